From an optimization exercise on the open Yosys and OpenROAD flow, aimed at small area, a short achievable clock period and few clock cycles; shortcuts taken in it are not production practice.
RTL that was checked went through simulation tests only; none was proved equivalent to the original.
Runs are listed by start time; runs that overlapped did not see each other's results, and the first one shown may already differ from the original design.
Not every run is shown, and edits may drop behaviour that the tests do not exercise.
Only the layout flow was run in runs 2 and 3; the RTL was not checked for function there.
Power figures rest on the tool's default switching activity, not on a simulated workload.

<file path="flow/design.v">
module scc_expgain (
    input  wire        clk,
    input  wire        rst,
    input  wire        cmd_valid,
    output wire        cmd_ready,
    input  wire [63:0] cmd_word,
    input  wire        ctx_inited,
    input  wire        ctx_mode_valid,
    input  wire [15:0] ctx_vts,
    output wire        bw_valid,
    output wire [15:0] bw_addr,
    output wire [7:0]  bw_data,
    input  wire        bw_ack,
    input  wire        bw_fail,
    output wire        rsp_valid,
    output wire [63:0] rsp_word,
    input  wire        rsp_ready,
    output wire [15:0] st_exp,
    output wire [8:0]  st_gain
);
    localparam [15:0] A_EXP_LO = 16'h1000;
    localparam [15:0] A_EXP_HI = 16'h1001;
    localparam [15:0] A_FL_LO  = 16'h1002;
    localparam [15:0] A_FL_HI  = 16'h1003;
    localparam [15:0] A_GAIN   = 16'h1004;
    localparam [7:0] OP_SETEXP     = 8'h05;
    localparam [7:0] OP_SETGAIN    = 8'h06;
    localparam [7:0] OP_SETEXPGAIN = 8'h07;
    localparam [7:0] ST_OK          = 8'h00;
    localparam [7:0] ST_CONTROL_BUS = 8'h50;
    localparam [7:0] ST_NO_MODE     = 8'h51;
    localparam [7:0] ST_NOT_INIT    = 8'hE0;
    localparam [7:0] ST_ILLEGAL     = 8'hF0;
    localparam NBAND = 54;
    localparam [1:0] S_IDLE   = 2'd0;
    localparam [1:0] S_DECODE = 2'd1;
    localparam [1:0] S_WRITE  = 2'd2;
    localparam [1:0] S_RESP   = 2'd3;
    reg [1:0]  state;
    reg [63:0] cur;
    reg        cur_inited;
    reg        cur_mode_valid;
    reg [15:0] cur_vts;
    reg [15:0] upc;
    reg [2:0]  wsel;       
    reg [63:0] rsp_r;
    reg [15:0] shutter_r;
    reg [16:0] frame_r;
    reg [8:0]  gain_r;
    reg        code_ok_r;
    reg [7:0]  code_r;
    reg [15:0] exp_q;
    reg [8:0]  gain_q;
    function [33:0] band_rom(input [5:0] k);
        begin
            case (k)
            6'd0:    band_rom = {13'd160, 13'd167, 8'd2};
            6'd1:    band_rom = {13'd167, 13'd177, 8'd8};
            6'd2:    band_rom = {13'd177, 13'd188, 8'd10};
            6'd3:    band_rom = {13'd188, 13'd203, 8'd12};
            6'd4:    band_rom = {13'd203, 13'd213, 8'd14};
            6'd5:    band_rom = {13'd213, 13'd219, 8'd19};
            6'd6:    band_rom = {13'd219, 13'd229, 8'd24};
            6'd7:    band_rom = {13'd229, 13'd237, 8'd27};
            6'd8:    band_rom = {13'd237, 13'd248, 8'd33};
            6'd9:    band_rom = {13'd248, 13'd257, 8'd38};
            6'd10:    band_rom = {13'd257, 13'd269, 8'd42};
            6'd11:    band_rom = {13'd269, 13'd277, 8'd46};
            6'd12:    band_rom = {13'd277, 13'd291, 8'd49};
            6'd13:    band_rom = {13'd291, 13'd303, 8'd52};
            6'd14:    band_rom = {13'd303, 13'd311, 8'd54};
            6'd15:    band_rom = {13'd311, 13'd323, 8'd56};
            6'd16:    band_rom = {13'd323, 13'd333, 8'd61};
            6'd17:    band_rom = {13'd333, 13'd353, 8'd66};
            6'd18:    band_rom = {13'd353, 13'd365, 8'd70};
            6'd19:    band_rom = {13'd365, 13'd382, 8'd74};
            6'd20:    band_rom = {13'd382, 13'd402, 8'd76};
            6'd21:    band_rom = {13'd402, 13'd415, 8'd80};
            6'd22:    band_rom = {13'd415, 13'd432, 8'd83};
            6'd23:    band_rom = {13'd432, 13'd446, 8'd86};
            6'd24:    band_rom = {13'd446, 13'd461, 8'd89};
            6'd25:    band_rom = {13'd461, 13'd483, 8'd94};
            6'd26:    band_rom = {13'd483, 13'd498, 8'd97};
            6'd27:    band_rom = {13'd498, 13'd513, 8'd100};
            6'd28:    band_rom = {13'd513, 13'd544, 8'd106};
            6'd29:    band_rom = {13'd544, 13'd574, 8'd109};
            6'd30:    band_rom = {13'd574, 13'd611, 8'd115};
            6'd31:    band_rom = {13'd611, 13'd643, 8'd118};
            6'd32:    band_rom = {13'd643, 13'd672, 8'd124};
            6'd33:    band_rom = {13'd672, 13'd702, 8'd130};
            6'd34:    band_rom = {13'd702, 13'd738, 8'd136};
            6'd35:    band_rom = {13'd738, 13'd766, 8'd142};
            6'd36:    band_rom = {13'd766, 13'd803, 8'd147};
            6'd37:    band_rom = {13'd803, 13'd832, 8'd149};
            6'd38:    band_rom = {13'd832, 13'd877, 8'd154};
            6'd39:    band_rom = {13'd877, 13'd927, 8'd160};
            6'd40:    band_rom = {13'd927, 13'd977, 8'd162};
            6'd41:    band_rom = {13'd977, 13'd1027, 8'd168};
            6'd42:    band_rom = {13'd1027, 13'd1069, 8'd172};
            6'd43:    band_rom = {13'd1069, 13'd1119, 8'd178};
            6'd44:    band_rom = {13'd1119, 13'd1170, 8'd180};
            6'd45:    band_rom = {13'd1170, 13'd1214, 8'd184};
            6'd46:    band_rom = {13'd1214, 13'd1262, 8'd188};
            6'd47:    band_rom = {13'd1262, 13'd1312, 8'd193};
            6'd48:    band_rom = {13'd1312, 13'd1363, 8'd195};
            6'd49:    band_rom = {13'd1363, 13'd1408, 8'd199};
            6'd50:    band_rom = {13'd1408, 13'd1456, 8'd228};
            6'd51:    band_rom = {13'd1456, 13'd1504, 8'd228};
            6'd52:    band_rom = {13'd1504, 13'd1601, 8'd229};
            6'd53:    band_rom = {13'd1601, 13'd1696, 8'd234};
            default:  band_rom = 34'd0;
            endcase
        end
    endfunction
    wire [7:0]  op    = cur[63:56];
    wire [27:0] opa   = cur[55:28];
    wire [27:0] opb   = cur[27:0];
    wire is_exp     = (op == OP_SETEXP);
    wire is_gain    = (op == OP_SETGAIN);
    wire is_expgain = (op == OP_SETEXPGAIN);
    wire legal = (is_exp && opb == 28'd0) ||
                 (is_gain && opa == 28'd0) ||
                 is_expgain;
    wire [19:0] exp_clamped = (opa > 28'hFFFFF) ? 20'hFFFFF : opa[19:0];
    wire [15:0] shutter     = exp_clamped[19:4];
    wire [16:0] shutter_p4  = {1'b0, shutter} + 17'd4;
    wire [16:0] frame_len   = (shutter_p4 > {1'b0, cur_vts}) ? shutter_p4 : {1'b0, cur_vts};
    wire [8:0] gain_hi   = is_expgain ? 9'd159 : 9'd511;
    wire [8:0] gain_clamped = (opb < 28'd16) ? 9'd16 :
                              (opb > {19'd0, gain_hi}) ? gain_hi : opb[8:0];
    wire [12:0] gain_x10 = gain_clamped * 13'd10;
    reg        code_ok;
    reg [7:0]  code;
    reg [33:0] band;
    integer    k;
    always @(*) begin
        code_ok = 1'b0;
        code    = 8'd0;
        band    = 34'd0;
        if (gain_clamped == 9'd16) begin
            code_ok = 1'b1;
            code    = 8'h01;
        end else begin
            for (k = 0; k < NBAND; k = k + 1) begin
                band = band_rom(k[5:0]);
                if (!code_ok && band[33:21] < gain_x10 && gain_x10 <= band[20:8]) begin
                    code_ok = 1'b1;
                    code    = band[7:0];
                end
            end
        end
    end
    always @(posedge clk) begin
        if (rst) begin
            state  <= S_IDLE;
            upc    <= 16'd0;
            wsel   <= 3'd0;
            exp_q  <= 16'd0;
            gain_q <= 9'd0;
        end else begin
            case (state)
                S_IDLE: begin
                    if (cmd_valid) begin
                        cur            <= cmd_word;
                        cur_inited     <= ctx_inited;
                        cur_mode_valid <= ctx_mode_valid;
                        cur_vts        <= ctx_vts;
                        upc            <= 16'd0;
                        state          <= S_DECODE;
                    end
                end
                S_DECODE: begin
                    shutter_r <= shutter;
                    frame_r   <= frame_len;
                    gain_r    <= gain_clamped;
                    code_ok_r <= code_ok;
                    code_r    <= code;
                    if (!legal) begin
                        rsp_r <= {ST_ILLEGAL, 56'd0};
                        state <= S_RESP;
                    end else if (!cur_inited) begin
                        rsp_r <= {ST_NOT_INIT, 56'd0};
                        state <= S_RESP;
                    end else if (!is_gain && !cur_mode_valid) begin
                        rsp_r <= {ST_NO_MODE, 56'd0};
                        state <= S_RESP;
                    end else if (is_gain) begin
                        if (code_ok) begin
                            wsel  <= 3'd4;
                            upc   <= 16'd0;
                            state <= S_WRITE;
                        end else begin
                            gain_q <= gain_clamped;
                            rsp_r  <= {ST_OK, 56'd0};
                            state  <= S_RESP;
                        end
                    end else begin
                        wsel  <= 3'd0;
                        upc   <= 16'd0;
                        state <= S_WRITE;
                    end
                end
                S_WRITE: begin
                    if (bw_ack) begin
                        if (bw_fail) begin
                            rsp_r <= {ST_CONTROL_BUS, 8'd0, upc, 32'd0};
                            upc   <= 16'd0;
                            state <= S_RESP;
                        end else if (wsel == 3'd3) begin
                            exp_q <= shutter_r;
                            if (is_expgain && code_ok_r) begin
                                wsel <= 3'd4;
                                upc  <= upc + 16'd1;
                            end else begin
                                if (is_expgain)
                                    gain_q <= gain_r;
                                rsp_r <= {ST_OK, 56'd0};
                                upc   <= 16'd0;
                                state <= S_RESP;
                            end
                        end else if (wsel == 3'd4) begin
                            gain_q <= gain_r;
                            rsp_r  <= {ST_OK, 56'd0};
                            upc    <= 16'd0;
                            state  <= S_RESP;
                        end else begin
                            wsel <= wsel + 3'd1;
                            upc  <= upc + 16'd1;
                        end
                    end
                end
                S_RESP: begin
                    if (rsp_ready)
                        state <= S_IDLE;
                end
            endcase
        end
    end
    reg [15:0] addr_mux;
    reg [7:0]  data_mux;
    always @(*) begin
        case (wsel)
            3'd0:    begin addr_mux = A_EXP_LO; data_mux = shutter_r[7:0];  end
            3'd1:    begin addr_mux = A_EXP_HI; data_mux = shutter_r[15:8]; end
            3'd2:    begin addr_mux = A_FL_LO;  data_mux = frame_r[7:0];    end
            3'd3:    begin addr_mux = A_FL_HI;  data_mux = frame_r[15:8];   end
            default: begin addr_mux = A_GAIN;   data_mux = code_r;          end
        endcase
    end
    assign cmd_ready = (state == S_IDLE);
    assign bw_valid  = (state == S_WRITE);
    assign bw_addr   = addr_mux;
    assign bw_data   = data_mux;
    assign rsp_valid = (state == S_RESP);
    assign rsp_word  = rsp_r;
    assign st_exp    = exp_q;
    assign st_gain   = gain_q;
endmodule
</file>
<file path="flow/run.sh">
#!/bin/bash
# synth_recipe.tcl (not shown) runs the flow's synth.tcl, then flattens the netlist and writes it again
# the make line also repeats each setting of config.mk as NAME=value (left out here)
make -C /OpenROAD-flow-scripts/flow DESIGN_CONFIG=/design/flow/config.mk WORK_HOME=/design/flow/orfs CLKGATE_MAP_FILE= SYNTH_SCRIPT=/design/flow/synth_recipe.tcl finish
</file>
<file path="flow/config.mk">
export PLATFORM = sky130hd
export DESIGN_NAME = scc_expgain
export DESIGN_NICKNAME = scc_expgain
export VERILOG_FILES = /design/flow/design.v
export SDC_FILE = /design/flow/constraint.sdc
export NUM_CORES = 4
export LEC_CHECK = 0
export CAP_MARGIN = 20
export CORE_AREA = 5 5 185 185
export DIE_AREA = 0 0 190 190
export SLEW_MARGIN = 20
</file>
<file path="flow/constraint.sdc">
create_clock -name core_clock -period 8.0 [get_ports {clk}]
set_input_delay 1.6000 -clock core_clock [delete_from_list [all_inputs] [get_ports {clk}]]
set_output_delay 1.6000 -clock core_clock [all_outputs]
set_load 0.01 [all_outputs]
</file>
==> results of run 1 <==
## area by class of cell
| class | instances | share of cell area (%) |
|---|---|---|
| tap | 442 | 3.976 |
| timing repair buffer | 178 | 12.25 |
| multi-input combinational | 829 | 38.82 |
| clock inverter | 13 | 1.007 |
| inverter | 52 | 1.403 |
| clock buffer | 19 | 3.112 |
| sequential | 198 | 39.43 |
## cell families (layout without fill, tap and decap cells)
| logic type | count (synthesis) | in the layout |
|---|---|---|
| XOR/XNOR | 23 | 23 |
| buffers and inverters | 162 | 262 |
| AND/OR/NAND/NOR | 400 | 400 |
| flip-flops | 198 | 198 |
| multiplexers | 36 | 36 |
| AO/OA/AOI/OAI | 271 | 271 |
| other | 2 | 56 |
| adder cells (fa/ha/maj) | 43 | 43 |
## power by group through the flow
stage / sequential [mW] / clock (mW) / combinational (mW)
3_3_place_gp: 1.34 / 0 / 0.768
6_report: 1.32 / 0.833 / 0.770
3_5_place_dp: 1.35 / 0 / 0.776
2_1_floorplan: 1.35 / 0 / 0.468
5_1_grt: 1.34 / 0.897 / 0.835
4_1_cts: 1.32 / 0.857 / 0.778
## critical path: stages (launching register included)
cell and delay, ns:
edfxtp_1 0.39, nor4_2 0.35, and4_4 0.32, nand2_4 0.08
or4_2 0.80, ha_1 0.38, ha_1 0.35, a211oi_2 0.37
nor2_1 0.17, nor2_1 0.51, buf_4 0.28, o21ai_2 0.11
a21oi_1 0.23, o22ai_1 0.14, o31ai_1 0.33, nand4_1 0.30
o41ai_4 0.37, buf_4 0.26, inv_2 0.07, a2111oi_4 0.34
buf_4 0.31
## metal layers
layer | vias to the layer above | share of wire [%] | global-route usage [%]
li1 | 4403 | - | -
met1 | 4455 | 45 | 25.32
met2 | 425 | 44 | 27.44
met3 | 63 | 8.6 | 5.266
met4 | 0 | 3.2 | 6.956
met5 | - | 0 | 0
## per-stage QoR
step | util, % | area, um^2
6_report | 43.08 | 13910
4_1_cts | 43.08 | 13910
3_5_place_dp | 41.31 | 13340
5_1_grt | 43.08 | 13910
2_1_floorplan | - | 11790
3_3_place_gp | 41.31 | 13340
## state kept, by name, summed over array words and instances, names as in the netlist, 3 cells and up
| name | cells |
|---|---|
| frame_r | 16 |
| rsp_r | 20 |
| upc | 16 |
| exp_q | 16 |
| shutter_r | 16 |
| cur_vts | 16 |
| code_r | 8 |
| gain_r | 9 |
| gain_q | 9 |
| wsel | 3 |
| cur | 64 |
## worst paths after layout
path          endpoint  cells after the start  slack [ns]  startpoint
min reg2reg   exp_q[5]                      2        0.46    exp_q[5]
max          rsp_r[43]                     20        1.17     cur[13]
min           exp_q[5]                      2        0.46    exp_q[5]
max reg2reg  rsp_r[43]                     20        1.17     cur[13]
## synthesized netlist by cell type, drive strengths merged (3+ instances only)
library cell	n	share of area, %
nor4	24	1.7
a21o	6	0.46
edfxtp	152	39
o21ai	49	2.2
and3	17	0.92
ha	42	4.5
and2	7	0.38
a211o	9	0.69
dfxtp	46	8.0
a222oi	8	0.69
o41ai	3	0.39
o21a	15	0.97
nor3b	4	0.26
or3	6	0.34
buf	67	4.4
xnor2	16	1.2
a31oi	13	0.70
a2111oi	6	0.62
nand2b	7	0.38
nand4	20	1.1
a211oi	22	1.5
xor2	7	0.53
a32oi	4	0.30
a311oi	6	0.51
inv	50	1.6
o21bai	3	0.19
nor2	105	3.4
o31a	3	0.23
clkbuf	41	1.8
nor3	39	1.8
o31ai	5	0.32
nand3	22	0.95
mux2i	12	1.0
o32ai	3	0.23
a31o	8	0.61
nor2b	8	0.43
or4	3	0.24
nand2	109	3.6
mux2	24	2.3
a221oi	3	0.23
o22ai	11	0.65
o211ai	11	0.80
a21oi	62	2.8
or2	15	0.81
==> summary.txt, run 1 <==
Status
  – Status: finished clean

STA
  – Total negative setup slack: 0 ns
  – Final period util: 85.38%
  – Slack of the critical path: 1.170 ns
  – Final setup violation count: 0
  – Fin Clk Skew: 0.02107 ns
  – Fin. max-slew vios: 0
  – FMAX: 0.1464 GHz
  – Slew @ Worst Pin: 0.9998 ns
  – Hold WS: 0.4585 ns
  – Hold Fails Final Rpt: 0
  – RSZ-0062 raised after global routing: false
  – Slew Limit Headroom: 33.35%
  – Clock period minus worst slack: 6.830 ns

Critical path
  – Startpoint types: flop
  – Critical Path End Type: flop
  – Worst-path maximum fanout: 20
  – Crit path DAT: 6.95 ns
  – CP Data Required Time: 8.12 ns
  – Crit Path Class: flop to flop

Drt
  – Vias: 9,346
  – Post-route ant nets: 0
  – # DRC: 0
  – Final WL: 34.36 mm
  – DRT Pass-1 Iters: 5
  – Vias/cell: 5.399
  – Wire length per cell: 19.85 um
  – First DRT Iteration DRCs: 779

Die
  – Core Rows: 66
  – CORE AREA: 32,290 um^2
  – Total Die Area: 36,100 um^2
  – # IOs: 204
  – Initial core utilization: 35.86%
  – Die X: 190 um
  – Die height: 190 um

Yosys
  – Avg Cell Area, Syn: 10.20 um^2
  – Post-synthesis cell count: 1,135
  – Cell variety after synth: 102
  – Synth Flop Type: edfxtp_1
  – Cell area after synthesis: 11,580 um^2
  – Number of synthesized flops with an enable pin: 152
  – #FFs+latches synth: 198
  – XOR/XNOR share of the synthesized area: 1.740%
  – Simple-gate share of the synthesized area: 17.65%
  – Mux cell area share after synthesis: 3.372%
  – Main combinational cell family by area after synthesis: simple AND/OR/NAND/NOR gates
  – Synth Warn #: 1
  – Post-synthesis compound-gate area fraction: 16.97%
  – Post-synthesis adder-cell area fraction: 4.712%
  – Sequential cell area fraction in the yosys report: 47.38%
  – Synth async-reset ratio: 0%

Placement
  – Placement Setup Slack: 1.271 ns
  – Port Buf Inserts: 147
  – Placer Congestion: 0.9785
  – DP HPWL: 26.85 mm
  – Placed cells: 1,699

Layout
  – Non-filler cells, final: 1,731
  – Antenna cell count: 0
  – Share of cells above drive strength 1: 12.34%
  – Area grow syn2layout: 20.16%
  – # nets final: 1,407
  – Reg area: 5485 um^2
  – Multi-input logic area: 5400 um^2
  – Commonest non-fill, non-tap cell in the layout: edfxtp_1
  – Fill cell count: 3,089
  – Most frequent cells in the layout: edfxtp_1 (152), clkdlybuf4s50_1 (147), nand2_1 (107)

Worst hold path
  – HP Class: flop to flop

Clock network
  – Post-CTS sizing: 0
  – Post-CTS setup buffers: 0
  – Clock Tree Buf Depth: 2
  – CTS Sinks: 198
  – Clock-pin slew on the worst setup and hold paths: 0.08 ns
  – Worst skew pair latency: 0.45 ns
  – Root Buffer: clkbuf_16
  – CTS Buf Count: 17
  – Htree depth: 4
  – CTS Hold Bufs: 0
  – CTS tree: done

Power and ir drop
  – Max VDD drop: 0.1690 mV
  – Switching share of power: 31.21%
  – Part of the power in registers: 45.2%
  – Combinational Power Share: 26.3%
  – Internal power: 2.013 mW
  – Pwr dens: 210.3 nW/um^2
  – Power share of the clock group: 28.5%
  – Final Power: 2.926 mW
  – Psw: 0.9131 mW
  – Static leakage: 4.775 nW

GRT
  – Largest net degree at the start of global routing: 81
  – All-Layer GR Usage: 18.36%
  – Vias in the first global route: 9,033
  – Initial antenna violation count: 0
  – First-pass GRT wire length: 51.81 mm
  – Global route total overflow: 0

Job
  – Max_cap viols: 0
Testbench counts, summed over its fixed seeds: cycles 21,026.
==> inputs of run 2 (changes only) <==
==> flow/design.v (replaced) <==
module scc_expgain (
    input  wire        clk,
    input  wire        rst,
    input  wire        cmd_valid,
    output wire        cmd_ready,
    input  wire [63:0] cmd_word,
    input  wire        ctx_inited,
    input  wire        ctx_mode_valid,
    input  wire [15:0] ctx_vts,
    output wire        bw_valid,
    output wire [15:0] bw_addr,
    output wire [7:0]  bw_data,
    input  wire        bw_ack,
    input  wire        bw_fail,
    output wire        rsp_valid,
    output wire [63:0] rsp_word,
    input  wire        rsp_ready,
    output wire [15:0] st_exp,
    output wire [8:0]  st_gain
);
    reg        idle_q;
    reg        bwv_q;
    reg        rspv_q;
    reg [2:0]  step_q;     
    reg        eg_q;       
    reg        sb75_q, sb6_q, sb4_q, sb0_q;
    reg [15:0] s_q;        
    reg [15:0] v_q;        
    reg [8:0]  g_q;        
    reg        sl_q;       
    reg [7:0]  d_q;        
    reg [15:0] exp_q;
    reg [8:0]  gain_q;
    reg [7:0] code;
    always @(*) begin
        casez (g_q[7:0])
            8'b0000????, 8'b00010000: code = 8'd1;
            8'b00010001: code = 8'd8;
            8'b00010010: code = 8'd10;
            8'b00010011, 8'b00010100: code = 8'd12;
            8'b00010101: code = 8'd14;
            8'b00010110: code = 8'd24;
            8'b00010111: code = 8'd27;
            8'b00011000: code = 8'd33;
            8'b00011001: code = 8'd38;
            8'b00011010: code = 8'd42;
            8'b00011011: code = 8'd46;
            8'b0001110?: code = 8'd49;
            8'b00011110: code = 8'd52;
            8'b00011111: code = 8'd54;
            8'b00100000: code = 8'd56;
            8'b00100001: code = 8'd61;
            8'b0010001?: code = 8'd66;
            8'b00100100: code = 8'd70;
            8'b00100101, 8'b00100110: code = 8'd74;
            8'b00100111, 8'b00101000: code = 8'd76;
            8'b00101001: code = 8'd80;
            8'b0010101?: code = 8'd83;
            8'b00101100: code = 8'd86;
            8'b00101101, 8'b00101110: code = 8'd89;
            8'b00101111, 8'b00110000: code = 8'd94;
            8'b00110001: code = 8'd97;
            8'b0011001?: code = 8'd100;
            8'b0011010?, 8'b00110110: code = 8'd106;
            8'b00110111, 8'b0011100?: code = 8'd109;
            8'b0011101?, 8'b0011110?: code = 8'd115;
            8'b0011111?, 8'b01000000: code = 8'd118;
            8'b01000001, 8'b0100001?: code = 8'd124;
            8'b0100010?, 8'b01000110: code = 8'd130;
            8'b01000111, 8'b0100100?: code = 8'd136;
            8'b0100101?, 8'b01001100: code = 8'd142;
            8'b01001101, 8'b0100111?, 8'b01010000: code = 8'd147;
            8'b01010001, 8'b0101001?: code = 8'd149;
            8'b010101??: code = 8'd154;
            8'b010110??, 8'b01011100: code = 8'd160;
            8'b01011101, 8'b0101111?, 8'b0110000?: code = 8'd162;
            8'b0110001?, 8'b0110010?, 8'b01100110: code = 8'd168;
            8'b01100111, 8'b0110100?, 8'b01101010: code = 8'd172;
            8'b01101011, 8'b011011??: code = 8'd178;
            8'b011100??, 8'b0111010?: code = 8'd180;
            8'b0111011?, 8'b0111100?: code = 8'd184;
            8'b0111101?, 8'b0111110?, 8'b01111110: code = 8'd188;
            8'b01111111, 8'b100000??: code = 8'd193;
            8'b100001??, 8'b10001000: code = 8'd195;
            8'b10001001, 8'b1000101?, 8'b10001100: code = 8'd199;
            8'b10001101, 8'b1000111?, 8'b100100??, 8'b1001010?, 8'b10010110: code = 8'd228;
            8'b10010111, 8'b10011???, 8'b10100000: code = 8'd229;
            8'b10100001, 8'b1010001?, 8'b101001??, 8'b10101???, 8'b1011????, 8'b11??????: code = 8'd234;
            default: code = 8'd1;
        endcase
    end
    wire [7:0]  op = cmd_word[63:56];
    wire [27:0] ca = cmd_word[55:28];
    wire [27:0] cb = cmd_word[27:0];
    wire is_exp  = (op == 8'h05);
    wire is_gain = (op == 8'h06);
    wire is_eg   = (op == 8'h07);
    wire a_zero  = ~|ca;
    wire b_zero  = ~|cb;
    wire legal    = (is_exp & b_zero) | (is_gain & a_zero) | is_eg;
    wire e_ill    = ~legal;
    wire e_init   = legal & ~ctx_inited;
    wire e_mode   = legal & ctx_inited & ~is_gain & ~ctx_mode_valid;
    wire err      = e_ill | e_init | e_mode;
    wire [15:0] s_in = (|ca[27:20]) ? 16'hFFFF : ca[19:4];
    wire b_over511 = |cb[27:9];
    wire b_under16 = ~|cb[27:4];
    wire b_over159 = b_over511 | cb[8] | (cb[7] & (cb[6] | cb[5]));
    wire [8:0] g_in = b_under16 ? 9'd16 :
                      is_eg ? (b_over159 ? 9'd159 : cb[8:0]) :
                              (b_over511 ? 9'd511 : cb[8:0]);
    wire g_has_code = ~g_q[8] & ~(g_q[7] & (g_q[6] | (g_q[5] & (g_q[4] | (g_q[3] & (g_q[2] | g_q[1]))))));
    wire [16:0] s_p4 = {1'b0, s_q} + 17'd4;
    wire [15:0] fl   = sl_q ? s_p4[15:0] : v_q;
    wire ack_ok  = bwv_q & bw_ack & ~bw_fail;
    wire ack_bad = bwv_q & bw_ack & bw_fail;
    wire last_w  = (step_q == 3'd4) | ((step_q == 3'd3) & ~eg_q);
    wire gsel    = ~idle_q & ~bwv_q & ~rspv_q;
    always @(posedge clk) begin
        if (rst) begin
            idle_q <= 1'b1;
            bwv_q  <= 1'b0;
            rspv_q <= 1'b0;
            exp_q  <= 16'd0;
            gain_q <= 9'd0;
        end else begin
            if (idle_q) begin
                if (cmd_valid) begin
                    idle_q <= 1'b0;
                    if (err)
                        rspv_q <= 1'b1;
                    else if (~is_gain)
                        bwv_q <= 1'b1;
                end
            end
            if (gsel) begin
                if (g_has_code) begin
                    bwv_q <= 1'b1;
                end else begin
                    gain_q <= g_q;
                    rspv_q <= 1'b1;
                end
            end
            if (ack_bad) begin
                bwv_q  <= 1'b0;
                rspv_q <= 1'b1;
            end
            if (ack_ok) begin
                if (step_q == 3'd3)
                    exp_q <= s_q;
                if (step_q == 3'd4)
                    gain_q <= g_q;
                if (last_w) begin
                    bwv_q  <= 1'b0;
                    rspv_q <= 1'b1;
                end
            end
            if (rspv_q & rsp_ready) begin
                rspv_q <= 1'b0;
                idle_q <= 1'b1;
            end
        end
    end
    always @(posedge clk) begin
        sl_q <= (s_p4 > {1'b0, v_q});
        if (idle_q) begin
            s_q    <= s_in;
            v_q    <= ctx_vts;
            g_q    <= g_in;
            eg_q   <= is_eg;
            step_q <= {is_gain & a_zero & ctx_inited, 2'b00};
            d_q    <= s_in[7:0];
            sb75_q <= e_ill | e_init;
            sb6_q  <= err;
            sb4_q  <= e_ill | e_mode;
            sb0_q  <= e_mode;
        end
        if (gsel) begin
            d_q <= code;
            if (~g_has_code)
                step_q <= 3'd0;
        end
        if (ack_bad) begin
            sb6_q     <= 1'b1;
            sb4_q     <= 1'b1;
            step_q[2] <= step_q[2] & eg_q;
        end
        if (ack_ok) begin
            step_q <= last_w ? 3'd0 : step_q + 3'd1;
            case (step_q)
                3'd0:    d_q <= s_q[15:8];
                3'd1:    d_q <= fl[7:0];
                3'd2:    d_q <= fl[15:8];
                default: d_q <= code;
            endcase
        end
    end
    assign cmd_ready = idle_q;
    assign bw_valid  = bwv_q;
    assign bw_addr   = {13'h0200, step_q};
    assign bw_data   = d_q;
    assign rsp_valid = rspv_q;
    assign rsp_word  = {sb75_q, sb6_q, sb75_q, sb4_q, 3'b000, sb0_q,
                        8'd0, 13'd0, step_q, 32'd0};
    assign st_exp    = exp_q;
    assign st_gain   = gain_q;
endmodule
--- a/flow/config.mk
+++ b/flow/config.mk
@@ -6,6 +6,7 @@
 export NUM_CORES = 4
 export LEC_CHECK = 0
 export CAP_MARGIN = 20
-export CORE_AREA = 5 5 185 185
-export DIE_AREA = 0 0 190 190
+export CORE_MARGIN = 2
+export CORE_UTILIZATION = 55
+export SETUP_SLACK_MARGIN = 3.5
 export SLEW_MARGIN = 20
==> run 2 against run 1 <==
Clock skew fell by 0.016 ns. Global-route usage rose by 11 points. Critical endpoint is now sb6_q. Highest routed layer unchanged. Critical path type is now input pin to flop. Still clean on timing, DRC and antenna. Synthesized cell count fell by 36%.
==> summary.txt, run 2 <==
Placement
  – DP HPWL: 13.92 mm (-48%)
  – Port Buf Inserts: 134 (-8.8%)
  – Placed Area: 7318 um^2 (-45%)
  – Placer Congestion: 0.9965 (+1.8%)
  – Placed cells: 957 (-44%)

STA
  – Total negative setup slack: 0 ns (unchanged)
  – Clock period minus worst slack: 3.718 ns (-3.112 ns)
  – Final period util: 46.48% (-39 points)
  – Hold Fails Final Rpt: 0 (unchanged)
  – Slew Limit Headroom: 29.57% (-3.8 points)
  – Fin. max-slew vios: 0 (unchanged)
  – FMAX: 0.2689 GHz (+84%)
  – Final setup violation count: 0 (unchanged)
  – Fin Clk Skew: 0.005061 ns (-0.01601 ns)
  – Hold WS: 0.4552 ns (-0.003322 ns)
  – Slew @ Worst Pin: 1.053 ns (+0.05282 ns)
  – RSZ-0062 raised after global routing: false

Layout
  – Commonest non-fill, non-tap cell in the layout: clkdlybuf4s50_1
  – Reg area: 2243 um^2 (-59%)
  – # nets final: 938 (-33%)
  – Non-filler cells, final: 973 (-44%)
  – Area grow syn2layout: 21.07%
  – Multi-input logic area: 3386 um^2 (-37%)
  – Antenna cell count: 0 (unchanged)
  – Share of cells above drive strength 1: 7.083% (-5.3 points)
  – Post-layout util: 69.07% (+26 points)
  – Post-route cell area: 7586 um^2 (-45%)
  – Fill cell count: 847 (-73%)
  – Largest registers: exp_q (16), s_q (16), v_q (16)
  – Most frequent cells in the layout: clkdlybuf4s50_1 (133), nand2_1 (69), conb_1 (69)

Critical path
  – CP Data Required Time: 8.23 ns (+0.11 ns)
  – CP cell instances: clkdlybuf4s50_1, nor4_1, nand2_1, or2_2, nor3_1, a31o_2, and4_1, o21ai_0
  – Startpoint types: input pin
  – Worst-path maximum fanout: 19 (-5.0%)
  – Worst r2r src: g_q[1]
  – Reg2reg path depth: 7 (-65%)
  – Peak per-stage delay on the critical path: 0.42 ns (-0.38 ns)
  – Top delay family on crit path: simple AND/OR/NAND/NOR gates
  – Critical Path End Type: flop
  – R2r setup slk: 4.93 ns (+3.76 ns)
  – Slowest CP cell: clkdlybuf4s50_1
  – CP bufs+invs: 1 (-3)
  – Critical R2R Capture: d_q[0]
  – Crit path DAT: 3.95 ns (-3.00 ns)
  – Crit Path Class: input pin to flop

Status
  – Status: finished clean

Clock network
  – Post-CTS sizing: 0 (unchanged)
  – Htree depth: 3 (-1)
  – Clock Tree Buf Depth: 2 (unchanged)
  – CTS Buf Count: 9 (-8)
  – CTS Hold Bufs: 0 (unchanged)
  – Clock-pin slew on the worst setup and hold paths: 0.07 ns (about the same)
  – Post-CTS setup buffers: 0 (unchanged)
  – Worst skew pair latency: 0.35 ns (-0.10 ns)
  – CTS tree: done
  – CTS Sinks: 86 (-57%)
  – Root Buffer: clkbuf_16

Worst hold path
  – Worst hold stages: 2 (unchanged)
  – Hold Crit Endpoint: exp_q[14]
  – Worst min-delay path startpoint: exp_q[14]
  – HP Class: flop to flop

Yosys
  – Number of synthesized flops with an enable pin: 52 (-66%)
  – Dominant cell by count in the synthesized netlist: buf_4
  – Simple-gate share of the synthesized area: 22.44% (+4.8 points)
  – Synth Flop Type: edfxtp_1
  – Cell area after synthesis: 6266 um^2 (-46%)
  – XOR/XNOR share of the synthesized area: 2.097% (+0.36 points)
  – Yosys top cell area share: 24.92% (-15 points)
  – Post-synthesis cell count: 728 (-36%)
  – Mux cell area share after synthesis: 2.117% (-1.3 points)
  – Post-synth top cells: buf_4 (81), nand2_1 (69), edfxtp_1 (52)
  – Sequential cell area fraction in the yosys report: 35.78% (-12 points)
  – Area contributors post-synth: edfxtp_1 (25%), dfxtp_1 (11%), buf_4 (9.7%)
  – Main combinational cell family by area after synthesis: simple AND/OR/NAND/NOR gates
  – Synth Warn #: 1 (unchanged)
  – Post-synthesis adder-cell area fraction: 4.393% (-0.32 points)
  – Post-synthesis compound-gate area fraction: 18.75% (+1.8 points)
  – Synth async-reset ratio: 0% (unchanged)
  – Synth area leader: edfxtp_1
  – Cell variety after synth: 76 (-25%)
  – #FFs+latches synth: 86 (-57%)
  – Avg Cell Area, Syn: 8.607 um^2 (-16%)

Power and ir drop
  – Pwr dens: 135.4 nW/um^2 (-36%)
  – Max VDD drop: 0.1587 mV (-6.1%)
  – Static leakage: 2.904 nW (-39%)

Die
  – # IOs: 204 (unchanged)
  – CORE AREA: 10,980 um^2 (-66%)
  – Total Die Area: 12,260 um^2 (-66%)
  – Die X: 110.7 um (-42%)
  – Initial core utilization: 57.05% (+21 points)
  – Die height: 110.7 um (-42%)
  – Core Rows: 38 (-42%)

GRT
  – Vias in the first global route: 5,716 (-37%)
  – Initial antenna violation count: 0 (unchanged)
  – All-Layer GR Usage: 29.33% (+11 points)
  – Global route total overflow: 0 (unchanged)
  – Largest net degree at the start of global routing: 58 (-28%)
  – First-pass GRT wire length: 29.21 mm (-44%)

Drt
  – Vias/cell: 6.050 (+12%)
  – # DRC: 0 (unchanged)
  – Post-route ant nets: 0 (unchanged)
  – Final WL: 18.52 mm (-46%)
  – First DRT Iteration DRCs: 652 (-16%)
  – Wire length per cell: 19.03 um (-4.1%)
  – Vias: 5,887 (-37%)
  – DRT Pass-1 Iters: 5 (unchanged)

Job
  – Max_cap viols: 0 (unchanged)
## run 2: report_power, final
part / switching, mW / internal [mW] / total, mW
sequential: 0.00993 / 0.487 / 0.497
combinational: 0.0687 / 0.0685 / 0.137
clock: 0.181 / 0.212 / 0.393
total: 0.259 / 0.768 / 1.03
## run 2: tightest hold or removal path, stage by stage (launching register included)
cell and delay [ns]:
dfxtp_1 0.31, nand2_1 0.05, a21oi_1 0.05
## run 2: per-stage QoR
stage	setup WS, ns	power (mW)
after global routing	4.166	1.062
after detailed placement	4.006	0.6421
after CTS	4.283	1.030
after global placement	4.164	0.6382
final	4.282	1.027
after floorplan	4.775	0.5892
## run 2: kinds of logic (layout without fill, tap and decap cells)
| logic type | after synthesis | count (layout) |
|---|---|---|
| and+or+nand+nor | 263 | 263 |
| AOI/OAI and AO/OA | 176 | 176 |
| other | 2 | 69 |
| xor gates and xnor gates | 15 | 15 |
| muxes | 13 | 13 |
| adders and majority gates | 22 | 22 |
| DFF | 86 | 86 |
| buffers and inverters | 151 | 189 |
## run 2: how the worst max path moves through the flow
stage / startpoint / end / slack (ns) / cells after the start
6_report: cmd_word[49] / sb6_q / 4.28 / 8
5_1_grt: cmd_word[49] / rspv_q / 4.17 / 8
4_1_cts: cmd_word[49] / rspv_q / 4.28 / 8
3_5_place_dp: cmd_word[49] / sb6_q / 4.01 / 8
3_3_place_gp: cmd_word[49] / rspv_q / 4.16 / 8
2_1_floorplan: cmd_word[20] / g_q[4] / 4.78 / 5
## run 2: per-layer routing
layer  track usage [%]  vias to the layer above  part of all wire, %
met4             11.17                        0                  3.4
met1             34.94                     2761                   37
met3             7.545                       56                  9.2
met5                 0                        -                    0
met2             50.80                      352                   50
li1                  -                     2718                    -
## run 2: layout make-up
type                    instances  share of cell area (%)
clock buffers                  10                   3.018
clock inverters                 6                  0.5773
inverters                      32                   1.583
multi-input cells             558                   44.63
flip-flops and latches         86                   29.57
well taps                     140                   2.309
repair buffers                141                   18.31
==> inputs of run 3 (changes only) <==
--- a/flow/config.mk
+++ b/flow/config.mk
@@ -8,5 +8,5 @@
 export CAP_MARGIN = 20
 export CORE_MARGIN = 2
 export CORE_UTILIZATION = 55
-export SETUP_SLACK_MARGIN = 3.5
+export SETUP_SLACK_MARGIN = 5
 export SLEW_MARGIN = 20
==> run 3 against run 2 <==
Critical path type unchanged. Still clean on timing, DRC and antenna. First-iteration DRC count up 12%. Global-route usage up 3.1 points. Synthesized cell count unchanged. Worst setup slack better by 0.69 ns. Flip-flop and latch count unchanged. Clock-buffer cell count unchanged. Core utilization up 4.3 points. Clock skew up 0.0059 ns. Cell area up 6.2%. Highest routed layer unchanged. Combinational power up 9%.
==> summary.txt, run 3 <==
Status
  – Status: finished clean

Yosys
  – Cell variety after synth: 76 (unchanged)
  – XOR/XNOR share of the synthesized area: 2.097% (unchanged)
  – Cell area after synthesis: 6266 um^2 (unchanged)
  – Yosys top cell area share: 24.92% (unchanged)
  – Post-synthesis cell count: 728 (unchanged)
  – Mux cell area share after synthesis: 2.117% (unchanged)
  – Dominant cell by count in the synthesized netlist: buf_4
  – Main combinational cell family by area after synthesis: simple AND/OR/NAND/NOR gates
  – #FFs+latches synth: 86 (unchanged)
  – Post-synth top cells: buf_4 (81), nand2_1 (69), edfxtp_1 (52)
  – Simple-gate share of the synthesized area: 22.44% (unchanged)
  – Synth async-reset ratio: 0% (unchanged)
  – Avg Cell Area, Syn: 8.607 um^2 (unchanged)
  – Synth Warn #: 1 (unchanged)
  – Post-synthesis compound-gate area fraction: 18.75% (unchanged)
  – Area contributors post-synth: edfxtp_1 (25%), dfxtp_1 (11%), buf_4 (9.7%)
  – Post-synthesis adder-cell area fraction: 4.393% (unchanged)
  – Synth area leader: edfxtp_1
  – Synth Flop Type: edfxtp_1
  – Number of synthesized flops with an enable pin: 52 (unchanged)
  – Sequential cell area fraction in the yosys report: 35.78% (unchanged)

Critical path
  – Worst r2r src: g_q[4]
  – Crit Path Class: input pin to flop
  – CP Data Required Time: 8.23 ns (about the same)
  – Critical Path End Type: flop
  – Crit path DAT: 3.26 ns (-0.69 ns)
  – Startpoint types: input pin
  – Worst-path maximum fanout: 4 (-15)
  – Setup crit start: cmd_word[13]
  – Reg2reg path depth: 8 (+1)

Clock network
  – Htree depth: 3 (unchanged)
  – CTS Hold Bufs: 0 (unchanged)
  – CTS tree: done
  – Clock-pin slew on the worst setup and hold paths: 0.07 ns (about the same)
  – CTS Buf Count: 9 (unchanged)
  – CTS Sinks: 86 (unchanged)
  – Worst skew pair latency: 0.35 ns (about the same)
  – Clock Tree Buf Depth: 2 (unchanged)
  – Root Buffer: clkbuf_16

Placement
  – Placer Congestion: 0.9773 (-1.9%)
  – DP HPWL: 14.20 mm (+2.0%)
  – Placement Setup Slack: 4.086 ns (+0.08014 ns)
  – Port Buf Inserts: 134 (unchanged)

Power and ir drop
  – Psw: 0.2777 mW (+7.1%)
  – Switching share of power: 25.71% (+0.47 points)
  – Power share of the clock group: 40.0% (+1.8 points)
  – Static leakage: 3.199 nW (+10%)
  – Internal power: 0.8024 mW (+4.5%)
  – Combinational Power Share: 13.9% (+0.5 points)
  – Final Power: 1.080 mW (+5.1%)
  – Part of the power in registers: 46.1% (-2.3 points)
  – Pwr dens: 134.1 nW/um^2 (-0.97%)
  – Max VDD drop: 0.1079 mV (-32%)

GRT
  – Global route total overflow: 0 (unchanged)
  – Vias in the first global route: 5,946 (+4.0%)
  – Largest net degree at the start of global routing: 38 (-34%)
  – All-Layer GR Usage: 32.41% (+3.1 points)
  – First-pass GRT wire length: 31.96 mm (+9.4%)
  – Initial antenna violation count: 0 (unchanged)

STA
  – Fin. max-slew vios: 0 (unchanged)
  – Fin Clk Skew: 0.01096 ns (+0.005903 ns)
  – Slack of the critical path: 4.971 ns (+0.6892 ns)
  – Final period util: 37.86% (-8.6 points)
  – FMAX: 0.3301 GHz (+23%)
  – Slew Limit Headroom: 30.02% (+0.46 points)
  – Hold Fails Final Rpt: 0 (unchanged)
  – Slew @ Worst Pin: 1.050 ns (-0.002947 ns)
  – Final setup violation count: 0 (unchanged)
  – Total negative setup slack: 0 ns (unchanged)
  – RSZ-0062 raised after global routing: true
  – Clock period minus worst slack: 3.029 ns (-0.6892 ns)

Die
  – Initial core utilization: 57.05% (unchanged)
  – CORE AREA: 10,980 um^2 (unchanged)
  – Die height: 110.7 um (unchanged)
  – Total Die Area: 12,260 um^2 (unchanged)
  – Core Rows: 38 (unchanged)
  – Die X: 110.7 um (unchanged)
  – # IOs: 204 (unchanged)

Drt
  – Post-route ant nets: 0 (unchanged)
  – Metal2 WL: 10.99 mm (+18%)
  – DRT Pass-1 Iters: 6 (+1)
  – DR top layer: met4
  – Vias/cell: 6.315 (+4.4%)
  – Vias: 6,283 (+6.7%)
  – Wire length per cell: 21.42 um (+13%)
  – Routed length on met3: 1.739 mm (+2.1%)
  – # DRC: 0 (unchanged)
  – Metal-1 WL: 7.803 mm (+14%)
  – Final WL: 21.31 mm (+15%)
  – First DRT Iteration DRCs: 733 (+12%)

Layout
  – Area grow syn2layout: 28.53%
  – Reg area: 2253 um^2 (+0.45%)
  – Most frequent cells in the layout: clkdlybuf4s50_1 (79), conb_1 (69), nand2_1 (64)
  – # nets final: 960 (+2.3%)
  – Post-layout util: 73.33% (+4.3 points)
  – Multi-input logic area: 3641 um^2 (+7.5%)
  – Antenna cell count: 0 (unchanged)
  – Fill cell count: 765 (-9.7%)
  – Largest registers: exp_q (16), s_q (16), v_q (16)
  – Share of cells above drive strength 1: 16.84% (+9.8 points)
  – Commonest non-fill, non-tap cell in the layout: clkdlybuf4s50_1

Worst hold path
  – HP Class: flop to flop
  – Worst hold stages: 2 (unchanged)
  – Worst min-delay path startpoint: exp_q[6]

Job
  – Max_cap viols: 0 (unchanged)
## run 3: changes by cell type in the layout (fill, tap and decap cells not counted), moves of 5 or more
cell	change
nor4_1	-8
nand2_1	-5
clkdlybuf4s15_1	+12
clkbuf_2	+7
buf_2	+8
buf_4	+15
clkdlybuf4s50_1	-54
buf_6	+9
nand2_2	+5
nor4_4	+6
dlygate4sd2_1	+15
## run 3: per-layer routing
layer | vias up | global-route usage, %
met1 | 3021 | 38.74
met4 | 0 | 13.17
met2 | 421 | 58.20
met3 | 71 | 4.866
met5 | - | 0
li1 | 2770 | -
## run 3: worst max-delay path, cell delays in order
cell and delay, ns:
clkdlybuf4s15_1 0.16, or4_4 0.54, nor4_4 0.32, a31o_2 0.22, a31o_4 0.16, and4_1 0.20
o21ai_2 0.06
## run 3: final timing paths
kind | slack, ns | endpoint
worst max-delay path | 4.97 | sb6_q
worst min-delay path | 0.46 | exp_q[6]
worst max register to register | 5.10 | d_q[0]
worst min register to register | 0.46 | exp_q[6]
## run 3: cell families after synthesis
kind of cell / count (synthesis)
XOR/XNOR: 15
AO/OA/AOI/OAI: 176
multiplexers: 13
AND/OR/NAND/NOR: 263
adder cells (fa/ha/maj): 22
other: 2
buffers and inverters: 151
flip-flops: 86
## run 3: timing repair
item / in CTS / in global routing
setup endpoints to repair: 62 / 26
setup buffers: 12 / 9
gates cloned: 2 / 0
gates resized for setup: 164 / 32
pin swaps: 31 / 29
## run 3: layout make-up
class	instances	area share [%]
inverter	32	1.491
clock inverter	6	0.8700
clock buffer	10	2.843
multi-input combinational	558	45.21
timing repair buffer	163	19.43
tap	140	2.175
sequential	86	27.98
## run 3: per-stage QoR
step	std cells	cell area [um^2]	hold WS, ns
2_1_floorplan	795	6600	0.4735
3_3_place_gp	956	7386	0.4400
3_5_place_dp	956	7386	0.4482
4_1_cts	986	7938	0.4635
5_1_grt	995	8054	0.4869
6_report	995	8054	0.4603
## run 3: power groups by stage
stage	Sequential, mW	Combinational (mW)	Clock [mW]
floorplan	0.512	0.0787	0
global placement	0.507	0.134	0
detailed placement	0.507	0.137	0
CTS	0.498	0.144	0.427
global route	0.499	0.160	0.446
finish	0.498	0.150	0.432
==> inputs of run 4 (changes only) <==
--- a/flow/design.v
+++ b/flow/design.v
@@ -24,6 +24,9 @@
     reg [2:0]  step_q;     
     reg        eg_q;       
     reg        sb75_q, sb6_q, sb4_q, sb0_q;
+    reg        lg_q;       
+    reg        ini_q;      
+    reg        nm_q;       
     reg [15:0] s_q;        
     reg [15:0] v_q;        
     reg [8:0]  g_q;        
@@ -97,11 +100,8 @@
     wire is_eg   = (op == 8'h07);
     wire a_zero  = ~|ca;
     wire b_zero  = ~|cb;
-    wire legal    = (is_exp & b_zero) | (is_gain & a_zero) | is_eg;
-    wire e_ill    = ~legal;
-    wire e_init   = legal & ~ctx_inited;
-    wire e_mode   = legal & ctx_inited & ~is_gain & ~ctx_mode_valid;
-    wire err      = e_ill | e_init | e_mode;
+    wire legal = (is_exp & b_zero) | (is_gain & a_zero) | is_eg;
+    wire wr_ok = ctx_inited & ctx_mode_valid & ((is_exp & b_zero) | is_eg);
     wire [15:0] s_in = (|ca[27:20]) ? 16'hFFFF : ca[19:4];
     wire b_over511 = |cb[27:9];
     wire b_under16 = ~|cb[27:4];
@@ -110,12 +110,18 @@
                       is_eg ? (b_over159 ? 9'd159 : cb[8:0]) :
                               (b_over511 ? 9'd511 : cb[8:0]);
     wire g_has_code = ~g_q[8] & ~(g_q[7] & (g_q[6] | (g_q[5] & (g_q[4] | (g_q[3] & (g_q[2] | g_q[1]))))));
-    wire [16:0] s_p4 = {1'b0, s_q} + 17'd4;
-    wire [15:0] fl   = sl_q ? s_p4[15:0] : v_q;
+    wire [5:0]  sm  = s_q[7:2];
+    wire [5:0]  smc = {&sm[4:0], &sm[3:0], &sm[2:0], &sm[1:0], sm[0], 1'b1};
+    wire        c_lo = &sm;
+    wire [7:0]  sh  = s_q[15:8];
+    wire [7:0]  shc = {&sh[6:0], &sh[5:0], &sh[4:0], &sh[3:0], &sh[2:0], &sh[1:0], sh[0], 1'b1};
+    wire [16:0] s_p4 = {c_lo & (&sh), sh ^ (shc & {8{c_lo}}), sm ^ smc, s_q[1:0]};
+    wire [15:0] fl = sl_q ? s_p4[15:0] : v_q;
+    wire x_err = ~lg_q | ~ini_q | nm_q;
     wire ack_ok  = bwv_q & bw_ack & ~bw_fail;
     wire ack_bad = bwv_q & bw_ack & bw_fail;
     wire last_w  = (step_q == 3'd4) | ((step_q == 3'd3) & ~eg_q);
-    wire gsel    = ~idle_q & ~bwv_q & ~rspv_q;
+    wire gsel    = ~idle_q & ~bwv_q & ~rspv_q;    
     always @(posedge clk) begin
         if (rst) begin
             idle_q <= 1'b1;
@@ -127,14 +133,14 @@
             if (idle_q) begin
                 if (cmd_valid) begin
                     idle_q <= 1'b0;
-                    if (err)
-                        rspv_q <= 1'b1;
-                    else if (~is_gain)
+                    if (wr_ok)
                         bwv_q <= 1'b1;
                 end
             end
             if (gsel) begin
-                if (g_has_code) begin
+                if (x_err) begin
+                    rspv_q <= 1'b1;
+                end else if (g_has_code) begin
                     bwv_q <= 1'b1;
                 end else begin
                     gain_q <= g_q;
@@ -168,17 +174,26 @@
             v_q    <= ctx_vts;
             g_q    <= g_in;
             eg_q   <= is_eg;
-            step_q <= {is_gain & a_zero & ctx_inited, 2'b00};
+            lg_q   <= legal;
+            ini_q  <= ctx_inited;
+            nm_q   <= ~is_gain & ~ctx_mode_valid;
+            step_q <= 3'd0;
             d_q    <= s_in[7:0];
-            sb75_q <= e_ill | e_init;
-            sb6_q  <= err;
-            sb4_q  <= e_ill | e_mode;
-            sb0_q  <= e_mode;
+            sb75_q <= 1'b0;
+            sb6_q  <= 1'b0;
+            sb4_q  <= 1'b0;
+            sb0_q  <= 1'b0;
         end
         if (gsel) begin
             d_q <= code;
-            if (~g_has_code)
-                step_q <= 3'd0;
+            if (x_err) begin
+                sb75_q <= ~lg_q | ~ini_q;
+                sb6_q  <= 1'b1;
+                sb4_q  <= ~lg_q | (ini_q & nm_q);
+                sb0_q  <= lg_q & ini_q & nm_q;
+            end else if (g_has_code) begin
+                step_q <= 3'd4;
+            end
         end
         if (ack_bad) begin
             sb6_q     <= 1'b1;
==> flow/flow/run.sh (new file) <==
#!/bin/bash
# Layout flow: the standard flow (standard.sh, unchanged synthesis and
# steps) with two knobs that ORFS reads from the environment:
#  - the port buffers that buffer_ports inserts are sky130_fd_sc_hd__buf_2
#    (its default pick here is a slow clkdlybuf4s50_1 delay cell);
#  - repair_timing aims for a setup slack margin of 5 ns.
# The full output of the ORFS make run goes to standard.log; ORFS keeps its
# per-step logs under orfs/logs/.
set -euo pipefail
export BUFFER_PORTS_ARGS="-buffer_cell sky130_fd_sc_hd__buf_2"
export SETUP_SLACK_MARGIN=5
bash standard.sh > standard.log 2>&1
==> flow/standard.sh (new file) <==
#!/bin/bash
# synth_recipe.tcl (not shown) runs the flow's synth.tcl, then flattens the netlist and writes it again
# the make line also repeats each setting of config.mk as NAME=value (left out here)
make -C /OpenROAD-flow-scripts/flow DESIGN_CONFIG=/design/flow/config.mk WORK_HOME=/design/flow/orfs CLKGATE_MAP_FILE= SYNTH_SCRIPT=/design/flow/synth_recipe.tcl "${@:-finish}"
--- a/flow/config.mk
+++ b/flow/config.mk
@@ -8,5 +8,4 @@
 export CAP_MARGIN = 20
 export CORE_MARGIN = 2
 export CORE_UTILIZATION = 55
-export SETUP_SLACK_MARGIN = 5
 export SLEW_MARGIN = 20
removed: flow/run.sh
==> run 4 against run 3 <==
Still clean. First-iteration DRC count down 5.6%. Cell area down 8.5%. Global-route usage down 3.5 points. Synthesized area up 5.9%. Sequential share of layout area up 3.4 points. Cell count up 2.8%. Wire length down 9.6%. Sequential power up 3%. Combinational power down about 30%. Synthesized cell count up 5.2%. Clock-buffer cell count down 1. Critical endpoint is now g_q[4].
==> summary.txt, run 4 <==
Worst hold path
  – HP Class: flop to flop

Die
  – Total Die Area: 12,960 um^2 (+5.7%)
  – Core Rows: 40 (+5.3%)
  – Initial core utilization: 55.70% (-1.3 points)
  – Die height: 113.8 um (+2.8%)
  – Die X: 113.8 um (+2.8%)
  – # IOs: 204 (unchanged)
  – CORE AREA: 11,910 um^2 (+8.5%)

Clock network
  – Htree depth: 3 (unchanged)
  – Worst skew pair latency: 0.35 ns (about the same)
  – CTS Sinks: 89 (+3.5%)
  – Clock-pin slew on the worst setup and hold paths: 0.07 ns (about the same)
  – Root Buffer: clkbuf_16
  – Clock Tree Buf Depth: 2 (unchanged)
  – CTS Buf Count: 9 (unchanged)
  – CTS Hold Bufs: 0 (unchanged)
  – CTS tree: done

GRT
  – GR peak layer: met2
  – Met2 layer usage reported by global route: 50.86% (-7.3 points)
  – Met1 Track Usage GR: 35.23% (-3.5 points)
  – GR Util met3: 6.164% (+1.3 points)
  – Largest net degree at the start of global routing: 55 (+45%)
  – First-pass GRT wire length: 29.25 mm (-8.5%)
  – All-Layer GR Usage: 28.92% (-3.5 points)
  – Global route total overflow: 0 (unchanged)
  – Initial antenna violation count: 0 (unchanged)
  – Vias in the first global route: 5,682 (-4.4%)

Critical path
  – Critical Path End Type: flop
  – Crit Path Class: input pin to flop
  – Startpoint types: input pin
  – Crit path DAT: 3.09 ns (-0.17 ns)
  – Worst-path maximum fanout: 7 (+3)
  – CP Data Required Time: 8.10 ns (-0.13 ns)

Yosys
  – Synth area leader: edfxtp_1
  – Avg Cell Area, Syn: 8.662 um^2 (+0.64%)
  – Cell area after synthesis: 6635 um^2 (+5.9%)
  – Yosys top cell area share: 23.99% (-0.93 points)
  – Synth async-reset ratio: 0% (unchanged)
  – Cell variety after synth: 86 (+13%)
  – Synth Warn #: 1 (unchanged)
  – Number of synthesized flops with an enable pin: 53 (+1.9%)
  – Area contributors post-synth: edfxtp_1 (24%), dfxtp_1 (11%), buf_4 (8.8%)
  – Sequential cell area fraction in the yosys report: 34.85% (-0.93 points)
  – #FFs+latches synth: 89 (+3.5%)
  – Post-synth top cells: buf_4 (78), nand2_1 (78), edfxtp_1 (53)
  – Post-synthesis cell count: 766 (+5.2%)
  – Synth Flop Type: edfxtp_1

Placement
  – Placed cells: 1,004 (+5.0%)
  – Port Buf Inserts: 134 (unchanged)
  – DP HPWL: 14.52 mm (+2.2%)
  – Placer Congestion: 0.9755 (-0.18%)

Layout
  – Area grow syn2layout: 11.01%
  – Largest registers: exp_q (16), s_q (16), v_q (16)
  – Most frequent cells in the layout: buf_2 (134), nand2_1 (75), conb_1 (69)
  – Commonest non-fill, non-tap cell in the layout: buf_2
  – # nets final: 984 (+2.5%)
  – Antenna cell count: 0 (unchanged)
  – Share of cells above drive strength 1: 25.46% (+8.6 points)
  – Multi-input logic area: 3692 um^2 (+1.4%)
  – Fill cell count: 1,046 (+37%)
  – Non-filler cells, final: 1,023 (+2.8%)
  – Reg area: 2313 um^2 (+2.7%)

STA
  – Fin Clk Skew: 0.007061 ns (-0.003902 ns)
  – Hold Fails Final Rpt: 0 (unchanged)
  – Slew Limit Headroom: 42.66% (+13 points)
  – Total negative setup slack: 0 ns (unchanged)
  – Final period util: 37.38% (-0.48 points)
  – FMAX: 0.3344 GHz (+1.3%)
  – Final setup violation count: 0 (unchanged)
  – Clock period minus worst slack: 2.990 ns (-0.03878 ns)
  – Hold WS: 0.4570 ns (-0.003324 ns)
  – Slew @ Worst Pin: 0.8600 ns (-0.1896 ns)
  – RSZ-0062 raised after global routing: true
  – Fin. max-slew vios: 0 (unchanged)

Drt
  – First DRT Iteration DRCs: 692 (-5.6%)
  – # DRC: 0 (unchanged)
  – Wire length per cell: 18.83 um (-12%)
  – DRT Pass-1 Iters: 5 (-1)
  – Vias: 6,197 (-1.4%)
  – Vias/cell: 6.058 (-4.1%)
  – Post-route ant nets: 0 (unchanged)
  – Final WL: 19.26 mm (-9.6%)

Power and ir drop
  – Psw: 0.2650 mW (-4.6%)
  – Part of the power in registers: 50.2% (+4.1 points)
  – Switching share of power: 26.03% (+0.32 points)
  – Pwr dens: 138.2 nW/um^2 (+3.1%)
  – Max VDD drop: 0.1009 mV (-6.4%)
  – Internal power: 0.7530 mW (-6.2%)
  – Power share of the clock group: 39.5% (-0.5 points)
  – Static leakage: 3.190 nW (-0.29%)
  – Combinational Power Share: 10.3% (-3.6 points)

Job
  – Max_cap viols: 0 (unchanged)

Status
  – Status: finished clean
[run 4: cell types whose count changed in the layout (fill, tap and decap cells not counted), sizes merged, moves of 10 or more]
cell           change
clkdlybuf4s15     -14
buf              +103
clkdlybuf4s50     -79
dlygate4sd2       -15
clkbuf            -10
[run 4: cell type report]
class,instances,share of cell area [%]
multi-input combinational,590,50.13
sequential,89,31.41
timing repair buffer,146,10.38
clock buffer,9,3.058
tap,147,2.497
inverter,35,1.784
clock inverter,7,0.7474
[run 4: worst max-delay path, stage by stage]
cell and delay, ns:
buf_2 0.09, or4b_1 0.52, nor3_2 0.22, and2_4 0.19
nand2_4 0.07, nand2_1 0.05, or3b_1 0.33
[run 4: stage by stage]
step	setup slack (ns)	power [mW]	cell area [um^2]	utilization [%]
3_5_place_dp	4.453	0.6222	7012	58.87
5_1_grt	4.918	1.051	7366	61.84
3_3_place_gp	4.611	0.6194	7012	58.87
6_report	5.010	1.018	7366	61.84
2_1_floorplan	4.852	0.6039	6898	-
4_1_cts	5.023	1.023	7325	61.49
[run 4: per-layer routing]
layer	part of all wire (%)	wire, um
met1	39	7541
met3	7.6	1467
met5	0	0
met4	3.2	609
met2	50	9641
[run 4: power by group through the flow]
stage | sequential (mW) | combinational [mW] | clock (mW)
after floorplan | 0.525 | 0.0793 | 0
after global routing | 0.512 | 0.115 | 0.424
after detailed placement | 0.521 | 0.101 | 0
final | 0.511 | 0.105 | 0.402
after CTS | 0.511 | 0.103 | 0.409
after global placement | 0.521 | 0.0982 | 0
[run 4: worst paths after layout]
path,startpoint,end,slack [ns],depth (start not counted)
setup reg to reg,g_q[6],d_q[2],5.13,6
hold / removal,exp_q[12],exp_q[12],0.46,2
setup / recovery,cmd_word[59],g_q[4],5.01,7
hold reg to reg,exp_q[12],exp_q[12],0.46,2
[run 4: timing repair]
item	CTS	global route
endpoints found under the setup margin	35	15
pin swaps	1	5
gates resized for setup	7	4
setup buffers	0	3
[run 4: cells by family (layout without fill, tap and decap cells)]
kind of cell               after synthesis  after routing  synth area share, %
other                                    2             69               0.1132
adders and majority gates               25             25                4.714
muxes                                    8              8                1.301
buffers and inverters                  154            197                14.16
and+or+nand+nor                        285            285                23.40
xor gates and xnor gates                 9              9                1.188
DFF                                     89             89                34.85
AOI/OAI and AO/OA                      194            194                20.27
Testbench counts for the RTL of run 4, summed over its fixed seeds: cycles 18,641.
==> inputs of run 5 (changes only) <==
==> flow/design.v (replaced) <==
module scc_expgain (
    input  wire        clk,
    input  wire        rst,
    input  wire        cmd_valid,
    output wire        cmd_ready,
    input  wire [63:0] cmd_word,
    input  wire        ctx_inited,
    input  wire        ctx_mode_valid,
    input  wire [15:0] ctx_vts,
    output wire        bw_valid,
    output wire [15:0] bw_addr,
    output wire [7:0]  bw_data,
    input  wire        bw_ack,
    input  wire        bw_fail,
    output wire        rsp_valid,
    output wire [63:0] rsp_word,
    input  wire        rsp_ready,
    output wire [15:0] st_exp,
    output wire [8:0]  st_gain
);
    reg        idle_q;
    reg        bwv_q;
    reg        rspv_q;
    reg        ld_q;       
    reg [2:0]  step_q;     
    reg        eg_q;       
    reg        sb75_q, sb6_q, sb4_q, sb0_q;
    reg        lg_q;       
    reg        ini_q;      
    reg        nm_q;       
    reg [15:0] s_q;        
    reg [15:0] v_q;        
    reg [8:0]  gr_q;       
    reg        gu_q;       
    reg        gh_q;       
    reg        gm_q;       
    reg        sl_q;       
    reg [7:0]  d_q;        
    reg [15:0] exp_q;
    reg [8:0]  gain_q;
    wire [7:0]  op = cmd_word[63:56];
    wire [27:0] ca = cmd_word[55:28];
    wire [27:0] cb = cmd_word[27:0];
    wire is_exp  = (op == 8'h05);
    wire is_gain = (op == 8'h06);
    wire is_eg   = (op == 8'h07);
    wire a_zero  = ~|ca;
    wire b_zero  = ~|cb;
    wire legal = (is_exp & b_zero) | (is_gain & a_zero) | is_eg;
    wire wr_ok = ctx_inited & ctx_mode_valid & ((is_exp & b_zero) | is_eg);
    wire [15:0] s_in = ca[19:4] | {16{|ca[27:20]}};
    wire       g_hi = eg_q ? gm_q : gh_q;
    wire [8:0] g    = gu_q ? 9'd16 : g_hi ? (eg_q ? 9'd159 : 9'd511) : gr_q;
    wire g_has_code = ~gh_q & ~gr_q[8] &
                      ~(gr_q[7] & (gr_q[6] | (gr_q[5] & (gr_q[4] | (gr_q[3] & (gr_q[2] | gr_q[1]))))));
    reg [7:0] code_t;
    always @(*) begin
        casez (gr_q[7:0])
            8'b0000????, 8'b00010000: code_t = 8'd1;
            8'b00010001: code_t = 8'd8;
            8'b00010010: code_t = 8'd10;
            8'b00010011, 8'b00010100: code_t = 8'd12;
            8'b00010101: code_t = 8'd14;
            8'b00010110: code_t = 8'd24;
            8'b00010111: code_t = 8'd27;
            8'b00011000: code_t = 8'd33;
            8'b00011001: code_t = 8'd38;
            8'b00011010: code_t = 8'd42;
            8'b00011011: code_t = 8'd46;
            8'b0001110?: code_t = 8'd49;
            8'b00011110: code_t = 8'd52;
            8'b00011111: code_t = 8'd54;
            8'b00100000: code_t = 8'd56;
            8'b00100001: code_t = 8'd61;
            8'b0010001?: code_t = 8'd66;
            8'b00100100: code_t = 8'd70;
            8'b00100101, 8'b00100110: code_t = 8'd74;
            8'b00100111, 8'b00101000: code_t = 8'd76;
            8'b00101001: code_t = 8'd80;
            8'b0010101?: code_t = 8'd83;
            8'b00101100: code_t = 8'd86;
            8'b00101101, 8'b00101110: code_t = 8'd89;
            8'b00101111, 8'b00110000: code_t = 8'd94;
            8'b00110001: code_t = 8'd97;
            8'b0011001?: code_t = 8'd100;
            8'b0011010?, 8'b00110110: code_t = 8'd106;
            8'b00110111, 8'b0011100?: code_t = 8'd109;
            8'b0011101?, 8'b0011110?: code_t = 8'd115;
            8'b0011111?, 8'b01000000: code_t = 8'd118;
            8'b01000001, 8'b0100001?: code_t = 8'd124;
            8'b0100010?, 8'b01000110: code_t = 8'd130;
            8'b01000111, 8'b0100100?: code_t = 8'd136;
            8'b0100101?, 8'b01001100: code_t = 8'd142;
            8'b01001101, 8'b0100111?, 8'b01010000: code_t = 8'd147;
            8'b01010001, 8'b0101001?: code_t = 8'd149;
            8'b010101??: code_t = 8'd154;
            8'b010110??, 8'b01011100: code_t = 8'd160;
            8'b01011101, 8'b0101111?, 8'b0110000?: code_t = 8'd162;
            8'b0110001?, 8'b0110010?, 8'b01100110: code_t = 8'd168;
            8'b01100111, 8'b0110100?, 8'b01101010: code_t = 8'd172;
            8'b01101011, 8'b011011??: code_t = 8'd178;
            8'b011100??, 8'b0111010?: code_t = 8'd180;
            8'b0111011?, 8'b0111100?: code_t = 8'd184;
            8'b0111101?, 8'b0111110?, 8'b01111110: code_t = 8'd188;
            8'b01111111, 8'b100000??: code_t = 8'd193;
            8'b100001??, 8'b10001000: code_t = 8'd195;
            8'b10001001, 8'b1000101?, 8'b10001100: code_t = 8'd199;
            8'b10001101, 8'b1000111?, 8'b100100??, 8'b1001010?, 8'b10010110: code_t = 8'd228;
            8'b10010111, 8'b10011???, 8'b10100000: code_t = 8'd229;
            8'b10100001, 8'b1010001?, 8'b101001??, 8'b10101???, 8'b1011????, 8'b11??????: code_t = 8'd234;
            default: code_t = 8'd1;
        endcase
    end
    wire [7:0] code = (eg_q & gm_q) ? 8'd229 : code_t;
    wire [5:0]  sm   = s_q[7:2];
    wire [5:0]  smc  = {&sm[4:0], &sm[3:0], &sm[2:0], &sm[1:0], sm[0], 1'b1};
    wire        c_lo = &sm;
    wire [7:0]  sh   = s_q[15:8];
    wire [7:0]  shc  = {&sh[6:0], &sh[5:0], &sh[4:0], &sh[3:0], &sh[2:0], &sh[1:0], sh[0], 1'b1};
    wire [16:0] s_p4 = {c_lo & (&sh), sh ^ (shc & {8{c_lo}}), sm ^ smc, s_q[1:0]};
    wire [15:0] fl = sl_q ? s_p4[15:0] : v_q;
    wire gsel   = ~idle_q & ~bwv_q & ~rspv_q;    
    wire x_err  = ~lg_q | ~ini_q | nm_q;
    wire last_w = step_q[2] | (step_q[1] & step_q[0] & ~eg_q);
    wire ack    = bwv_q & bw_ack;
    wire ack_ok = ack & ~bw_fail;
    always @(posedge clk) begin
        if (rst) begin
            idle_q <= 1'b1;
            ld_q   <= 1'b1;
            bwv_q  <= 1'b0;
            rspv_q <= 1'b0;
        end else begin
            idle_q <= (idle_q & ~cmd_valid) | (rspv_q & rsp_ready);
            ld_q   <= (ld_q & ~cmd_valid) | (rspv_q & rsp_ready);
            bwv_q  <= (idle_q & cmd_valid & wr_ok) |
                      (gsel & ~x_err & g_has_code) |
                      (bwv_q & ~(bw_ack & (bw_fail | last_w)));
            rspv_q <= (gsel & (x_err | ~g_has_code)) |
                      (ack & (bw_fail | last_w)) |
                      (rspv_q & ~rsp_ready);
        end
    end
    always @(posedge clk) begin
        if (rst)
            exp_q <= 16'd0;
        else if (ack_ok & (step_q == 3'd3))
            exp_q <= s_q;
        if (rst)
            gain_q <= 9'd0;
        else if ((ack_ok & step_q[2]) | (gsel & ~x_err & ~g_has_code))
            gain_q <= g;
    end
    always @(posedge clk) begin
        sl_q <= (s_p4 > {1'b0, v_q});
        if (ld_q) begin
            s_q   <= s_in;
            v_q   <= ctx_vts;
            gr_q  <= cb[8:0];
            gu_q  <= ~|cb[27:4];
            gh_q  <= |cb[27:9];
            gm_q  <= (|cb[27:8]) | (cb[7] & (cb[6] | cb[5]));
            eg_q  <= is_eg;
            lg_q  <= legal;
            ini_q <= ctx_inited;
            nm_q  <= ~is_gain & ~ctx_mode_valid;
        end
    end
    wire       d_en = ld_q | gsel | ack;
    reg  [7:0] d_nx;
    always @(*) begin
        if (ld_q)
            d_nx = s_in[7:0];
        else if (bwv_q & ~step_q[2] & ~(step_q[1] & step_q[0]))
            case (step_q[1:0])
                2'd0:    d_nx = s_q[15:8];
                2'd1:    d_nx = fl[7:0];
                default: d_nx = fl[15:8];
            endcase
        else
            d_nx = code;
    end
    always @(posedge clk)
        if (d_en)
            d_q <= d_nx;
    always @(posedge clk) begin
        if (ld_q) begin
            step_q <= 3'd0;
            sb75_q <= 1'b0;
            sb6_q  <= 1'b0;
            sb4_q  <= 1'b0;
            sb0_q  <= 1'b0;
        end
        if (gsel) begin
            if (x_err) begin
                sb75_q <= ~lg_q | ~ini_q;
                sb6_q  <= 1'b1;
                sb4_q  <= ~lg_q | (ini_q & nm_q);
                sb0_q  <= lg_q & ini_q & nm_q;
            end else if (g_has_code) begin
                step_q <= 3'd4;
            end
        end
        if (ack) begin
            if (bw_fail) begin
                sb6_q     <= 1'b1;
                sb4_q     <= 1'b1;
                step_q[2] <= step_q[2] & eg_q;
            end else begin
                step_q <= last_w ? 3'd0 : step_q + 3'd1;
            end
        end
    end
    assign cmd_ready = idle_q;
    assign bw_valid  = bwv_q;
    assign bw_addr   = {13'h0200, step_q};
    assign bw_data   = d_q;
    assign rsp_valid = rspv_q;
    assign rsp_word  = {sb75_q, sb6_q, sb75_q, sb4_q, 3'b000, sb0_q,
                        8'd0, 13'd0, step_q, 32'd0};
    assign st_exp    = exp_q;
    assign st_gain   = gain_q;
endmodule
==> flow/flow/run.sh (replaced) <==
#!/bin/bash
# Layout flow: the standard flow (standard.sh: unchanged synthesis and
# ORFS steps) with two knobs that ORFS reads from the environment:
#  - the port buffers that buffer_ports inserts are sky130_fd_sc_hd__buf_1
#    (its default pick here is the slow clkdlybuf4s50_1 delay cell);
#  - repair_timing aims for a setup slack margin of 5.3 ns.
# The full output of the ORFS make run goes to standard.log; ORFS keeps its
# per-step logs under orfs/logs/.
set -euo pipefail
export BUFFER_PORTS_ARGS="-buffer_cell sky130_fd_sc_hd__buf_1"
export SETUP_SLACK_MARGIN=5.3
bash standard.sh > standard.log 2>&1
--- a/flow/config.mk
+++ b/flow/config.mk
@@ -8,4 +8,6 @@
 export CAP_MARGIN = 20
 export CORE_MARGIN = 2
 export CORE_UTILIZATION = 55
+export CTS_BUF_LIST = sky130_fd_sc_hd__clkbuf_8
+export CTS_CLUSTER_SIZE = 30
 export SLEW_MARGIN = 20
==> run 5 against run 4 <==
Still clean on timing, DRC and antenna. Critical endpoint is now bwv_q. Cell area fell by 2.5%. Synthesized area fell by 3.6%. Sequential share of layout area is 2.4 points higher. Largest power group unchanged. Global-route usage down 0.58 points. Clock-buffer cell count did not move.
==> summary.txt, run 5 <==
Clock network
  – CTS tree: done
  – Root Buffer: clkbuf_8
  – Clock-pin slew on the worst setup and hold paths: 0.10 ns (+0.03 ns)
  – CTS Buf Count: 9 (unchanged)
  – CTS Hold Bufs: 0 (unchanged)
  – Clock Tree Buf Depth: 2 (unchanged)
  – Htree depth: 3 (unchanged)
  – Worst skew pair latency: 0.39 ns (+0.04 ns)
  – CTS Sinks: 93 (+4.5%)

Drt
  – Wire length per cell: 17.98 um (-4.5%)
  – Final WL: 18.09 mm (-6.1%)
  – DRT Pass-1 Iters: 5 (unchanged)
  – Post-route ant nets: 0 (unchanged)
  – Vias: 5,856 (-5.5%)
  – # DRC: 0 (unchanged)
  – First DRT Iteration DRCs: 522 (-25%)
  – Vias/cell: 5.821 (-3.9%)

Power and ir drop
  – Static leakage: 2.705 nW (-15%)
  – Max VDD drop: 0.1510 mV (+50%)
  – Final Power: 1.043 mW (+2.4%)
  – Pwr dens: 145.2 nW/um^2 (+5.1%)

Yosys
  – Sequential cell area fraction in the yosys report: 37.89% (+3.0 points)
  – Synth Warn #: 1 (unchanged)
  – Yosys top cell area share: 26.30% (+2.3 points)
  – Area contributors post-synth: edfxtp_1 (26%), dfxtp_1 (12%), buf_4 (9.2%)
  – Synth async-reset ratio: 0% (unchanged)
  – Number of synthesized flops with an enable pin: 56 (+5.7%)
  – Post-synthesis cell count: 734 (-4.2%)
  – Cell area after synthesis: 6394 um^2 (-3.6%)
  – Synth area leader: edfxtp_1
  – Post-synth top cells: buf_4 (78), nand2_1 (71), edfxtp_1 (56)
  – Synth Flop Type: edfxtp_1
  – Avg Cell Area, Syn: 8.711 um^2 (+0.56%)
  – Dominant cell by count in the synthesized netlist: buf_4
  – #FFs+latches synth: 93 (+4.5%)
  – Cell variety after synth: 73 (-15%)

GRT
  – Vias in the first global route: 5,610 (-1.3%)
  – All-Layer GR Usage: 28.34% (-0.58 points)
  – Initial antenna violation count: 0 (unchanged)
  – Global route total overflow: 0 (unchanged)
  – First-pass GRT wire length: 28.32 mm (-3.2%)
  – Largest net degree at the start of global routing: 56 (+1.8%)

STA
  – Clock period minus worst slack: 2.934 ns (-0.05636 ns)
  – Total negative setup slack: 0 ns (unchanged)
  – Slew Limit Headroom: 37.18% (-5.5 points)
  – FMAX: 0.3409 GHz (+1.9%)
  – Hold Fails Final Rpt: 0 (unchanged)
  – RSZ-0062 raised after global routing: true
  – Slack of the critical path: 5.066 ns (+0.05636 ns)
  – Slew @ Worst Pin: 0.9410 ns (+0.08091 ns)
  – Final setup violation count: 0 (unchanged)
  – Hold WS: 0.4595 ns (+0.002512 ns)
  – Final period util: 36.67% (-0.70 points)
  – Fin Clk Skew: 0.01139 ns (+0.004327 ns)
  – Fin. max-slew vios: 0 (unchanged)

Die
  – Die X: 111.8 um (-1.8%)
  – Total Die Area: 12,500 um^2 (-3.5%)
  – Initial core utilization: 56.23% (+0.53 points)
  – CORE AREA: 11,370 um^2 (-4.5%)
  – Core Rows: 39 (-2.5%)
  – # IOs: 204 (unchanged)
  – Die height: 111.8 um (-1.8%)

Placement
  – Port Buf Inserts: 134 (unchanged)
  – DP HPWL: 13.10 mm (-9.8%)
  – Placer Congestion: 0.9156 (-6.1%)
  – Placed Area: 6660 um^2 (-5.0%)
  – Placement Setup Slack: 4.627 ns (+0.1741 ns)

Layout
  – Post-route cell area: 7178 um^2 (-2.5%)
  – Antenna cell count: 0 (unchanged)
  – Commonest non-fill, non-tap cell in the layout: buf_1
  – Reg area: 2425 um^2 (+4.8%)
  – Area grow syn2layout: 12.27%
  – Largest registers: exp_q (16), s_q (16), v_q (16)
  – Multi-input logic area: 3521 um^2 (-4.6%)
  – Share of cells above drive strength 1: 12.28% (-13 points)
  – Most frequent cells in the layout: buf_1 (131), conb_1 (69), nand2_1 (67)
  – # nets final: 970 (-1.4%)
  – Fill cell count: 1,009 (-3.5%)

Critical path
  – Critical Path End Type: flop
  – Crit Path Class: input pin to flop
  – CP Data Required Time: 8.32 ns (+0.22 ns)
  – Worst-path maximum fanout: 2 (-5)
  – Crit path DAT: 3.26 ns (+0.17 ns)
  – Startpoint types: input pin

Job
  – Max_cap viols: 0 (unchanged)

Worst hold path
  – HP Class: flop to flop

Status
  – Status: finished clean
run 5: changes by cell type in the layout (fill, tap and decap cells not counted), moves of 7 or more:
cell,before,now
nand2b_1,10,18
clkbuf_8,0,9
o21a_1,9,2
nand3_1,25,18
nand2_1,75,67
buf_4,11,29
buf_2,134,0
buf_1,0,131
clkbuf_16,9,0
run 5: path summary, 6_finish.rpt:
check | start | endpoint | slack (ns) | cells after the start
setup reg to reg | s_q[2] | sl_q | 5.40 | 11
hold / removal | exp_q[2] | exp_q[2] | 0.46 | 2
hold reg to reg | exp_q[2] | exp_q[2] | 0.46 | 2
setup / recovery | cmd_word[17] | bwv_q | 5.07 | 7
run 5: kinds of logic after synthesis:
| logic type | share of synthesized area (%) |
|---|---|
| and+or+nand+nor | 22.86 |
| muxes | 1.429 |
| DFF | 37.89 |
| buffers and inverters | 13.76 |
| other | 0.1175 |
| adders and majority gates | 4.697 |
| xor gates and xnor gates | 1.233 |
| AOI/OAI and AO/OA | 18.02 |
run 5: what timing repair did:
item                       CTS  global route
setup buffers                9            16
resized for setup            3            32
pin swaps                    2             7
setup endpoints to repair    8            33
run 5: power breakdown:
group,internal (mW),switching [mW]
logic,0.0695,0.134
clock network,0.115,0.177
registers,0.531,0.0159
run 5: through the flow:
stage,instances,utilization [%]
final,1006,63.13
after global routing,1006,63.13
after CTS,990,60.85
after detailed placement,965,58.58
after global placement,965,58.58
after floorplan,801,-
run 5: critical path, stage by stage:
cell and delay, ns:
buf_6 0.09, or4_4 0.53, nor4_4 0.16, nor3b_4 0.25, a31oi_2 0.12, or3_1 0.37, a21oi_1 0.13
run 5: layout make-up:
class,instances,area share [%]
clock inverters,7,0.6624
flip-flops and latches,93,33.78
clock buffers,9,1.726
inverters,31,1.621
well taps,143,2.493
multi-input cells,558,49.05
repair buffers,165,10.67
run 5: routing by layer:
layer	vias up	wire, um	track usage [%]
met5	-	0	0
met4	0	668	13.17
met3	49	1101	4.954
met2	265	9072	49.05
met1	2757	7248	34.38
li1	2785	-	-
Testbench counts for the RTL of run 5, summed over its fixed seeds: cycles 18,641.
==> inputs of run 6 (changes only) <==
--- a/flow/design.v
+++ b/flow/design.v
@@ -20,6 +20,7 @@
 );
     reg        idle_q;
     reg        bwv_q;
+    reg        ok_q;       
     reg        rspv_q;
     reg        ld_q;       
     reg [2:0]  step_q;     
@@ -47,7 +48,7 @@
     wire a_zero  = ~|ca;
     wire b_zero  = ~|cb;
     wire legal = (is_exp & b_zero) | (is_gain & a_zero) | is_eg;
-    wire wr_ok = ctx_inited & ctx_mode_valid & ((is_exp & b_zero) | is_eg);
+    wire wr_ok = ctx_inited & ctx_mode_valid & (is_exp | is_eg);
     wire [15:0] s_in = ca[19:4] | {16{|ca[27:20]}};
     wire       g_hi = eg_q ? gm_q : gh_q;
     wire [8:0] g    = gu_q ? 9'd16 : g_hi ? (eg_q ? 9'd159 : 9'd511) : gr_q;
@@ -119,10 +120,11 @@
     wire [7:0]  shc  = {&sh[6:0], &sh[5:0], &sh[4:0], &sh[3:0], &sh[2:0], &sh[1:0], sh[0], 1'b1};
     wire [16:0] s_p4 = {c_lo & (&sh), sh ^ (shc & {8{c_lo}}), sm ^ smc, s_q[1:0]};
     wire [15:0] fl = sl_q ? s_p4[15:0] : v_q;
-    wire gsel   = ~idle_q & ~bwv_q & ~rspv_q;    
+    wire wv     = bwv_q & ok_q;                  
+    wire gsel   = ~idle_q & ~wv & ~rspv_q;       
     wire x_err  = ~lg_q | ~ini_q | nm_q;
     wire last_w = step_q[2] | (step_q[1] & step_q[0] & ~eg_q);
-    wire ack    = bwv_q & bw_ack;
+    wire ack    = wv & bw_ack;
     wire ack_ok = ack & ~bw_fail;
     always @(posedge clk) begin
         if (rst) begin
@@ -135,7 +137,7 @@
             ld_q   <= (ld_q & ~cmd_valid) | (rspv_q & rsp_ready);
             bwv_q  <= (idle_q & cmd_valid & wr_ok) |
                       (gsel & ~x_err & g_has_code) |
-                      (bwv_q & ~(bw_ack & (bw_fail | last_w)));
+                      (wv & ~(bw_ack & (bw_fail | last_w)));
             rspv_q <= (gsel & (x_err | ~g_has_code)) |
                       (ack & (bw_fail | last_w)) |
                       (rspv_q & ~rsp_ready);
@@ -161,6 +163,7 @@
             gh_q  <= |cb[27:9];
             gm_q  <= (|cb[27:8]) | (cb[7] & (cb[6] | cb[5]));
             eg_q  <= is_eg;
+            ok_q  <= ~is_exp | b_zero;
             lg_q  <= legal;
             ini_q <= ctx_inited;
             nm_q  <= ~is_gain & ~ctx_mode_valid;
@@ -171,7 +174,7 @@
     always @(*) begin
         if (ld_q)
             d_nx = s_in[7:0];
-        else if (bwv_q & ~step_q[2] & ~(step_q[1] & step_q[0]))
+        else if (wv & ~step_q[2] & ~(step_q[1] & step_q[0]))
             case (step_q[1:0])
                 2'd0:    d_nx = s_q[15:8];
                 2'd1:    d_nx = fl[7:0];
@@ -212,7 +215,7 @@
         end
     end
     assign cmd_ready = idle_q;
-    assign bw_valid  = bwv_q;
+    assign bw_valid  = wv;
     assign bw_addr   = {13'h0200, step_q};
     assign bw_data   = d_q;
     assign rsp_valid = rspv_q;
==> flow/flow/run.sh (replaced) <==
#!/bin/bash
# Layout flow: the standard flow (standard.sh: unchanged synthesis and
# ORFS steps) with two knobs that ORFS reads from the environment:
#  - the port buffers that buffer_ports inserts are sky130_fd_sc_hd__buf_1
#    (its default pick here is the slow clkdlybuf4s50_1 delay cell);
#  - repair_timing aims for a setup slack margin of 5.2 ns.
# The full output of the ORFS make run goes to standard.log; ORFS keeps its
# per-step logs under orfs/logs/.
set -euo pipefail
export BUFFER_PORTS_ARGS="-buffer_cell sky130_fd_sc_hd__buf_1"
export SETUP_SLACK_MARGIN=5.2
bash standard.sh > standard.log 2>&1
==> run 6 against run 5 <==
Still clean on timing, DRC and antenna. Global-route usage is 0.66 points lower. Clock skew is 0.0029 ns higher. Power is 3.1% higher. First-iteration DRC count is 34% higher. Sequential power is 2% higher. Flip-flop and latch count is 1 higher.
==> summary.txt, run 6 <==
Clock network
  – CTS tree: done
  – Clock Tree Buf Depth: 2 (unchanged)
  – Worst skew pair latency: 0.38 ns (about the same)
  – Htree depth: 3 (unchanged)
  – Root Buffer: clkbuf_8
  – CTS Hold Bufs: 0 (unchanged)
  – CTS Sinks: 94 (+1.1%)
  – CTS Buf Count: 9 (unchanged)
  – Clock-pin slew on the worst setup and hold paths: 0.10 ns (about the same)

Yosys
  – XOR/XNOR share of the synthesized area: 1.168% (-0.064 points)
  – Post-synthesis compound-gate area fraction: 19.38% (+1.4 points)
  – Number of synthesized flops with an enable pin: 57 (+1.8%)
  – Cell variety after synth: 84 (+15%)
  – #FFs+latches synth: 94 (+1.1%)
  – Yosys top cell area share: 25.37% (-0.93 points)
  – Synth area leader: edfxtp_1
  – Simple-gate share of the synthesized area: 23.50% (+0.64 points)
  – Area contributors post-synth: edfxtp_1 (25%), dfxtp_1 (11%), buf_4 (8.9%)
  – Synth async-reset ratio: 0% (unchanged)
  – Post-synth top cells: nand2_1 (83), buf_4 (80), edfxtp_1 (57)
  – Synth Warn #: 1 (unchanged)
  – Post-synthesis cell count: 792 (+7.9%)
  – Avg Cell Area, Syn: 8.518 um^2 (-2.2%)
  – Mux cell area share after synthesis: 0.9088% (-0.52 points)
  – Sequential cell area fraction in the yosys report: 36.35% (-1.5 points)
  – Cell area after synthesis: 6746 um^2 (+5.5%)
  – Dominant cell by count in the synthesized netlist: nand2_1
  – Post-synthesis adder-cell area fraction: 4.451% (-0.25 points)
  – Main combinational cell family by area after synthesis: simple AND/OR/NAND/NOR gates
  – Synth Flop Type: edfxtp_1

STA
  – Clock period minus worst slack: 2.773 ns (-0.1610 ns)
  – RSZ-0062 raised after global routing: true
  – FMAX: 0.3606 GHz (+5.8%)
  – Slew @ Worst Pin: 0.7780 ns (-0.1630 ns)
  – Fin. max-slew vios: 0 (unchanged)
  – Total negative setup slack: 0 ns (unchanged)
  – Final period util: 34.66% (-2.0 points)
  – Hold Fails Final Rpt: 0 (unchanged)
  – Fin Clk Skew: 0.01434 ns (+0.002949 ns)
  – Final setup violation count: 0 (unchanged)
  – Slew Limit Headroom: 48.06% (+11 points)

Critical path
  – CP bufs+invs: 0 (-1)
  – CP Data Required Time: 8.27 ns (-0.05 ns)
  – Slowest CP cell: edfxtp_1
  – CP cell instances: ha_1, nand3_2, nor4_4, nand2_1, xnor2_1, ha_1, and3_1, nand4_1, nor3_1, nor2_1, a31oi_1, o31ai_1
  – Crit path DAT: 3.04 ns (-0.22 ns)
  – Critical Path End Type: flop
  – Peak per-stage delay on the critical path: 0.43 ns (-0.10 ns)
  – Most used cell, CP: ha_1
  – Top delay family on crit path: simple AND/OR/NAND/NOR gates
  – Worst-path maximum fanout: 5 (+3)
  – Startpoint types: flop
  – Crit Path Class: flop to flop

GRT
  – Largest net degree at the start of global routing: 42 (-25%)
  – Vias in the first global route: 5,746 (+2.4%)
  – All-Layer GR Usage: 27.68% (-0.66 points)
  – Initial antenna violation count: 0 (unchanged)
  – Global route total overflow: 0 (unchanged)
  – First-pass GRT wire length: 28.59 mm (+0.95%)

Placement
  – DP HPWL: 14.07 mm (+7.4%)
  – Placer Congestion: 0.9370 (+2.3%)
  – Port Buf Inserts: 134 (unchanged)

Die
  – Core Rows: 40 (+2.6%)
  – CORE AREA: 12,010 um^2 (+5.6%)
  – Die height: 114.8 um (+2.6%)
  – # IOs: 204 (unchanged)
  – Total Die Area: 13,170 um^2 (+5.3%)
  – Die X: 114.8 um (+2.6%)
  – Initial core utilization: 56.17% (-0.068 points)

Status
  – Status: finished clean

Drt
  – Final WL: 19.00 mm (+5.0%)
  – # DRC: 0 (unchanged)
  – Vias/cell: 5.991 (+2.9%)
  – Vias: 6,314 (+7.8%)
  – First DRT Iteration DRCs: 697 (+34%)
  – DRT Pass-1 Iters: 5 (unchanged)
  – Wire length per cell: 18.03 um (+0.24%)
  – Post-route ant nets: 0 (unchanged)

Power and ir drop
  – Static leakage: 2.747 nW (+1.5%)
  – Max VDD drop: 0.08521 mV (-44%)
  – Pwr dens: 147.3 nW/um^2 (+1.4%)
  – Final Power: 1.075 mW (+3.1%)

Layout
  – Fill cell count: 1,106 (+9.6%)
  – Antenna cell count: 0 (unchanged)
  – # nets final: 1,014 (+4.5%)
  – Largest registers: exp_q (16), s_q (16), v_q (16)
  – Share of cells above drive strength 1: 9.151% (-3.1 points)
  – Area grow syn2layout: 8.216%
  – Commonest non-fill, non-tap cell in the layout: buf_1
  – Most frequent cells in the layout: buf_1 (134), nand2_1 (81), conb_1 (69)

Worst hold path
  – HP Class: flop to flop

Job
  – Max_cap viols: 0 (unchanged)
==> run 6: cell count changes in the layout (fill, tap and decap cells not counted), sizes merged, moves of 7 or more <==
| cell | delta |
|---|---|
| nand2 | +12 |
| inv | +11 |
| o21ai | +17 |
| nor3 | +12 |
| nor2 | +7 |
| a22oi | -7 |
| buf | -12 |
==> run 6: logic make-up (layout without fill, tap and decap cells) <==
kind of cell | count (synthesis) | after routing
AND/OR/NAND/NOR | 296 | 296
AO/OA/AOI/OAI | 196 | 196
buffers and inverters | 165 | 213
flip-flops | 94 | 94
adder cells (fa/ha/maj) | 24 | 24
XOR/XNOR | 9 | 9
multiplexers | 6 | 6
other | 2 | 69
==> run 6: final timing paths <==
check / slack, ns / end / cells past startpoint / startpoint
max: 5.23 / sl_q / 12 / s_q[2]
min: 0.46 / exp_q[1] / 2 / exp_q[1]
max reg2reg: 5.23 / sl_q / 12 / s_q[2]
min reg2reg: 0.46 / exp_q[1] / 2 / exp_q[1]
==> run 6: power breakdown <==
group / total [mW] / internal (mW) / switching (mW)
combinational: 0.204 / 0.0674 / 0.136
clock: 0.315 / 0.120 / 0.195
sequential: 0.557 / 0.538 / 0.0191
total: 1.08 / 0.726 / 0.350
==> run 6: routing by layer <==
metal | vias to the layer above | share of wire (%) | track usage (%)
li1 | 2973 | - | -
met1 | 2930 | 39 | 33.69
met2 | 360 | 50 | 48.17
met3 | 51 | 7.6 | 5.799
met4 | 0 | 2.8 | 10.92
met5 | - | 0 | 0
==> run 6: repair_timing <==
action / in CTS / in global routing
pin swaps: 0 / 1
endpoints found under the setup margin: 5 / 22
resized for setup: 3 / 6
setup buffers: 2 / 9
==> run 6: stage by stage <==
stage	std cells	hold WS [ns]	area [um^2]	utilization (%)	worst slack, ns
floorplan	859	0.4528	7022	-	5.029
global placement	1027	0.4413	6978	58.09	4.707
detailed placement	1027	0.4476	6978	58.09	4.587
CTS	1045	0.4604	7201	59.95	5.160
global route	1054	0.4801	7301	60.78	5.072
finish	1054	0.4608	7301	60.78	5.227
==> run 6: worst reg2reg max path, delay by kind of cell, from the launching register on <==
| family | cells | cell delay, ns |
|---|---|---|
| XOR/XNOR | 1 | 0.17 |
| AO/OA/AOI/OAI | 2 | 0.26 |
| adder cells (fa/ha/maj) | 2 | 0.55 |
| flip-flops | 1 | 0.43 |
| AND/OR/NAND/NOR | 7 | 1.27 |
==> run 6: layout make-up <==
class / count / area [um^2] / area share, %
Multi-Input combinational cell: 600 / 3659 / 50.11
Clock inverter: 7 / 62.56 / 0.8569
Inverter: 44 / 165.2 / 2.262
Sequential cell: 94 / 2454 / 33.61
Timing Repair Buffer: 153 / 653.1 / 8.946
Clock buffer: 9 / 123.9 / 1.697
Tap cell: 147 / 183.9 / 2.519
Testbench counts for the RTL of run 6, summed over its fixed seeds: cycles 18,641.

==> static timing again, ports no longer ideal <==
Ports are ideal in the flow. The routed layouts listed here were re-timed in OpenROAD. Step 1 (the two cells are an assumption about what drives the block):
set clk [get_ports {clk}]
set_driving_cell -lib_cell sky130_fd_sc_hd__clkbuf_16 $clk
set_driving_cell -lib_cell sky130_fd_sc_hd__buf_2 [delete_from_list [all_inputs] $clk]
Step 2 times the ports against the registers' clock, not the clock port: input delays grow and output delays shrink by t, the midpoint of the rising clock arrivals with the driver on. a / b / c = ideal ports / drivers / drivers and shift; a / b = the first two.
run | t, ns | setup slack, ns | latest minus earliest clock arrival (ns) | worst slew at a driven data input, ns | pins driven straight from the clock port
run 1 | 0.485 | 1.170 / 1.170 / 1.170 | 0.021 / 0.021 | 0.04 | 1
run 2 | 0.377 | 4.282 / 4.291 / 3.914 | 0.006 / 0.006 | 0.05 | 1
run 3 | 0.384 | 4.971 / 4.976 / 4.599 | 0.011 / 0.011 | 0.07 | 1
run 4 | 0.391 | 5.010 / 5.027 / 4.636 | 0.008 / 0.008 | 0.04 | 1
run 5 | 0.414 | 5.066 / 5.063 / 4.649 | 0.013 / 0.012 | 0.05 | 1
run 6 | 0.404 | 5.227 / 5.227 / 4.889 | 0.014 / 0.014 | 0.04 | 1
After both steps every run listed still meets setup and hold. For run 5, which loses most, drivers alone change the setup slack by -0.003 ns; drivers and shift together by -0.417 ns.
